From an optimization exercise on the open Yosys and OpenROAD flow, aimed at small area, a short achievable clock period and few clock cycles per item; shortcuts taken in it are not production practice.
In this exercise RTL edits were held to simulation tests only and were not proved equivalent to the original.
Runs are listed by start time; runs that overlapped did not see each other's results, and the first one shown may already differ from the original design.
Not every run is shown, and edits may drop behaviour that the tests do not exercise.
Power figures rest on the tool's default switching activity, not on a simulated workload.

==> flow/design.v <==
module kemojo (
    input  wire        clk,
    input  wire        rst,         
    input  wire        ev_valid,
    output wire        ev_ready,
    input  wire [2:0]  ev_type,
    input  wire [31:0] ev_data,
    output wire        out_valid,   
    output wire [7:0]  out_data,    
    output wire        timer_armed  
);
    localparam OUT_CAP   = 64;
    localparam OUT_AW    = 6;
    localparam BOOT_BYTE = 8'hF1;
    localparam EV_HOST    = 3'd0;
    localparam EV_TICK    = 3'd1;
    localparam EV_KEY     = 3'd2;
    localparam EV_MOTION  = 3'd3;
    localparam EV_BUTTONS = 3'd4;
    localparam EV_EXPIRE  = 3'd5;
    localparam EV_POP     = 3'd6;
    localparam M_OFF = 2'd0, M_REL = 2'd1, M_ABS = 2'd2, M_CUR = 2'd3;
    localparam J_OFF = 2'd0, J_AUTO = 2'd1, J_MON = 2'd2;
    localparam [4:0]
        S_IDLE  = 5'd0,
        S_DISP  = 5'd1,
        S_WRST  = 5'd2,
        S_ENQ   = 5'd3,
        S_ENQW  = 5'd4,
        S_T0    = 5'd5,
        S_T1    = 5'd6,
        S_K1    = 5'd7,
        S_K2    = 5'd8,
        S_K3    = 5'd9,
        S_F     = 5'd10,
        S_M     = 5'd11,
        S_C0    = 5'd12,
        S_CX    = 5'd13,
        S_CY    = 5'd14,
        S_CL    = 5'd15,
        S_CR    = 5'd16,
        S_CN    = 5'd17,
        S_ME    = 5'd18,
        S_J0    = 5'd19,
        S_J1    = 5'd20;
    reg [4:0]  state, ret_state;
    reg [15:0] evd;                  
    reg [7:0]  cmdbuf [0:6];
    reg [2:0]  cmdlen;
    reg [7:0]        outbuf [0:OUT_CAP-1];
    reg [OUT_AW-1:0] out_head, out_tail;
    reg [OUT_AW:0]   out_count;
    reg              pause;
    reg [7:0]  pkt [0:7];
    reg [3:0]  pkt_len;
    reg [2:0]  pkt_idx;
    reg [1:0]  mmode;
    reg [2:0]  action;
    reg [15:0] abs_x, abs_y, max_x, max_y;
    reg [31:0] acc_x, acc_y;
    reg [31:0] delta_x, delta_y;
    reg [7:0]  scale_x, scale_y, thr_x, thr_y, kc_x, kc_y;
    reg        ysign;
    reg [1:0]  btn_l, btn_r, btn_l_prev, btn_r_prev;
    reg [3:0]  abs_prev_mask;
    reg [3:0]  cur_steps;
    reg [1:0]  jmode;
    reg [7:0]  jcur0, jcur1, jprev0, jprev1, jrate;
    reg        booting, mdis, jdis, medr, tarmed;
    integer i;
    assign ev_ready    = (state == S_IDLE);
    assign out_valid   = (out_count != 0);
    assign out_data    = outbuf[out_head];
    assign timer_armed = tarmed;
    function [2:0] cmd_len;
        input [7:0] c;
        begin
            case (c)
                8'h08, 8'h0D, 8'h0F, 8'h10, 8'h11, 8'h12, 8'h13, 8'h14,
                8'h15, 8'h16, 8'h18, 8'h1A,
                8'h87, 8'h88, 8'h89, 8'h8A, 8'h8B, 8'h8C, 8'h8F, 8'h90,
                8'h92, 8'h94, 8'h95, 8'h99, 8'h9A:     cmd_len = 3'd1;
                8'h07, 8'h17, 8'h80:                   cmd_len = 3'd2;
                8'h0A, 8'h0B, 8'h0C:                   cmd_len = 3'd3;
                8'h09:                                 cmd_len = 3'd5;
                8'h0E:                                 cmd_len = 3'd6;
                8'h19:                                 cmd_len = 3'd7;
                default:                               cmd_len = 3'd0;
            endcase
        end
    endfunction
    wire [7:0] host_b   = ev_data[7:0];
    wire [7:0] host_c   = (cmdlen == 3'd0) ? host_b : cmdbuf[0];
    wire [2:0] host_len = cmd_len(host_c);
    wire pl  = |btn_l;
    wire pr  = |btn_r;
    wire ppl = |btn_l_prev;
    wire ppr = |btn_r_prev;
    wire edge_l = pl != ppl;
    wire edge_r = pr != ppr;
    wire press_edge   = (pl & ~ppl) | (pr & ~ppr);
    wire release_edge = (~pl & ppl) | (~pr & ppr);
    wire [7:0] j0raw = evd[7:0];
    wire [7:0] j1raw = evd[15:8];
    wire [7:0] m0 = j0raw & 8'h8F;
    wire [7:0] m1 = j1raw & 8'h8F;
    wire [7:0] mx = (scale_x > 8'd1) ? scale_x : 8'd1;
    wire [7:0] my = (scale_y > 8'd1) ? scale_y : 8'd1;
    wire signed [41:0] prod_x = $signed(acc_x) * $signed({1'b0, mx});
    wire signed [41:0] prod_y = $signed(acc_y) * $signed({1'b0, my});
    wire signed [41:0] sum_x  = $signed({26'd0, abs_x}) + prod_x;
    wire signed [41:0] sum_y  = ysign ? ($signed({26'd0, abs_y}) - prod_y)
                                      : ($signed({26'd0, abs_y}) + prod_y);
    wire [15:0] new_abs_x = sum_x[41] ? 16'd0 :
                            (sum_x > $signed({26'd0, max_x})) ? max_x : sum_x[15:0];
    wire [15:0] new_abs_y = sum_y[41] ? 16'd0 :
                            (sum_y > $signed({26'd0, max_y})) ? max_y : sum_y[15:0];
    wire signed [31:0] dxs = delta_x;
    wire signed [31:0] dys = delta_y;
    wire [7:0] cx = (dxs < -32'sd128) ? 8'h80 : (dxs > 32'sd127) ? 8'h7F : delta_x[7:0];
    wire [7:0] cy = (dys < -32'sd128) ? 8'h80 : (dys > 32'sd127) ? 8'h7F : delta_y[7:0];
    wire signed [9:0] cxs = {{2{cx[7]}}, cx};
    wire signed [9:0] cys = {{2{cy[7]}}, cy};
    wire signed [9:0] txs = {2'b00, thr_x};
    wire signed [9:0] tys = {2'b00, thr_y};
    wire exc_x = ((cxs < 0) && (cxs < -txs)) || ((cxs > 0) && (cxs > txs));
    wire exc_y = ((cys < 0) && (cys < -tys)) || ((cys > 0) && (cys > tys));
    wire rel_due = exc_x | exc_y | edge_l | edge_r;
    wire [7:0] rel_btn = {6'd0, pl, pr};
    wire [7:0] cy_out  = ysign ? (8'd0 - cy) : cy;
    wire signed [32:0] dx33 = {delta_x[31], delta_x};
    wire signed [32:0] dy33 = {delta_y[31], delta_y};
    wire signed [32:0] kx33 = {25'd0, kc_x};
    wire signed [32:0] ky33 = {25'd0, kc_y};
    wire cur_left  = (delta_x != 0) && (dx33 <= -kx33);
    wire cur_right = (delta_x != 0) && (dx33 >=  kx33);
    wire cur_up    = (delta_y != 0) && (dy33 <= -ky33);
    wire cur_down  = (delta_y != 0) && (dy33 >=  ky33);
    wire cur_due   = cur_left | cur_right | cur_up | cur_down | edge_l | edge_r;
    wire [3:0] abs_cur  = (pr ? 4'b0001 : 4'b0010) | (pl ? 4'b0100 : 4'b1000);
    wire [3:0] abs_mask = abs_cur & abs_prev_mask;
    wire fifo_wr = !rst && (state == S_ENQW);
    always @(posedge clk) begin
        if (fifo_wr)
            outbuf[out_tail] <= pkt[pkt_idx];
    end
    wire [OUT_AW:0] out_free = OUT_CAP - out_count;
    always @(posedge clk) begin
        if (rst || state == S_WRST) begin
            state         <= S_IDLE;
            ret_state     <= S_IDLE;
            cmdlen        <= 3'd0;
            out_head      <= 0;
            out_tail      <= 0;
            out_count     <= 0;
            pause         <= 1'b0;
            pkt_len       <= 4'd0;
            pkt_idx       <= 3'd0;
            mmode         <= M_REL;
            jmode         <= J_AUTO;
            action        <= 3'd0;
            abs_x         <= 16'd0;
            abs_y         <= 16'd0;
            max_x         <= 16'hFFFF;
            max_y         <= 16'hFFFF;
            acc_x         <= 32'd0;
            acc_y         <= 32'd0;
            delta_x       <= 32'd0;
            delta_y       <= 32'd0;
            scale_x       <= 8'd1;
            scale_y       <= 8'd1;
            thr_x         <= 8'd1;
            thr_y         <= 8'd1;
            kc_x          <= 8'd1;
            kc_y          <= 8'd1;
            ysign         <= 1'b0;
            if (rst) begin
                btn_l     <= 2'b00;
                btn_r     <= 2'b00;
            end else begin
                btn_l[1]  <= 1'b0;       
                btn_r[1]  <= 1'b0;
            end
            btn_l_prev    <= 2'b00;
            btn_r_prev    <= 2'b00;
            abs_prev_mask <= 4'b0101;
            cur_steps     <= 4'd0;
            jcur0         <= 8'd0;
            jcur1         <= 8'd0;
            jprev0        <= 8'd0;
            jprev1        <= 8'd0;
            jrate         <= 8'd1;
            booting       <= 1'b1;
            mdis          <= 1'b0;
            jdis          <= 1'b0;
            medr          <= 1'b0;
            tarmed        <= 1'b1;
        end else begin
            case (state)
            S_IDLE: if (ev_valid) begin
                evd <= ev_data[15:0];
                case (ev_type)
                EV_HOST: begin
                    if (host_len == 3'd0) begin
                        cmdlen <= 3'd0;                          
                    end else begin
                        cmdbuf[cmdlen] <= host_b;
                        if (cmdlen + 3'd1 == host_len)
                            state <= S_DISP;
                        else
                            cmdlen <= cmdlen + 3'd1;
                    end
                end
                EV_TICK:
                    state <= S_T0;
                EV_KEY: begin
                    if (jmode != J_MON) begin
                        pkt[0]    <= {~ev_data[7], ev_data[6:0]};
                        pkt_len   <= 4'd1;
                        ret_state <= S_IDLE;
                        state     <= S_ENQ;
                    end
                end
                EV_MOTION: begin
                    acc_x <= acc_x + {{16{ev_data[15]}}, ev_data[15:0]};
                    acc_y <= acc_y + {{16{ev_data[31]}}, ev_data[31:16]};
                end
                EV_BUTTONS: begin
                    btn_l[0] <= ev_data[0];
                    btn_r[0] <= ev_data[1];
                end
                EV_EXPIRE: begin
                    if (tarmed) begin
                        tarmed    <= 1'b0;
                        booting   <= 1'b0;
                        medr      <= 1'b0;
                        pkt[0]    <= BOOT_BYTE;
                        pkt_len   <= 4'd1;
                        ret_state <= S_IDLE;
                        state     <= S_ENQ;
                    end
                end
                EV_POP: begin
                    if (out_count != 0) begin
                        out_head  <= out_head + 1'b1;
                        out_count <= out_count - 1'b1;
                    end
                end
                default: ;
                endcase
            end
            S_DISP: begin
                pause     <= 1'b0;
                cmdlen    <= 3'd0;
                state     <= S_IDLE;
                ret_state <= S_IDLE;
                for (i = 0; i < 8; i = i + 1)
                    pkt[i] <= 8'h00;
                pkt[0]    <= 8'hF6;
                pkt[1]    <= 8'h00;
                pkt_len   <= 4'd8;
                case (cmdbuf[0])
                8'h07: action <= cmdbuf[1][2:0];
                8'h08: begin
                    mmode <= M_REL;
                    if (booting) medr <= 1'b1;
                end
                8'h09: begin
                    mmode <= M_ABS;
                    max_x <= {cmdbuf[1], cmdbuf[2]};
                    max_y <= {cmdbuf[3], cmdbuf[4]};
                    if (abs_x > {cmdbuf[1], cmdbuf[2]}) abs_x <= {cmdbuf[1], cmdbuf[2]};
                    if (abs_y > {cmdbuf[3], cmdbuf[4]}) abs_y <= {cmdbuf[3], cmdbuf[4]};
                end
                8'h0A: begin
                    mmode <= M_CUR;
                    kc_x  <= cmdbuf[1];
                    kc_y  <= cmdbuf[2];
                end
                8'h0B: begin
                    thr_x <= cmdbuf[1];
                    thr_y <= cmdbuf[2];
                end
                8'h0C: begin
                    scale_x <= cmdbuf[1];
                    scale_y <= cmdbuf[2];
                end
                8'h0D: begin
                    pkt[0] <= 8'hF7;
                    pkt[1] <= {4'd0, abs_mask};
                    pkt[2] <= abs_x[15:8];
                    pkt[3] <= abs_x[7:0];
                    pkt[4] <= abs_y[15:8];
                    pkt[5] <= abs_y[7:0];
                    pkt_len <= 4'd6;
                    abs_prev_mask <= abs_cur ^ 4'b1111;
                    state <= S_ENQ;
                end
                8'h0E: begin
                    abs_x <= ({cmdbuf[2], cmdbuf[3]} > max_x) ? max_x : {cmdbuf[2], cmdbuf[3]};
                    abs_y <= ({cmdbuf[4], cmdbuf[5]} > max_y) ? max_y : {cmdbuf[4], cmdbuf[5]};
                end
                8'h0F: ysign <= 1'b0;
                8'h10: ysign <= 1'b1;
                8'h12: begin
                    mmode <= M_OFF;
                    if (booting) begin
                        mdis <= 1'b1;
                        if (jdis) begin
                            mmode <= M_REL;
                            jmode <= J_AUTO;
                        end
                    end
                end
                8'h13: if (!booting) pause <= 1'b1;
                8'h14: begin
                    jmode <= J_AUTO;
                    mmode <= (medr || mdis) ? M_REL : M_OFF;
                end
                8'h15: jmode <= J_OFF;
                8'h16: begin
                    pkt[0]  <= 8'hFD;
                    pkt[1]  <= jcur0;
                    pkt[2]  <= jcur1;
                    pkt_len <= 4'd3;
                    state   <= S_ENQ;
                end
                8'h17: begin
                    jmode <= J_MON;
                    jrate <= (cmdbuf[1] == 8'd0) ? 8'd1 : cmdbuf[1];
                end
                8'h1A: begin
                    jmode <= J_OFF;
                    if (booting) begin
                        jdis <= 1'b1;
                        if (mdis) begin
                            mmode <= M_REL;
                            jmode <= J_AUTO;
                        end
                    end
                end
                8'h80: if (cmdbuf[1] == 8'h01) state <= S_WRST;
                8'h87: begin
                    pkt[1] <= 8'h07;
                    pkt[2] <= {5'd0, action};
                    state  <= S_ENQ;
                end
                8'h88, 8'h89, 8'h8A: begin
                    case (mmode)
                    M_REL: pkt[1] <= 8'h08;
                    M_ABS: begin
                        pkt[1] <= 8'h09;
                        pkt[2] <= max_x[15:8];
                        pkt[3] <= max_x[7:0];
                        pkt[4] <= max_y[15:8];
                        pkt[5] <= max_y[7:0];
                    end
                    M_CUR: begin
                        pkt[1] <= 8'h0A;
                        pkt[2] <= kc_x;
                        pkt[3] <= kc_y;
                    end
                    default: pkt[1] <= 8'h12;
                    endcase
                    state <= S_ENQ;
                end
                8'h8B: begin
                    pkt[1] <= 8'h0B;
                    pkt[2] <= thr_x;
                    pkt[3] <= thr_y;
                    state  <= S_ENQ;
                end
                8'h8C: begin
                    pkt[1] <= 8'h0C;
                    pkt[2] <= scale_x;
                    pkt[3] <= scale_y;
                    state  <= S_ENQ;
                end
                8'h8F, 8'h90: begin
                    pkt[1] <= ysign ? 8'h10 : 8'h0F;
                    state  <= S_ENQ;
                end
                8'h92: begin
                    pkt[1] <= (mmode == M_OFF) ? 8'h12 : 8'h00;
                    state  <= S_ENQ;
                end
                8'h94, 8'h95, 8'h99: begin
                    case (jmode)
                    J_AUTO: pkt[1] <= 8'h14;
                    J_MON: begin
                        pkt[1] <= 8'h17;
                        pkt[2] <= jrate;
                    end
                    default: pkt[1] <= 8'h15;
                    endcase
                    state <= S_ENQ;
                end
                8'h9A: begin
                    pkt[1] <= (jmode == J_OFF) ? 8'h1A : 8'h00;
                    state  <= S_ENQ;
                end
                default: ;       
                endcase
            end
            S_ENQ: begin
                pkt_idx <= 3'd0;
                if (!booting && !pause && out_free >= {3'd0, pkt_len})
                    state <= S_ENQW;
                else
                    state <= ret_state;
            end
            S_ENQW: begin
                out_tail  <= out_tail + 1'b1;
                out_count <= out_count + 1'b1;
                pkt_idx   <= pkt_idx + 3'd1;
                if ({1'b0, pkt_idx} == pkt_len - 4'd1)
                    state <= ret_state;
            end
            S_T0: begin
                if (mmode == M_OFF) begin
                    jcur0    <= m0 | (m1 & 8'h80);
                    jcur1    <= m1;
                    btn_r[1] <= 1'b0;
                end else begin
                    jcur0    <= m0;
                    jcur1    <= m1 & 8'h0F;
                    btn_r[1] <= m1[7];
                end
                acc_x   <= 32'd0;
                acc_y   <= 32'd0;
                abs_x   <= new_abs_x;
                abs_y   <= new_abs_y;
                if (jmode == J_MON) begin
                    delta_x   <= 32'd0;
                    delta_y   <= 32'd0;
                    pkt[0]    <= {6'd0, j0raw[7], j1raw[7]};
                    pkt[1]    <= {j0raw[3:0], j1raw[3:0]};
                    pkt_len   <= 4'd2;
                    ret_state <= S_IDLE;
                    state     <= S_ENQ;
                end else begin
                    delta_x <= delta_x + acc_x;
                    delta_y <= delta_y + acc_y;
                    state   <= S_T1;
                end
            end
            S_T1: state <= action[2] ? S_K1 : S_F;
            S_K1: begin
                state <= S_K2;
                if (edge_l) begin
                    pkt[0]    <= pl ? 8'h74 : 8'hF4;
                    pkt_len   <= 4'd1;
                    ret_state <= S_K2;
                    state     <= S_ENQ;
                end
            end
            S_K2: begin
                state <= S_K3;
                if (edge_r) begin
                    pkt[0]    <= pr ? 8'h75 : 8'hF5;
                    pkt_len   <= 4'd1;
                    ret_state <= S_K3;
                    state     <= S_ENQ;
                end
            end
            S_K3: begin
                btn_l_prev <= btn_l;
                btn_r_prev <= btn_r;
                delta_x    <= 32'd0;
                delta_y    <= 32'd0;
                state      <= (jmode == J_AUTO) ? S_J0 : S_IDLE;
            end
            S_F: begin
                state <= S_M;
                if ((action[0] && press_edge) || (action[1] && release_edge)) begin
                    pkt[0]    <= 8'hF7;
                    pkt[1]    <= {4'd0, abs_mask};
                    pkt[2]    <= abs_x[15:8];
                    pkt[3]    <= abs_x[7:0];
                    pkt[4]    <= abs_y[15:8];
                    pkt[5]    <= abs_y[7:0];
                    pkt_len   <= 4'd6;
                    abs_prev_mask <= abs_cur ^ 4'b1111;
                    ret_state <= S_M;
                    state     <= S_ENQ;
                end
            end
            S_M: begin
                state <= S_ME;
                case (mmode)
                M_REL: begin
                    if (rel_due) begin
                        pkt[0]     <= 8'hF8 | rel_btn;
                        pkt[1]     <= cx;
                        pkt[2]     <= cy_out;
                        pkt_len    <= 4'd3;
                        delta_x    <= delta_x - {{24{cx[7]}}, cx};
                        delta_y    <= delta_y - {{24{cy[7]}}, cy};
                        btn_l_prev <= btn_l;
                        btn_r_prev <= btn_r;
                        ret_state  <= S_ME;
                        state      <= S_ENQ;
                    end
                end
                M_CUR: begin
                    cur_steps <= 4'd0;
                    state     <= S_C0;
                end
                default: begin
                    delta_x <= 32'd0;
                    delta_y <= 32'd0;
                end
                endcase
            end
            S_C0: state <= (cur_steps < 4'd10 && cur_due) ? S_CX : S_ME;
            S_CX: begin
                state <= S_CY;
                if (cur_left || cur_right) begin
                    pkt[0]    <= cur_left ? 8'h4B : 8'h4D;
                    pkt[1]    <= cur_left ? 8'hCB : 8'hCD;
                    pkt_len   <= 4'd2;
                    delta_x   <= cur_left ? delta_x + {24'd0, kc_x} : delta_x - {24'd0, kc_x};
                    ret_state <= S_CY;
                    state     <= S_ENQ;
                end
            end
            S_CY: begin
                state <= S_CL;
                if (cur_up || cur_down) begin
                    pkt[0]    <= cur_up ? 8'h48 : 8'h50;
                    pkt[1]    <= cur_up ? 8'hC8 : 8'hD0;
                    pkt_len   <= 4'd2;
                    delta_y   <= cur_up ? delta_y + {24'd0, kc_y} : delta_y - {24'd0, kc_y};
                    ret_state <= S_CL;
                    state     <= S_ENQ;
                end
            end
            S_CL: begin
                state <= S_CR;
                if (edge_l) begin
                    pkt[0]     <= pl ? 8'h74 : 8'hF4;
                    pkt_len    <= 4'd1;
                    btn_l_prev <= btn_l;
                    ret_state  <= S_CR;
                    state      <= S_ENQ;
                end
            end
            S_CR: begin
                state <= S_CN;
                if (edge_r) begin
                    pkt[0]     <= pr ? 8'h75 : 8'hF5;
                    pkt_len    <= 4'd1;
                    btn_r_prev <= btn_r;
                    ret_state  <= S_CN;
                    state      <= S_ENQ;
                end
            end
            S_CN: begin
                cur_steps <= cur_steps + 4'd1;
                state     <= S_C0;
            end
            S_ME: begin
                btn_l_prev <= btn_l;
                btn_r_prev <= btn_r;
                state      <= (jmode == J_AUTO) ? S_J0 : S_IDLE;
            end
            S_J0: begin
                state <= S_J1;
                if (jcur0 != jprev0) begin
                    pkt[0]    <= 8'hFE;
                    pkt[1]    <= jcur0;
                    pkt_len   <= 4'd2;
                    jprev0    <= jcur0;
                    ret_state <= S_J1;
                    state     <= S_ENQ;
                end
            end
            S_J1: begin
                state <= S_IDLE;
                if (jcur1 != jprev1) begin
                    pkt[0]    <= 8'hFF;
                    pkt[1]    <= jcur1;
                    pkt_len   <= 4'd2;
                    jprev1    <= jcur1;
                    ret_state <= S_IDLE;
                    state     <= S_ENQ;
                end
            end
            default: state <= S_IDLE;
            endcase
        end
    end
endmodule
==> flow/run.sh <==
#!/bin/bash
# synth_recipe.tcl (not shown) runs the flow's synth.tcl, then flattens the netlist and writes it again
# the make line also repeats each setting of config.mk as NAME=value (left out here)
make -C /OpenROAD-flow-scripts/flow DESIGN_CONFIG=/design/flow/config.mk WORK_HOME=/design/flow/orfs CLKGATE_MAP_FILE= SYNTH_SCRIPT=/design/flow/synth_recipe.tcl finish
==> flow/config.mk <==
export PLATFORM = sky130hd
export DESIGN_NAME = kemojo
export DESIGN_NICKNAME = kemojo
export VERILOG_FILES = /design/flow/design.v
export SDC_FILE = /design/flow/constraint.sdc
export NUM_CORES = 4
export LEC_CHECK = 0
export CAP_MARGIN = 20
export CORE_MARGIN = 2
export CORE_UTILIZATION = 40
export SLEW_MARGIN = 20
==> flow/constraint.sdc <==
create_clock -name core_clock -period 11.0 [get_ports {clk}]
set_input_delay 2.2000 -clock core_clock [delete_from_list [all_inputs] [get_ports {clk}]]
set_output_delay 2.2000 -clock core_clock [all_outputs]
set_load 0.01 [all_outputs]
==> key figures, run 1 <==
Outcome
  • Status: timing/DRC/antenna clean

Global route
  • Largest net degree at the start of global routing: 74
  • GRT Total Usage: 23.3%
  • Vias in the first global route: 62,300
  • Grt total ovfl: 0
  • First-pass GRT wire length: 372,000 um
  • Initial antenna violation count: 7

Worst setup path
  • Critical Path Sink Type: register
  • Crit-path leading delay family: compound AO/OA/AOI/OAI gates
  • Buffer and inverter count on the worst path: 4
  • Arrival time worst endpoint: 10.55 ns
  • Crit-path max cell delay: 0.80 ns
  • Crit path max fanout: 35
  • Crit Path Class: reg2reg
  • Reg2reg setup slack: 1.07 ns
  • Slowest library cell on the worst path: a21o_1
  • Most frequent CP cell: fa_1
  • CP Launch Type: register
  • Worst Path Required: 11.62 ns

Finish
  • Area Overhead vs Synth: 9.25%
  • Ratio of cells with drive above 1 in the final layout: 6.93%
  • Nets: 9,327
  • Non-Filler Instances: 10,900
  • Final instance area: 0.0868 mm^2
  • Final core occ: 44.0%

STA
  • Slew at the pin closest to its max-slew limit: 1.13 ns
  • Final Hold Violating Endpoints: 0
  • Worst clock skew: 0.109 ns
  • Setup total negative slack: 0 ns
  • Tmin final: 9.93 ns
  • Fin crit share: 90.3%
  • Final setup violation count: 0
  • Fmax achieved: 101 MHz
  • Worst rel slew slack: 24.1%
  • Final worst slack: 1.07 ns
  • RSZ-0062 raised after global routing: false
  • Fin. max-slew vios: 0
  • Worst hold slack: 0.461 ns

Floorplan
  • # IOs: 49
  • Row cnt: 163
  • Initial core utilization: 40.2%
  • Die W: 450 um
  • Die ar.: 0.202 mm^2
  • Core footprint: 0.197 mm^2
  • Die Height: 450 um

Placement
  • Pre-CTS setup slack: 1.11 ns
  • Post-placement cell area: 0.0829 mm^2
  • Final GP Congestion: 0.938
  • DPL Wire Length: 177,000 um
  • Port Buf Inserts: 48
  • # placed instances: 10,700

Synth
  • Share of the synthesized area in the top cell type: 23.4%
  • Async set-reset flop share out of synthesis: 0%
  • Main flop type after synthesis: edfxtp_1
  • Sequential share of the synthesized area: 32.0%
  • Count leader, synth: inv_1
  • Post-synth EDFFs: 620
  • Post-synthesis register bit count: 959
  • Syn Inst Count: 8,257
  • Netlist cell types: 105
  • Synth warn: 2
  • Top cell type by total area after synthesis: edfxtp_1
  • Net Count, Synth: 9,425
  • Synth cell count leaders: inv_1 (776), nand2_1 (763), ha_1 (710)
  • Syn avg cell area: 9.62 um^2
  • Synth top area cells: edfxtp_1 (23%), ha_1 (11%), fa_1 (11%)
  • Synth Cell Area: 0.0794 mm^2

Route
  • DRT Pass-1 Iters: 7
  • Antenna Nets Post-Route: 0
  • Iter 0 DRT Violations: 5,865
  • Routed len/inst: 22.1 um
  • Total number of vias: 63,400
  • Routed vias/inst: 5.82
  • Detailed Route WL: 241,000 um
  • Remaining DRCs: 0

Clock network
  • Root buffer cell: clkbuf_16
  • Worst-path clk slew: 0.08 ns
  • TritonCTS Buffers: 108
  • CTS max path bufs: 3
  • H-tree levels: 3
  • Post CTS Setup Buffer Count: 0
  • CTS sink cnt: 959
  • CTS tree: built
  • Clock latency on the worst-skew pair: 0.80 ns
  • CTS resizes: 0
  • Cts hold-fix bufs: 0

Min path
  • Hold Path Class: reg2reg

Job
  • # Max-Cap Violations: 0

Pwr
  • Total power: 9.63 mW
  • Cell leakage power: 36.6 nW
  • Worst vdd ir: 147 uV
  • Cell Pwr Density: 111 mW/mm^2
-- kinds of logic (layout without fill, tap and decap cells) --
group	count (synthesis)	count (layout)	share of synthesized area, %
other cells	0	1	0
mux	270	270	6.05
xor+xnor	385	385	4.31
compound gates	1788	1788	14.7
flops	959	959	32.0
fa+ha+maj	1130	1130	21.8
simple gates	2593	2593	15.8
buf+inv	1132	1129	5.40
-- report_power, final --
group / internal, mW / leakage, nW / switching, mW
clock network: 2.23 / 1.86 / 1.65
registers: 3.90 / 8.31 / 0.0600
logic: 0.700 / 26.4 / 1.10
-- placed cells by master (no fill, tap or decap), drive strengths merged, types with 124 or more instances in the layout --
| cell type | n |
|---|---|
| and2 | 326 |
| o21ai | 322 |
| edfxtp | 620 |
| inv | 780 |
| dfxtp | 339 |
| a21oi | 539 |
| nand3 | 188 |
| nor3 | 157 |
| mux4 | 168 |
| xnor2 | 261 |
| fa | 420 |
| nor2 | 617 |
| ha | 710 |
| a21o | 148 |
| nand2 | 763 |
| xor2 | 124 |
| clkbuf | 126 |
-- per-layer routing --
layer  track usage, %  share of wire (%)  vias to the layer above
met1             31.4                 42                    31400
met2             38.5                 47                     2324
met4             7.53                3.3                        4
li1                 -                  -                    29300
met3             3.23                7.2                      408
met5                0              0.010                        -
-- cell type report --
cell class / instances / area, um^2
fill: 19000 / 111000
multi-input combinational: 6166 / 50000
sequential: 959 / 25400
tap: 2640 / 3300
inverter: 776 / 2910
clock buffer: 126 / 2870
timing repair buffer: 148 / 1270
clock inverter: 79 / 990
antenna: 1 / 2.50
-- state kept, by name, indices dropped and copies added, names as in the netlist, 32 cells and up, named ones only --
| register | count |
|---|---|
| delta_x | 32 |
| delta_y | 32 |
| pkt | 48 |
| cmdbuf | 48 |
| acc_x | 32 |
| acc_y | 32 |
| outbuf | 512 |
-- path summary, 6_finish.rpt --
| kind | from | to | cells past startpoint |
|---|---|---|---|
| setup / recovery | scale_y[4] | abs_y[6] | 33 |
| hold / removal | ret_state[1] | ret_state[1] | 2 |
| setup reg to reg | scale_y[4] | abs_y[6] | 33 |
| hold reg to reg | ret_state[1] | ret_state[1] | 2 |
-- worst register-to-register path: cells and delay by family, from the launching register on --
kind                       cells  cell delay [ns]
DFF                            1             0.30
xor gates and xnor gates       1             0.17
and+or+nand+nor                9             2.43
adders and majority gates      6             2.70
buffers and inverters          4             0.41
muxes                          1             0.27
AOI/OAI and AO/OA             12             3.50
Testbench counts, summed over its fixed seeds: cycles 60,221, events 24,014.
==> run 2, diff against run 1 <==
==> flow/design.v (replaced) <==
module kemojo (
    input  wire        clk,
    input  wire        rst,         
    input  wire        ev_valid,
    output wire        ev_ready,
    input  wire [2:0]  ev_type,
    input  wire [31:0] ev_data,
    output wire        out_valid,   
    output wire [7:0]  out_data,    
    output wire        timer_armed  
);
    localparam BOOT_BYTE = 8'hF1;
    localparam EV_HOST    = 3'd0;
    localparam EV_TICK    = 3'd1;
    localparam EV_KEY     = 3'd2;
    localparam EV_MOTION  = 3'd3;
    localparam EV_BUTTONS = 3'd4;
    localparam EV_EXPIRE  = 3'd5;
    localparam EV_POP     = 3'd6;
    localparam M_OFF = 2'd0, M_REL = 2'd1, M_ABS = 2'd2, M_CUR = 2'd3;
    localparam J_OFF = 2'd0, J_AUTO = 2'd1, J_MON = 2'd2;
    localparam K_TICK = 2'd0, K_KEY = 2'd1, K_MOT = 2'd2, K_DISP = 2'd3;
    localparam TS_P  = 3'd0,     
               TS_F  = 3'd1,     
               TS_M  = 3'd2,     
               TS_J  = 3'd3,     
               TS_LR = 3'd4,     
               TS_C  = 3'd5;     
    reg        rdy, ovr;
    reg [5:0]  head, hp1, tail;
    reg [6:0]  count;
    reg [7:0]  hbyte;
    reg        e_v;
    reg [1:0]  e_k;
    reg [31:0] evd;
    reg        e_wrst, e_absd;
    reg [2:0]  ts;
    reg [3:0]  steps;
    reg [7:0]  c0;
    reg [2:0]  c0len;
    reg [31:0] sr;
    reg [2:0]  cmdlen;
    reg        pause, booting, mdis, jdis, medr;
    reg [1:0]  mmode, jmode;
    reg [2:0]  action;
    reg [15:0] abs_x, abs_y, max_x, max_y;
    reg [31:0] acc_x, acc_y;         
    reg [31:0] dp_x, dp_y;           
    reg [7:0]  scale_x, scale_y, thr_x, thr_y, kc_x, kc_y;
    reg        ysign;
    reg        bl0, br0, br1;        
    reg        ppl, ppr;             
    reg [3:0]  apm;                  
    reg [4:0]  jcur0, jcur1, jprev0, jprev1;    
    reg [7:0]  jrate;
    reg        exc, fresh;
    reg [3:0]  cfx, cfy;
    reg        mvx, mvy;
    reg        p_el, p_er, p_fo, p_j0, p_j1;
    reg        pe_ok, pj_ok;
    reg        busy;
    reg [17:0] ea_x, ea_y;
    reg        eb_x, eb_y, es_x, es_y, eys;
    reg [7:0]  em_x, em_y;
    function [2:0] cmd_len;
        input [7:0] c;
        begin
            case (c)
                8'h08, 8'h0D, 8'h0F, 8'h10, 8'h11, 8'h12, 8'h13, 8'h14,
                8'h15, 8'h16, 8'h18, 8'h1A,
                8'h87, 8'h88, 8'h89, 8'h8A, 8'h8B, 8'h8C, 8'h8F, 8'h90,
                8'h92, 8'h94, 8'h95, 8'h99, 8'h9A:     cmd_len = 3'd1;
                8'h07, 8'h17, 8'h80:                   cmd_len = 3'd2;
                8'h0A, 8'h0B, 8'h0C:                   cmd_len = 3'd3;
                8'h09:                                 cmd_len = 3'd5;
                8'h0E:                                 cmd_len = 3'd6;
                8'h19:                                 cmd_len = 3'd7;
                default:                               cmd_len = 3'd0;
            endcase
        end
    endfunction
    function pkt_cmd;
        input [7:0] c;
        begin
            case (c)
                8'h0D, 8'h16,
                8'h87, 8'h88, 8'h89, 8'h8A, 8'h8B, 8'h8C, 8'h8F, 8'h90,
                8'h92, 8'h94, 8'h95, 8'h99, 8'h9A:     pkt_cmd = 1'b1;
                default:                               pkt_cmd = 1'b0;
            endcase
        end
    endfunction
    wire hold   = e_v && ((busy &&
                  (((e_k == K_TICK) && ((ts == TS_P) || (ts == TS_F))) ||
                   ((e_k == K_DISP) && e_absd))) ||
                  (!fresh && (e_k == K_TICK) && ((ts == TS_P) || (ts == TS_M)) &&
                   (mmode[0] == 1'b1)) ||
                  ((e_k == K_TICK) && (ts == TS_P) && !(pe_ok && pj_ok)));
    wire run    = e_v && !hold;
    wire r_tick = run && (e_k == K_TICK);
    wire r_key  = run && (e_k == K_KEY);
    wire r_mot  = run && (e_k == K_MOT);
    wire r_disp = run && (e_k == K_DISP);
    wire warm   = r_disp && e_wrst;
    wire c_eq0 = (count == 7'd0);
    wire c_eq1 = (count == 7'd1);
    wire c_ge2 = !c_eq0 && !c_eq1;
    wire moff  = (mmode == M_OFF);
    wire jmon  = (jmode == J_MON);
    wire jauto = (jmode == J_AUTO);
    wire [7:0] j0raw = evd[7:0];
    wire [7:0] j1raw = evd[15:8];
    wire [4:0] jc0   = {j0raw[7] | (moff & j1raw[7]), j0raw[3:0]};
    wire [4:0] jc1   = {moff & j1raw[7], j1raw[3:0]};
    wire       br1_t = ~moff & j1raw[7];
    wire pl   = bl0;
    wire pr_t = br0 | br1_t;         
    wire pr_d = br0 | br1;           
    wire edge_l = p_el;
    wire edge_r = p_er;
    wire edges  = edge_l | edge_r;
    wire forced = p_fo;
    wire [3:0] abs_cur_t = {~pl, pl, ~pr_t, pr_t};
    wire [3:0] abs_cur_d = {~pl, pl, ~pr_d, pr_d};
    wire jch0 = p_j0;
    wire jch1 = p_j1;
    wire g2   = jch0 | jch1;
    wire t_p   = r_tick && (ts == TS_P);
    wire t_f   = r_tick && (ts == TS_F);
    wire t_m   = r_tick && (ts == TS_M);
    wire t_j   = r_tick && (ts == TS_J);
    wire t_lr  = r_tick && (ts == TS_LR);
    wire t_c   = r_tick && (ts == TS_C);
    wire t_mon = t_p && jmon;
    wire fgo   = !action[2] && forced;
    wire t_fgo = t_p && !jmon && fgo;
    wire t_main = (t_p && !jmon && !fgo) || t_m;
    wire m_k   = t_main && action[2];
    wire m_rel = t_main && !action[2] && (mmode == M_REL);
    wire m_oth = t_main && !action[2] && (moff || (mmode == M_ABS));
    wire m_cur = t_main && !action[2] && (mmode == M_CUR);
    wire rel_due = exc | edges;
    wire g1    = (m_k && edges) || (m_rel && rel_due);
    wire m_nc  = m_k || m_rel || m_oth;
    wire xr1 = mvx ? cfx[2] : cfx[3];
    wire xl1 = mvx ? cfx[0] : cfx[1];
    wire yd1 = mvy ? cfy[2] : cfy[3];
    wire yu1 = mvy ? cfy[0] : cfy[1];
    wire x1  = xr1 | xl1;
    wire y1  = yd1 | yu1;
    wire c_any  = x1 | y1;
    wire lt10   = (steps < 4'd10);
    wire cur_fe = m_cur && edges;                                
    wire c_step = (m_cur && !edges && c_any) || (t_c && lt10 && c_any);
    wire c_end  = (m_cur && !edges && !c_any) || (t_c && !(lt10 && c_any));
    wire c_emit = cur_fe || c_step;
    wire j_now  = t_j || (m_nc && !g1) || c_end;
    wire t_done = t_mon || (m_nc && !(g1 && g2)) || t_j || c_end;
    wire px_in = (dp_x[31:7] == {25{dp_x[31]}});
    wire py_in = (dp_y[31:7] == {25{dp_y[31]}});
    wire [7:0] cx = px_in ? dp_x[7:0] : (dp_x[31] ? 8'h80 : 8'h7F);
    wire [7:0] cy = py_in ? dp_y[7:0] : (dp_y[31] ? 8'h80 : 8'h7F);
    wire [7:0] cy_out = ysign ? (8'd0 - cy) : cy;
    reg [63:0] dpk;   reg [3:0] dlen;
    always @* begin
        dpk = {56'd0, 8'hF6};
        dlen = 4'd8;
        case (c0)
        8'h0D: begin
            dpk[47:0] = {abs_y[7:0], abs_y[15:8], abs_x[7:0], abs_x[15:8],
                         4'd0, abs_cur_d & apm, 8'hF7};
            dlen = 4'd6;
        end
        8'h16: begin
            dpk[23:0] = {jcur1[4], 3'd0, jcur1[3:0], jcur0[4], 3'd0, jcur0[3:0], 8'hFD};
            dlen = 4'd3;
        end
        8'h87: dpk[23:8] = {5'd0, action, 8'h07};
        8'h88, 8'h89, 8'h8A: begin
            case (mmode)
            M_REL: dpk[15:8] = 8'h08;
            M_ABS: dpk[47:8] = {max_y[7:0], max_y[15:8], max_x[7:0], max_x[15:8], 8'h09};
            M_CUR: dpk[31:8] = {kc_y, kc_x, 8'h0A};
            default: dpk[15:8] = 8'h12;
            endcase
        end
        8'h8B: dpk[31:8] = {thr_y, thr_x, 8'h0B};
        8'h8C: dpk[31:8] = {scale_y, scale_x, 8'h0C};
        8'h8F, 8'h90: dpk[15:8] = ysign ? 8'h10 : 8'h0F;
        8'h92: dpk[15:8] = moff ? 8'h12 : 8'h00;
        8'h94, 8'h95, 8'h99: begin
            case (jmode)
            J_AUTO: dpk[15:8] = 8'h14;
            J_MON:  dpk[23:8] = {jrate, 8'h17};
            default: dpk[15:8] = 8'h15;
            endcase
        end
        8'h9A: dpk[15:8] = (jmode == J_OFF) ? 8'h1A : 8'h00;
        default: dlen = 4'd0;
        endcase
    end
    reg [1:0] mmode_d, jmode_d;
    reg       pause_d;
    always @* begin
        mmode_d = mmode;
        jmode_d = jmode;
        pause_d = 1'b0;
        case (c0)
        8'h08: mmode_d = M_REL;
        8'h09: mmode_d = M_ABS;
        8'h0A: mmode_d = M_CUR;
        8'h12: begin
            mmode_d = M_OFF;
            if (booting && jdis) begin
                mmode_d = M_REL;
                jmode_d = J_AUTO;
            end
        end
        8'h13: pause_d = !booting;
        8'h14: begin
            jmode_d = J_AUTO;
            mmode_d = (medr || mdis) ? M_REL : M_OFF;
        end
        8'h15: jmode_d = J_OFF;
        8'h17: jmode_d = J_MON;
        8'h1A: begin
            jmode_d = J_OFF;
            if (booting && mdis) begin
                mmode_d = M_REL;
                jmode_d = J_AUTO;
            end
        end
        default: ;
        endcase
    end
    wire [15:0] min_x_a = (abs_x > sr[31:16]) ? sr[31:16] : abs_x;      
    wire [15:0] min_y_a = (abs_y > sr[15:0])  ? sr[15:0]  : abs_y;
    wire [15:0] min_x_b = (sr[31:16] > max_x) ? max_x : sr[31:16];      
    wire [15:0] min_y_b = (sr[15:0]  > max_y) ? max_y : sr[15:0];
    wire okp = !booting && (r_disp || !pause);
    wire c_top = (count[5:3] == 3'b111);                     
    wire fge1 = !count[6];
    wire fge2 = fge1 && !(count[5:0] == 6'd63);
    wire fge3 = fge1 && !(count[5:1] == 5'b11111);
    wire fge4 = fge1 && !((count[5:2] == 4'b1111) && (count[1:0] != 2'd0));
    wire fge6 = fge1 && !(count[5:2] == 4'b1111) && !(count[5:0] == 6'd59);
    wire fge8 = fge1 && !(c_top && (count[2:0] != 3'd0));
    reg [63:0] spk;  reg [3:0] slen;  reg s_on;
    always @* begin
        spk = dpk; slen = dlen; s_on = 1'b0;
        if (r_disp) s_on = 1'b1;
        if (r_key) begin
            s_on = !jmon;
            spk[7:0] = {~evd[7], evd[6:0]};
            slen = 4'd1;
        end
        if (t_mon) begin
            s_on = 1'b1;
            spk[15:0] = {j0raw[3:0], j1raw[3:0], 6'd0, j0raw[7], j1raw[7]};
            slen = 4'd2;
        end
        if (t_f) begin
            s_on = 1'b1;
            spk[47:0] = {abs_y[7:0], abs_y[15:8], abs_x[7:0], abs_x[15:8],
                         4'd0, abs_cur_t & apm, 8'hF7};
            slen = 4'd6;
        end
        if (m_rel && rel_due) begin
            s_on = 1'b1;
            spk[23:0] = {cy_out, cx, 6'b111110, pl, pr_t};
            slen = 4'd3;
        end
    end
    wire s_fit = (slen == 4'd1) ? fge1 : (slen == 4'd2) ? fge2 : (slen == 4'd3) ? fge3 :
                 (slen == 4'd6) ? fge6 : (slen == 4'd8) ? fge8 : 1'b0;
    wire s_adm = s_on && okp && s_fit;
    reg [15:0] q1, q2;  reg q1on, q2on, q1two, q2two;
    always @* begin
        q1 = 16'd0; q2 = 16'd0; q1on = 1'b0; q2on = 1'b0; q1two = 1'b1; q2two = 1'b1;
        if (c_emit) begin
            q1 = xr1 ? 16'hCD4D : 16'hCB4B;  q1on = x1;
            q2 = yd1 ? 16'hD050 : 16'hC848;  q2on = y1;
        end
        if ((m_k && edges) || t_lr) begin
            q1 = {8'd0, pl   ? 8'h74 : 8'hF4};  q1on = edge_l;  q1two = 1'b0;
            q2 = {8'd0, pr_t ? 8'h75 : 8'hF5};  q2on = edge_r;  q2two = 1'b0;
        end
        if (j_now) begin
            q1 = {jc0[4], 3'd0, jc0[3:0], 8'hFE};  q1on = jch0;
            q2 = {jc1[4], 3'd0, jc1[3:0], 8'hFF};  q2on = jch1;
        end
    end
    wire       p_a1 = okp && q1on && (q1two ? fge2 : fge1);
    wire       p_f2 = !p_a1 ? (q2two ? fge2 : fge1) :
                      q1two ? (q2two ? fge4 : fge3) : (q2two ? fge3 : fge2);
    wire       p_a2 = okp && q2on && p_f2;
    wire [2:0] p_l1 = p_a1 ? (q1two ? 3'd2 : 3'd1) : 3'd0;
    reg  [2:0] p_n;
    always @* begin
        case ({p_a1, p_a2, q1two, q2two})
        4'b0100: p_n = 3'd1;
        4'b0101: p_n = 3'd2;
        4'b0110: p_n = 3'd1;
        4'b0111: p_n = 3'd2;
        4'b1000: p_n = 3'd1;
        4'b1001: p_n = 3'd1;
        4'b1010: p_n = 3'd2;
        4'b1011: p_n = 3'd2;
        4'b1100: p_n = 3'd2;
        4'b1101: p_n = 3'd3;
        4'b1110: p_n = 3'd3;
        4'b1111: p_n = 3'd4;
        default: p_n = 3'd0;
        endcase
    end
    reg  [31:0] pv;
    always @* begin
        case (p_l1)
        3'd0:    pv = {16'd0, q2};
        3'd1:    pv = {8'd0, q2, q1[7:0]};
        default: pv = {q2, q1};
        endcase
    end
    wire        pair_on = (m_k && edges) || t_lr || j_now || c_emit;
    wire [3:0]  n_wr = s_adm ? slen : pair_on ? {1'b0, p_n} : 4'd0;
    wire [63:0] vw   = pair_on ? {32'd0, pv} : spk;
    wire        wr_any = (n_wr != 4'd0);
    wire        wr2    = (n_wr[3:1] != 3'd0);
    assign ev_ready = rdy;
    wire take   = ev_valid && rdy && !rst;
    wire a_host = take && (ev_type == EV_HOST);
    wire a_tick = take && (ev_type == EV_TICK);
    wire a_key  = take && (ev_type == EV_KEY);
    wire a_mot  = take && (ev_type == EV_MOTION);
    wire a_btn  = take && (ev_type == EV_BUTTONS);
    wire a_exp  = take && (ev_type == EV_EXPIRE) && booting;
    wire a_pop  = take && (ev_type == EV_POP) && (!c_eq0 || wr_any);
    wire [7:0] hb       = ev_data[7:0];
    wire       host_new = (cmdlen == 3'd0);
    wire [2:0] host_len = host_new ? cmd_len(hb) : c0len;
    wire       host_kn  = (host_len != 3'd0);
    wire       host_fin = host_kn && (cmdlen + 3'd1 == host_len);
    wire       h_cap    = host_new && pkt_cmd(hb);
    wire       h_wrst   = !host_new && (c0 == 8'h80) && (hb == 8'h01);
    wire       h_absd   = host_new ? (hb == 8'h0D) : ((c0 == 8'h09) || (c0 == 8'h0E));
    wire       a_disp   = a_host && host_fin;
    wire [7:0] h_first  = (hb == 8'h0D) ? 8'hF7 : (hb == 8'h16) ? 8'hFD : 8'hF6;
    wire [3:0] wlim = count[6] ? 4'd0 : c_top ? (4'd8 - {1'b0, count[2:0]}) : 4'd8;
    wire [7:0] rdb [0:7];
    genvar b;
    generate
        for (b = 0; b < 8; b = b + 1) begin : g_bank
            reg  [7:0] bm [0:7];
            wire [2:0] k   = b[2:0] - tail[2:0];
            wire       we  = ({1'b0, k} < wlim);
            wire [2:0] row = tail[5:3] + ((b[2:0] < tail[2:0]) ? 3'd1 : 3'd0);
            always @(posedge clk) begin
                if (we)
                    bm[row] <= vw[8*k +: 8];
            end
            assign rdb[b] = bm[hp1[5:3]];
        end
    endgenerate
    wire [7:0] rd_next = rdb[hp1[2:0]];
    assign out_valid   = ovr;
    assign out_data    = hbyte;
    assign timer_armed = booting;
    wire [8:0] kcx2 = {1'b0, kc_x};
    wire [8:0] kcy2 = {1'b0, kc_y};
    reg  [31:0] opx, opy;
    reg         cix, ciy;
    always @* begin
        if (e_k == K_MOT) begin                              
            opx = {{16{evd[15]}}, evd[15:0]};   cix = 1'b0;
            opy = {{16{evd[31]}}, evd[31:16]};  ciy = 1'b0;
        end else if (mmode == M_REL) begin
            opx = dp_x[31] ? 32'd128 : 32'hFFFFFF81;  cix = 1'b0;
            opy = dp_y[31] ? 32'd128 : 32'hFFFFFF81;  ciy = 1'b0;
        end else begin                                       
            opx = xr1 ? ~{23'd0, kcx2} : {23'd0, kcx2};  cix = xr1;
            opy = yd1 ? ~{23'd0, kcy2} : {23'd0, kcy2};  ciy = yd1;
        end
    end
    wire [31:0] sum_dx = dp_x + opx + {31'd0, cix};
    wire [31:0] sum_dy = dp_y + opy + {31'd0, ciy};
    wire dp_we = r_mot || t_mon || m_k || m_oth || (m_rel && rel_due) || (c_emit && (x1 || y1));
    reg [31:0] dp_x_n, dp_y_n;
    always @* begin
        dp_x_n = dp_x;
        dp_y_n = dp_y;
        if (rst || warm || t_mon || m_k || m_oth) begin
            dp_x_n = 32'd0;
            dp_y_n = 32'd0;
        end else if (r_mot) begin
            dp_x_n = sum_dx;
            dp_y_n = sum_dy;
        end else if (m_rel && rel_due) begin
            dp_x_n = px_in ? 32'd0 : sum_dx;
            dp_y_n = py_in ? 32'd0 : sum_dy;
        end else if (c_emit) begin
            if (x1) dp_x_n = sum_dx;
            if (y1) dp_y_n = sum_dy;
        end
    end
    function exc_f;
        input [31:0] d;
        input [7:0]  t;
        reg in;
        reg [7:0] c;
        reg [8:0] mag;
        begin
            in    = (d[31:7] == {25{d[31]}});
            c     = in ? d[7:0] : (d[31] ? 8'h80 : 8'h7F);
            mag   = c[7] ? (9'd0 - {1'b1, c}) : {1'b0, c};
            exc_f = (mag > {1'b0, t});
        end
    endfunction
    function [3:0] cur_f;
        input [31:0] d;
        input [7:0]  k;
        reg nz;
        reg [10:0] s1, s2;
        begin
            nz = (d != 32'd0);
            s1 = {{1{d[9]}}, d[9:0]} + {3'd0, k};             
            s2 = d[10:0] + {2'd0, k, 1'b0};                   
            cur_f[3] = !d[31] && nz && ((d[30:8] != 23'd0) || (d[7:0] >= k));
            cur_f[2] = !d[31] && nz && ((d[30:9] != 22'd0) || (d[8:0] >= {k, 1'b0}));
            cur_f[1] = d[31] && ((d[30:9] != {22{1'b1}}) || s1[10] || (s1 == 11'd0));
            cur_f[0] = d[31] && ((d[30:10] != {21{1'b1}}) || s2[10] || (s2 == 11'd0));
        end
    endfunction
    wire [31:0] acc_x_n = (rst || warm || t_p) ? 32'd0 :
                          r_mot ? acc_x + {{16{evd[15]}}, evd[15:0]} : acc_x;
    wire [31:0] acc_y_n = (rst || warm || t_p) ? 32'd0 :
                          r_mot ? acc_y + {{16{evd[31]}}, evd[31:16]} : acc_y;
    wire [7:0]  scale_x_n = (rst || warm) ? 8'd1 : (r_disp && c0 == 8'h0C) ? sr[15:8] : scale_x;
    wire [7:0]  scale_y_n = (rst || warm) ? 8'd1 : (r_disp && c0 == 8'h0C) ? sr[7:0]  : scale_y;
    wire        ysign_n   = (rst || warm) ? 1'b0 : (r_disp && c0 == 8'h0F) ? 1'b0 :
                            (r_disp && c0 == 8'h10) ? 1'b1 : ysign;
    reg d_mode;
    always @* begin
        case (c0)
        8'h07, 8'h08, 8'h09, 8'h0A, 8'h12, 8'h14, 8'h15, 8'h17, 8'h1A: d_mode = r_disp;
        default: d_mode = 1'b0;
        endcase
    end
    wire [15:0] pd   = (take && (ev_type == EV_TICK)) ? ev_data[15:0] : evd[15:0];
    wire        pd_r = br0 | (~moff & pd[15]);
    wire [4:0]  pd_j0 = {pd[7] | (moff & pd[15]), pd[3:0]};
    wire [4:0]  pd_j1 = {moff & pd[15], pd[11:8]};
    wire        pd_press   = (pl & ~ppl) | (pd_r & ~ppr);
    wire        pd_release = (~pl & ppl) | (~pd_r & ppr);
    wire        st   = t_p;                                   
    wire        e_on = st || busy;
    wire [17:0] sa_x = ea_x;
    wire [17:0] sa_y = ea_y;
    wire        sb_x = eb_x;
    wire        sb_y = eb_y;
    wire        ss_x = es_x;
    wire        ss_y = es_y;
    wire [7:0]  sm_x = em_x;
    wire [7:0]  sm_y = em_y;
    wire        sys  = eys;
    wire [18:0] ax19 = {{1{sa_x[17]}}, sa_x};
    wire [18:0] ay19 = sys ? ~{{1{sa_y[17]}}, sa_y} : {{1{sa_y[17]}}, sa_y};
    wire [18:0] px = {3'd0, abs_x} + ax19;
    wire [18:0] py = {3'd0, abs_y} + ay19 + {18'd0, sys};
    wire [18:0] gx = {3'd0, abs_x} + ax19 + {3'b111, ~max_x};
    wire [18:0] gy = {3'd0, abs_y} + ay19 + {3'b111, ~max_y} + {18'd0, sys};
    wire [15:0] nx = sb_x ? (ss_x ? 16'd0 : max_x) :
                     px[18] ? 16'd0 : !gx[18] ? max_x : px[15:0];
    wire [15:0] ny = sb_y ? ((ss_y ^ sys) ? 16'd0 : max_y) :
                     py[18] ? 16'd0 : !gy[18] ? max_y : py[15:0];
    wire [7:0]  em_x_n = sm_x >> 1;
    wire [7:0]  em_y_n = sm_y >> 1;
    wire        busy_n = !(rst || warm) && e_on && ((em_x_n != 8'd0) || (em_y_n != 8'd0));
    wire [6:0] cb_p  = count + 7'd1;
    wire [6:0] cb_m  = count - 7'd1;
    wire [6:0] cbase = a_pop ? cb_m : a_exp ? cb_p : count;
    wire [6:0] cb_hi = {cbase[6:3], 3'd0} + 7'd8;
    wire [3:0] c_lo  = {1'b0, cbase[2:0]} + n_wr;
    wire [6:0] count_n = {(c_lo[3] ? cb_hi[6:3] : cbase[6:3]), c_lo[2:0]};
    wire [5:0] tbase = a_exp ? tail + 6'd1 : tail;
    wire [5:0] tb_hi = {tbase[5:3], 3'd0} + 6'd8;
    wire [3:0] t_lo  = {1'b0, tbase[2:0]} + n_wr;
    wire [5:0] tail_n = {(t_lo[3] ? tb_hi[5:3] : tbase[5:3]), t_lo[2:0]};
    wire       cn_eq0  = c_eq0 && !wr_any && !a_exp;      
    wire       pause_n = r_disp ? pause_d : pause;
    wire [1:0] jmode_n = r_disp ? jmode_d : jmode;
    wire       key_adm = !booting && !pause_n && (jmode_n != J_MON);
    wire       e_cont  = e_v && !(run && ((e_k != K_TICK) || t_done));
    reg  [2:0] ts_n;
    always @* begin
        ts_n = ts;
        if (t_fgo) ts_n = TS_F;
        if (t_f)   ts_n = TS_M;
        if (m_nc && g1 && g2) ts_n = TS_J;
        if (cur_fe) ts_n = TS_LR;
        if (t_lr || c_step) ts_n = TS_C;
    end
    wire rdy_n = take ? !(a_tick || (a_disp && (h_wrst || (h_absd && busy_n)))) :
                 !e_cont ? 1'b1 :
                 ((e_k == K_TICK) && (ts_n == TS_J) && !cn_eq0);
    always @(posedge clk) begin
        exc   <= exc_f(dp_x, thr_x) | exc_f(dp_y, thr_y);
        cfx   <= cur_f(dp_x, kc_x);
        cfy   <= cur_f(dp_y, kc_y);
        fresh <= !(rst || warm || dp_we || (r_disp && (c0 == 8'h0A || c0 == 8'h0B)));
        mvx   <= c_emit && x1;
        mvy   <= c_emit && y1;
        p_el  <= pl ^ ppl;
        p_er  <= pd_r ^ ppr;
        p_fo  <= (action[0] & pd_press) | (action[1] & pd_release);
        p_j0  <= jauto && (pd_j0 != jprev0);
        p_j1  <= jauto && (pd_j1 != jprev1);
        pe_ok <= !(d_mode || m_nc || c_end || t_lr || warm);
        pj_ok <= !(d_mode || j_now || warm);
        dp_x <= dp_x_n;
        dp_y <= dp_y_n;
        busy <= busy_n;
        if (busy_n) begin
            ea_x <= {sa_x[16:0], 1'b0};
            ea_y <= {sa_y[16:0], 1'b0};
            eb_x <= sb_x | (sa_x[17] ^ sa_x[16]);
            eb_y <= sb_y | (sa_y[17] ^ sa_y[16]);
            em_x <= em_x_n;
            em_y <= em_y_n;
        end else begin
            ea_x <= acc_x_n[17:0];
            ea_y <= acc_y_n[17:0];
            eb_x <= (acc_x_n[31:17] != {15{acc_x_n[31]}});
            eb_y <= (acc_y_n[31:17] != {15{acc_y_n[31]}});
            es_x <= acc_x_n[31];
            es_y <= acc_y_n[31];
            eys  <= ysign_n;
            em_x <= (scale_x_n > 8'd1) ? scale_x_n : 8'd1;
            em_y <= (scale_y_n > 8'd1) ? scale_y_n : 8'd1;
        end
        if (rst || warm) begin
            rdy           <= 1'b1;
            ovr           <= 1'b0;
            e_v           <= 1'b0;
            cmdlen        <= 3'd0;
            head          <= 6'd0;
            hp1           <= 6'd1;
            tail          <= 6'd0;
            count         <= 7'd0;
            pause         <= 1'b0;
            mmode         <= M_REL;
            jmode         <= J_AUTO;
            action        <= 3'd0;
            abs_x         <= 16'd0;
            abs_y         <= 16'd0;
            max_x         <= 16'hFFFF;
            max_y         <= 16'hFFFF;
            acc_x         <= 32'd0;
            acc_y         <= 32'd0;
            scale_x       <= 8'd1;
            scale_y       <= 8'd1;
            thr_x         <= 8'd1;
            thr_y         <= 8'd1;
            kc_x          <= 8'd1;
            kc_y          <= 8'd1;
            ysign         <= 1'b0;
            if (rst) begin
                bl0       <= 1'b0;
                br0       <= 1'b0;
            end
            br1           <= 1'b0;
            ppl           <= 1'b0;
            ppr           <= 1'b0;
            apm           <= 4'b0101;
            jcur0         <= 5'd0;
            jcur1         <= 5'd0;
            jprev0        <= 5'd0;
            jprev1        <= 5'd0;
            jrate         <= 8'd1;
            booting       <= 1'b1;
            mdis          <= 1'b0;
            jdis          <= 1'b0;
            medr          <= 1'b0;
        end else begin
            rdy <= rdy_n;
            ovr <= a_exp || (a_pop ? (c_ge2 || (c_eq1 && wr_any) || wr2) : (!c_eq0 || wr_any)) ||
                   (a_key && key_adm) || (a_disp && h_cap && !booting);
            acc_x <= acc_x_n;
            acc_y <= acc_y_n;
            if (r_disp) begin
                pause <= pause_d;
                mmode <= mmode_d;
                jmode <= jmode_d;
                case (c0)
                8'h07: action <= sr[2:0];
                8'h08: if (booting) medr <= 1'b1;
                8'h09: begin
                    max_x <= sr[31:16];
                    max_y <= sr[15:0];
                    abs_x <= min_x_a;
                    abs_y <= min_y_a;
                end
                8'h0A: begin
                    kc_x  <= sr[15:8];
                    kc_y  <= sr[7:0];
                end
                8'h0B: begin
                    thr_x <= sr[15:8];
                    thr_y <= sr[7:0];
                end
                8'h0C: begin
                    scale_x <= sr[15:8];
                    scale_y <= sr[7:0];
                end
                8'h0D: apm <= ~abs_cur_d;
                8'h0E: begin
                    abs_x <= min_x_b;
                    abs_y <= min_y_b;
                end
                8'h0F: ysign <= 1'b0;
                8'h10: ysign <= 1'b1;
                8'h12: if (booting) mdis <= 1'b1;
                8'h17: jrate <= (sr[7:0] == 8'd0) ? 8'd1 : sr[7:0];
                8'h1A: if (booting) jdis <= 1'b1;
                default: ;
                endcase
            end
            if (e_on) begin
                if (sm_x[0]) abs_x <= nx;
                if (sm_y[0]) abs_y <= ny;
            end
            if (t_p) begin
                jcur0 <= jc0;
                jcur1 <= jc1;
                br1   <= br1_t;
            end
            if (t_f)
                apm <= ~abs_cur_t;
            if (m_nc || c_end) begin
                ppl <= pl;
                ppr <= pr_t;
            end
            if (t_lr) begin
                if (edge_l) ppl <= pl;
                if (edge_r) ppr <= pr_t;
            end
            if (cur_fe)
                steps <= 4'd1;
            if (c_step)
                steps <= (m_cur ? 4'd0 : steps) + 4'd1;
            if (j_now) begin
                if (jch0) jprev0 <= jc0;
                if (jch1) jprev1 <= jc1;
            end
            ts <= ts_n;
            if (!e_cont)
                e_v <= 1'b0;
            if (a_host) begin
                if (!host_kn) begin
                    cmdlen <= 3'd0;
                end else begin
                    sr <= {sr[23:0], hb};
                    if (host_new) begin
                        c0    <= hb;
                        c0len <= host_len;
                    end
                    if (host_fin) begin
                        cmdlen <= 3'd0;
                        e_v    <= 1'b1;
                        e_k    <= K_DISP;
                        e_wrst <= h_wrst;
                        e_absd <= h_absd;
                    end else begin
                        cmdlen <= cmdlen + 3'd1;
                    end
                end
            end
            if (a_tick || a_key || a_mot) begin
                e_v   <= 1'b1;
                e_k   <= a_tick ? K_TICK : a_key ? K_KEY : K_MOT;
                evd   <= ev_data;
                ts    <= TS_P;
            end
            if (a_btn) begin
                bl0 <= ev_data[0];
                br0 <= ev_data[1];
            end
            if (a_exp) begin
                booting <= 1'b0;
                medr    <= 1'b0;
            end
            if (a_pop) begin
                head <= hp1;
                hp1  <= hp1 + 6'd1;
            end
            tail  <= tail_n;
            count <= count_n;
            if (a_exp)
                hbyte <= BOOT_BYTE;
            else if (a_pop)
                hbyte <= !c_eq0 && !c_eq1 ? rd_next : c_eq1 ? vw[7:0] : vw[15:8];
            else if (c_eq0 && wr_any)
                hbyte <= vw[7:0];
            else if (cn_eq0 && a_key)
                hbyte <= {~ev_data[7], ev_data[6:0]};
            else if (cn_eq0 && a_disp && h_cap)
                hbyte <= h_first;
        end
    end
endmodule
--- a/flow/config.mk
+++ b/flow/config.mk
@@ -8,4 +8,5 @@
 export CAP_MARGIN = 20
 export CORE_MARGIN = 2
 export CORE_UTILIZATION = 40
+export SETUP_SLACK_MARGIN = 5
 export SLEW_MARGIN = 20
==> run 2 against run 1 <==
Design area fell by 24%. Sequential power up 1%. Sequential share of layout area increased by 10 points. Hold slack worse by 0.031 ns. Critical endpoint is now hbyte[5].
==> key figures, run 2 <==
Finish
  • Area occupied by multi-input gates: 0.0314 mm^2 (was 0.0500 mm^2)
  • Non-Filler Instances: 7,910 (was 10,900)
  • Commonest non-fill, non-tap cell in the layout: edfxtp_1 (was inv_1)
  • Commonest non-fill, non-tap cells in the layout: edfxtp_1 (611), nand2_1 (566), nor2_1 (541) (was inv_1 (776), nand2_1 (762), ha_1 (710))
  • Number of flip-flops in the largest register: 512 (unchanged)
  • Area Overhead vs Synth: 11.7% (was 9.25%)
  • Sequential cell area: 0.0262 mm^2 (was 0.0254 mm^2)
  • Reg with most FFs: g_bank.bm (was outbuf)
  • Fill cell count: 13,700 (was 19,000)
  • Ratio of cells with drive above 1 in the final layout: 10.7% (was 6.93%)
  • N_diodes: 0 (was 1)
  • Nets: 6,341 (was 9,327)

Route
  • Routed vias/inst: 6.02 (was 5.82)
  • Antenna Nets Post-Route: 0 (unchanged)
  • Remaining DRCs: 0 (unchanged)
  • Iter 0 DRT Violations: 5,293 (was 5,865)
  • Highest metal used: met5 (unchanged)
  • Total number of vias: 47,600 (was 63,400)
  • Met2 routed WL: 81,600 um (was 113,000 um)
  • Routed len/inst: 24.5 um (was 22.1 um)
  • Detailed Route WL: 194,000 um (was 241,000 um)
  • Met3 wire length: 17,900 um (was 17,400 um)
  • DRT Pass-1 Iters: 8 (was 7)
  • Met1 WL: 86,600 um (was 102,000 um)

Global route
  • Grt total ovfl: 0 (unchanged)
  • First-pass GRT wire length: 288,000 um (was 372,000 um)
  • Initial antenna violation count: 11 (was 7)
  • Vias in the first global route: 44,800 (was 62,300)
  • GRT Total Usage: 25.0% (was 23.3%)
  • Largest net degree at the start of global routing: 124 (was 74)

STA
  • Worst hold slack: 0.430 ns (was 0.461 ns)
  • Final setup violation count: 0 (unchanged)
  • RSZ-0062 raised after global routing: true (was false)
  • Setup total negative slack: 0 ns (unchanged)
  • Fin crit share: 54.0% (was 90.3%)
  • Tmin final: 5.94 ns (was 9.93 ns)
  • Worst rel slew slack: 21.2% (was 24.1%)
  • Fin. max-slew vios: 0 (unchanged)
  • Worst clock skew: 0.0662 ns (was 0.109 ns)
  • Fmax achieved: 168 MHz (was 101 MHz)
  • Slew at the pin closest to its max-slew limit: 1.17 ns (was 1.13 ns)
  • Final Hold Violating Endpoints: 0 (unchanged)

Pwr
  • Combinational group share of total power: 7.2% (was 18.6%)
  • Worst vdd ir: 122 uV (was 147 uV)
  • Cell leakage power: 25.4 nW (was 36.6 nW)
  • NetSw: 2.05 mW (was 2.80 mW)
  • Sw Share: 24.3% (was 29.1%)
  • Cell Pwr Density: 128 mW/mm^2 (was 111 mW/mm^2)
  • P_int: 6.39 mW (was 6.83 mW)
  • Flop pwr share: 47.4% (was 41.1%)
  • Clock power share: 45.4% (was 40.3%)

Synth
  • Async set-reset flop share out of synthesis: 0% (unchanged)
  • Post-synthesis register bit count: 1,001 (was 959)
  • Synth Cell Area: 0.0592 mm^2 (was 0.0794 mm^2)
  • Synth cell count leaders: edfxtp_1 (611), nand2_1 (568), nor2_1 (550) (was inv_1 (776), nand2_1 (763), ha_1 (710))
  • Syn Inst Count: 5,878 (was 8,257)
  • Synth top area cells: edfxtp_1 (31%), dfxtp_1 (13%), ha_1 (8.5%) (was edfxtp_1 (23%), ha_1 (11%), fa_1 (11%))
  • Netlist cell types: 94 (was 105)
  • Share of the synthesized area in the top cell type: 31.0% (was 23.4%)
  • Main flop type after synthesis: edfxtp_1 (unchanged)
  • Syn avg cell area: 10.1 um^2 (was 9.62 um^2)
  • Count leader, synth: edfxtp_1 (was inv_1)
  • Synth warn: 1 (was 2)
  • Post-synth EDFFs: 611 (was 620)
  • Net Count, Synth: 6,331 (was 9,425)
  • Sequential share of the synthesized area: 44.2% (was 32.0%)
  • Top cell type by total area after synthesis: edfxtp_1 (unchanged)

Worst setup path
  • CP Launch Type: primary input (was register)
  • Worst r2r path cells: 26 (was 33)
  • Worst reg2reg path startpoint: ts[1] (was scale_y[4])
  • Reg-to-Reg End: count[6] (was abs_y[6])
  • Worst path cell trace: clkdlybuf4s50_1 > or2_2 > or2_2 > a21oi_1 > or2_2 > nor2_1 > o21ai_0 > mux2i_1 > nor3_1 > nand3_1 > or3b_2 > a31o_2 > a21oi_2
  • Reg2reg setup slack: 5.21 ns (was 1.07 ns)
  • Slowest library cell on the worst path: clkdlybuf4s50_1 (was a21o_1)
  • Critical Path Sink Type: register (unchanged)
  • Arrival time worst endpoint: 6.35 ns (was 10.55 ns)
  • Crit Path Class: in2reg (was reg2reg)
  • Crit path max fanout: 14 (was 35)
  • Most frequent CP cell: or2_2 (was fa_1)
  • Worst Path Required: 11.42 ns (was 11.62 ns)
  • Crit-path max cell delay: 0.71 ns (was 0.80 ns)

Placement
  • Final GP Congestion: 0.979 (was 0.938)
  • Port Buf Inserts: 48 (unchanged)
  • DPL Wire Length: 142,000 um (was 177,000 um)
  • # placed instances: 7,685 (was 10,700)

Floorplan
  • Initial core utilization: 40.2% (about the same)
  • Die W: 389 um (was 450 um)
  • Core footprint: 0.147 mm^2 (was 0.197 mm^2)
  • Row cnt: 141 (was 163)
  • # IOs: 49 (unchanged)
  • Die ar.: 0.151 mm^2 (was 0.202 mm^2)
  • Die Height: 389 um (was 450 um)

Clock network
  • CTS sink cnt: 1,001 (was 959)
  • TritonCTS Buffers: 109 (was 108)
  • Root buffer cell: clkbuf_16 (unchanged)
  • CTS max path bufs: 3 (unchanged)
  • Worst-path clk slew: 0.06 ns (was 0.08 ns)
  • Cts hold-fix bufs: 0 (unchanged)
  • CTS tree: built (unchanged)
  • H-tree levels: 3 (unchanged)
  • Clock latency on the worst-skew pair: 0.78 ns (was 0.80 ns)

Min path
  • HP Start: em_x[7] (was ret_state[1])
  • WHS Path Cells: 2 (unchanged)
  • Hold Path Class: reg2reg (unchanged)
  • Hold EP: em_x[6] (was ret_state[1])

Outcome
  • Status: timing/DRC/antenna clean (unchanged)

Job
  • # Max-Cap Violations: 0 (unchanged)
[run 2: cell count changes in the layout (fill, tap and decap cells not counted), moves of 112 or more]
cell | before | now
nand2_1 | 762 | 566
and2_1 | 326 | 39
ha_1 | 710 | 400
fa_1 | 420 | 14
inv_1 | 776 | 244
xnor2_1 | 258 | 146
[run 2: critical path, delay by kind of cell]
kind	cells	cell delay [ns]
buf+inv	1	0.71
simple gates	7	2.17
compound gates	4	1.15
mux	1	0.12
[run 2: area by class of cell]
cell class,instances,share of cell area [%]
Clock inverter,73,1.30
Tap cell,1930,3.65
Timing Repair Buffer,186,2.32
Clock buffer,130,4.35
Inverter,248,1.41
Multi-Input combinational cell,4342,47.4
Sequential cell,1001,39.5
[run 2: per-layer routing]
layer	vias to the layer above	track usage, %
met3	361	5.10
met2	1986	36.5
met4	18	9.03
met5	-	0
li1	22000	-
met1	23300	36.6
[run 2: worst max path at each step]
stage | startpoint | to | slack (ns)
after floorplan | ts[1] | count[6] | 5.31
after global placement | e_k[1] | count[6] | 3.67
after detailed placement | e_k[1] | count[6] | 3.66
after CTS | e_v | count[6] | 4.95
after global routing | ts[1] | count[6] | 4.87
final | ev_data[0] | hbyte[5] | 5.06
[run 2: logic make-up after synthesis]
family          Yosys count  synth area share [%]
buf+inv                 535                  3.44
flops                  1001                  44.2
xor+xnor                243                  3.59
compound gates         1516                  16.6
mux                     356                  9.16
simple gates           1812                  14.1
fa+ha+maj               415                  8.95
[run 2: metrics by stage]
stage / setup WS [ns] / total power, mW / util [%] / area [um^2]
after detailed placement: 3.66 / 4.68 / 42.2 / 62200
after CTS: 4.95 / 8.49 / 44.8 / 66000
after floorplan: 5.31 / 4.48 / - / 59200
after global placement: 3.67 / 4.67 / 42.2 / 62100
after global routing: 4.87 / 8.70 / 44.9 / 66200
final: 5.06 / 8.45 / 44.9 / 66200
[run 2: what timing repair did]
item / in CTS / in global routing
setup buffers: 7 / 15
setup endpoints to repair: 226 / 55
pin swaps: 3 / 13
gates resized for setup: 11 / 23
[run 2: power groups by stage]
stage	Sequential (mW)	Clock, mW	Combinational, mW
after floorplan	4.07	0	0.407
after global placement	4.09	0	0.584
after detailed placement	4.09	0	0.588
after CTS	4.01	3.89	0.594
after global routing	4.01	4.03	0.666
final	4.01	3.83	0.608
Testbench counts for the RTL of run 2, summed over its fixed seeds: cycles 28,073, events 24,014.
==> run 3, diff against run 2 <==
--- a/flow/design.v
+++ b/flow/design.v
@@ -499,23 +499,65 @@
         if (cur_fe) ts_n = TS_LR;
         if (t_lr || c_step) ts_n = TS_C;
     end
-    wire rdy_n = take ? !(a_tick || (a_disp && (h_wrst || (h_absd && busy_n)))) :
+    wire pc_el  = pl ^ ppl;
+    wire pc_er  = pd_r ^ ppr;
+    wire pc_fo  = (action[0] & pd_press) | (action[1] & pd_release);
+    wire pc_j0  = jauto && (pd_j0 != jprev0);
+    wire pc_j1  = jauto && (pd_j1 != jprev1);
+    wire pe_okn = !(d_mode || m_nc || c_end || t_lr || warm);
+    wire pj_okn = !(d_mode || j_now || warm);
+    wire frsh_n = !(rst || warm || dp_we || (r_disp && (c0 == 8'h0A || c0 == 8'h0B)));
+    wire exc_d  = exc_f(dp_x, thr_x) | exc_f(dp_y, thr_y);
+    wire [3:0] cfx_d = cur_f(dp_x, kc_x);
+    wire [3:0] cfy_d = cur_f(dp_y, kc_y);
+    wire cany_d = cfx_d[3] | cfx_d[1] | cfy_d[3] | cfy_d[1];
+    wire pc_edg  = pc_el | pc_er;
+    wire pc_g2   = pc_j0 | pc_j1;
+    wire tp_last = jmon ||
+                   (!(!action[2] && pc_fo) &&
+                    (action[2]         ? !(pc_edg && pc_g2) :
+                     (mmode == M_REL)  ? !((exc_d || pc_edg) && pc_g2) :
+                     (mmode == M_CUR)  ? !(pc_edg || cany_d) : 1'b1));
+    wire tp_safe = tp_last && !busy_n && pe_okn && pj_okn && (frsh_n || !mmode[0]);
+    reg       tp_any;
+    reg [7:0] tp_b0;
+    always @* begin
+        tp_any = 1'b1;
+        tp_b0  = 8'hFE;
+        if (jmon)
+            tp_b0 = {6'd0, pd[7], pd[15]};
+        else if (action[2] && pc_el)
+            tp_b0 = pl ? 8'h74 : 8'hF4;
+        else if (action[2] && pc_er)
+            tp_b0 = pd_r ? 8'h75 : 8'hF5;
+        else if (!action[2] && (mmode == M_REL) && (exc_d || pc_edg))
+            tp_b0 = {6'b111110, pl, pd_r};
+        else if (pc_j0)
+            tp_b0 = 8'hFE;
+        else if (pc_j1)
+            tp_b0 = 8'hFF;
+        else
+            tp_any = 1'b0;
+    end
+    wire tp_adm  = tp_any && !booting && !pause_n;
+    wire tp_fast = tp_safe;
+    wire rdy_n = take ? !((a_tick && !tp_fast) || (a_disp && (h_wrst || (h_absd && busy_n)))) :
                  !e_cont ? 1'b1 :
                  ((e_k == K_TICK) && (ts_n == TS_J) && !cn_eq0);
     always @(posedge clk) begin
-        exc   <= exc_f(dp_x, thr_x) | exc_f(dp_y, thr_y);
-        cfx   <= cur_f(dp_x, kc_x);
-        cfy   <= cur_f(dp_y, kc_y);
-        fresh <= !(rst || warm || dp_we || (r_disp && (c0 == 8'h0A || c0 == 8'h0B)));
+        exc   <= exc_d;
+        cfx   <= cfx_d;
+        cfy   <= cfy_d;
+        fresh <= frsh_n;
         mvx   <= c_emit && x1;
         mvy   <= c_emit && y1;
-        p_el  <= pl ^ ppl;
-        p_er  <= pd_r ^ ppr;
-        p_fo  <= (action[0] & pd_press) | (action[1] & pd_release);
-        p_j0  <= jauto && (pd_j0 != jprev0);
-        p_j1  <= jauto && (pd_j1 != jprev1);
-        pe_ok <= !(d_mode || m_nc || c_end || t_lr || warm);
-        pj_ok <= !(d_mode || j_now || warm);
+        p_el  <= pc_el;
+        p_er  <= pc_er;
+        p_fo  <= pc_fo;
+        p_j0  <= pc_j0;
+        p_j1  <= pc_j1;
+        pe_ok <= pe_okn;
+        pj_ok <= pj_okn;
         dp_x <= dp_x_n;
         dp_y <= dp_y_n;
         busy <= busy_n;
@@ -582,7 +624,7 @@
             medr          <= 1'b0;
         end else begin
             rdy <= rdy_n;
-            ovr <= a_exp || (a_pop ? (c_ge2 || (c_eq1 && wr_any) || wr2) : (!c_eq0 || wr_any)) ||
+            ovr <= (a_tick && tp_fast && cn_eq0 && tp_adm) || a_exp || (a_pop ? (c_ge2 || (c_eq1 && wr_any) || wr2) : (!c_eq0 || wr_any)) ||
                    (a_key && key_adm) || (a_disp && h_cap && !booting);
             acc_x <= acc_x_n;
             acc_y <= acc_y_n;
@@ -704,6 +746,8 @@
                 hbyte <= {~ev_data[7], ev_data[6:0]};
             else if (cn_eq0 && a_disp && h_cap)
                 hbyte <= h_first;
+            else if (cn_eq0 && a_tick)
+                hbyte <= tp_b0;
         end
     end
 endmodule
==> run 3 against run 2 <==
Global-route usage rose by 0.66 points. Clock skew is 0.0025 ns higher. Routed wire length up 6.2%. Non-clock buffer count increased by 5. Count of clock-buffer cells in the layout up 27. Setup slack got worse by 0.021 ns. Critical path type is now reg2reg. Via count rose by 5.7%. Maximum frequency fell by 0.35%. Still clean on timing, DRC and antenna. Die area increased by 2.6%.
==> key figures, run 3 <==
Outcome
  • Status: timing/DRC/antenna clean (unchanged)

Clock network
  • Cts hold-fix bufs: 0 (unchanged)
  • Worst-path clk slew: 0.06 ns (about the same)
  • Clock latency on the worst-skew pair: 0.76 ns (was 0.78 ns)
  • TritonCTS Buffers: 110 (was 109)
  • CTS sink cnt: 1,001 (unchanged)
  • H-tree levels: 3 (unchanged)
  • CTS max path bufs: 3 (unchanged)
  • CTS tree: built (unchanged)
  • Root buffer cell: clkbuf_16 (unchanged)

Min path
  • Hold Path Class: reg2reg (unchanged)

Finish
  • Final core occ: 44.8% (was 44.9%)
  • Ratio of cells with drive above 1 in the final layout: 10.5% (was 10.7%)
  • Reg with most FFs: g_bank.bm (unchanged)
  • Number of flip-flops in the largest register: 512 (unchanged)
  • Commonest non-fill, non-tap cells in the layout: nand2_1 (713), edfxtp_1 (611), a21oi_1 (506) (was edfxtp_1 (611), nand2_1 (566), nor2_1 (541))
  • Area Overhead vs Synth: 11.5% (was 11.7%)
  • Commonest non-fill, non-tap cell in the layout: nand2_1 (was edfxtp_1)
  • Nets: 6,623 (was 6,341)

Pwr
  • Cell Pwr Density: 124 mW/mm^2 (was 128 mW/mm^2)
  • Worst vdd ir: 126 uV (was 122 uV)
  • Cell leakage power: 26.4 nW (was 25.4 nW)
  • Total power: 8.39 mW (was 8.45 mW)

STA
  • Tmin final: 5.96 ns (was 5.94 ns)
  • Worst clock skew: 0.0687 ns (was 0.0662 ns)
  • Setup total negative slack: 0 ns (unchanged)
  • Final worst slack: 5.04 ns (was 5.06 ns)
  • Final Hold Violating Endpoints: 0 (unchanged)
  • Worst rel slew slack: 22.7% (was 21.2%)
  • RSZ-0062 raised after global routing: true (unchanged)
  • Fin crit share: 54.2% (was 54.0%)
  • Fmax achieved: 168 MHz (about the same)
  • Fin. max-slew vios: 0 (unchanged)
  • Slew at the pin closest to its max-slew limit: 1.14 ns (was 1.17 ns)
  • Final setup violation count: 0 (unchanged)

Worst setup path
  • Slowest library cell on the worst path: or4b_2 (was clkdlybuf4s50_1)
  • Worst setup path startpoint: c0[4] (was ev_data[0])
  • Critical Path Sink Type: register (unchanged)
  • Crit Path Class: reg2reg (was in2reg)
  • Worst reg2reg path startpoint: c0[4] (was ts[1])
  • Worst r2r path cells: 12 (was 26)
  • Worst path cell trace: or4b_2 > nor2_1 > and3_1 > buf_4 > a22oi_1 > a21oi_1 > a211oi_1 > a2111oi_0 > buf_4 > o21ai_0 > mux4_2 > o21ai_0 (was clkdlybuf4s50_1 > or2_2 > or2_2 > a21oi_1 > or2_2 > nor2_1 > o21ai_0 > mux2i_1 > nor3_1 > nand3_1 > or3b_2 > a31o_2 > a21oi_2)
  • Arrival time worst endpoint: 6.36 ns (was 6.35 ns)
  • Reg-to-Reg End: g_bank[7].bm[5][4] (was count[6])
  • Worst Path Required: 11.40 ns (was 11.42 ns)
  • CP Capture Point: g_bank[7].bm[5][4] (was hbyte[5])
  • Crit-path max cell delay: 0.90 ns (was 0.71 ns)
  • Crit path max fanout: 17 (was 14)
  • Reg2reg setup slack: 5.04 ns (was 5.21 ns)
  • CP Launch Type: register (was primary input)

Synth
  • Async set-reset flop share out of synthesis: 0% (unchanged)
  • Netlist cell types: 102 (was 94)
  • Post-synthesis register bit count: 1,001 (unchanged)
  • Synth cell count leaders: nand2_1 (717), edfxtp_1 (611), a21oi_1 (508) (was edfxtp_1 (611), nand2_1 (568), nor2_1 (550))
  • Post-synthesis compound-gate area fraction: 17.0% (was 16.6%)
  • Post-synthesis adder-cell area fraction: 8.72% (was 8.95%)
  • Syn Inst Count: 6,194 (was 5,878)
  • Post-synth EDFFs: 611 (unchanged)
  • Count leader, synth: nand2_1 (was edfxtp_1)
  • Share of the synthesized area in the top cell type: 30.2% (was 31.0%)
  • Top cell type by total area after synthesis: edfxtp_1 (unchanged)
  • Main combinational cell family by area after synthesis: compound AO/OA/AOI/OAI gates (unchanged)
  • Synth warn: 1 (unchanged)
  • Post-synthesis simple-gate area fraction: 15.9% (was 14.1%)
  • Synth Cell Area: 0.0608 mm^2 (was 0.0592 mm^2)
  • Mux cell area share after synthesis: 8.59% (was 9.16%)
  • Post-synthesis xor/xnor area fraction: 3.18% (was 3.59%)
  • Sequential share of the synthesized area: 43.0% (was 44.2%)
  • Synth top area cells: edfxtp_1 (30%), dfxtp_1 (13%), ha_1 (8.3%) (was edfxtp_1 (31%), dfxtp_1 (13%), ha_1 (8.5%))
  • Main flop type after synthesis: edfxtp_1 (unchanged)
  • Syn avg cell area: 9.81 um^2 (was 10.1 um^2)
  • Net Count, Synth: 6,647 (was 6,331)

Route
  • Routed vias/inst: 6.06 (was 6.02)
  • Routed len/inst: 24.8 um (was 24.5 um)
  • Antenna Nets Post-Route: 0 (unchanged)
  • Remaining DRCs: 0 (unchanged)
  • Iter 0 DRT Violations: 5,908 (was 5,293)
  • DRT Pass-1 Iters: 8 (unchanged)
  • Detailed Route WL: 206,000 um (was 194,000 um)
  • Total number of vias: 50,300 (was 47,600)

Floorplan
  • # IOs: 49 (unchanged)
  • Die Height: 394 um (was 389 um)
  • Core footprint: 0.151 mm^2 (was 0.147 mm^2)
  • Die ar.: 0.155 mm^2 (was 0.151 mm^2)
  • Die W: 394 um (was 389 um)
  • Row cnt: 143 (was 141)
  • Initial core utilization: 40.2% (about the same)

Global route
  • Largest net degree at the start of global routing: 92 (was 124)
  • GRT Total Usage: 25.7% (was 25.0%)
  • Vias in the first global route: 47,500 (was 44,800)
  • Grt total ovfl: 0 (unchanged)
  • First-pass GRT wire length: 306,000 um (was 288,000 um)
  • Initial antenna violation count: 15 (was 11)

Placement
  • DPL Wire Length: 151,000 um (was 142,000 um)
  • Final GP Congestion: 0.987 (was 0.979)
  • Port Buf Inserts: 48 (unchanged)
  • Pre-CTS setup slack: 4.11 ns (was 3.66 ns)

Job
  • # Max-Cap Violations: 0 (unchanged)
-- run 3: cell types whose count changed after synthesis, sizes merged, moves of 26 or more --
cell | before | now
mux2i | 164 | 122
nand3 | 142 | 187
clkbuf | 239 | 269
or3 | 26 | 91
o21ai | 232 | 307
a22o | 36 | 10
nand2 | 568 | 718
nor2 | 550 | 487
o22ai | 51 | 25
-- run 3: what timing repair did --
action,in CTS,in global routing
resized for setup,9,28
pin swaps,0,2
setup buffers,0,13
setup endpoints to repair,7,107
cloned,1,0
-- run 3: layer usage --
layer	track usage (%)	part of all wire [%]	vias to the layer above
met3	4.15	8.6	435
met2	38.2	43	2243
met5	0	0.032	-
met1	36.6	44	24600
li1	-	-	23100
met4	11.6	5.0	10
-- run 3: cell families (layout without fill, tap and decap cells) --
| logic type | Yosys count | count (layout) |
|---|---|---|
| simple gates | 2057 | 2057 |
| compound gates | 1605 | 1606 |
| flops | 1001 | 1001 |
| buf+inv | 561 | 630 |
| fa+ha+maj | 415 | 415 |
| mux | 334 | 334 |
| xor+xnor | 221 | 221 |
| other cells | 0 | 7 |
-- run 3: where the power goes --
group / internal [mW] / switching [mW] / total, mW
sequential: 3.98 / 0.0314 / 4.01
clock: 2.14 / 1.62 / 3.76
combinational: 0.224 / 0.391 / 0.615
total: 6.35 / 2.04 / 8.39
-- run 3: how the worst min path moves through the flow --
stage          slack, ns  cells after the start    start  endpoint
3_5_place_dp        0.44                      2  em_y[6]   em_y[5]
3_3_place_gp        0.43                      2  em_y[5]   em_y[4]
2_1_floorplan       0.42                      2  em_x[6]   em_x[5]
4_1_cts             0.43                      2  em_y[6]   em_y[5]
6_report            0.44                      2  em_y[6]   em_y[5]
5_1_grt             0.45                      2  em_x[7]   em_x[6]
-- run 3: cell type report --
| type | instances | area [um^2] |
|---|---|---|
| multi-input cells | 4633 | 32900 |
| clock inverters | 49 | 576 |
| diodes | 7 | 17.5 |
| well taps | 2030 | 2540 |
| fillers | 14400 | 83600 |
| inverters | 233 | 882 |
| clock buffers | 157 | 3080 |
| flip-flops and latches | 1001 | 26200 |
| repair buffers | 191 | 1610 |
-- run 3: per-stage QoR --
stage | std cells | hold slack (ns) | area [um^2]
after detailed placement | 8072 | 0.435 | 63800
after global routing | 8294 | 0.447 | 67700
final | 8301 | 0.441 | 67800
after floorplan | 6194 | 0.416 | 60800
after CTS | 8279 | 0.427 | 67500
after global placement | 8070 | 0.427 | 63700
-- run 3: critical path, delay by kind of cell (launching register included) --
family,cells,cell delay [ns]
muxes,1,0.57
AOI/OAI and AO/OA,6,2.24
buffers and inverters,2,0.51
and+or+nand+nor,3,1.64
DFF,1,0.62
Testbench counts for the RTL of run 3, summed over its fixed seeds: cycles 27,240, events 24,014.
==> run 4, diff against run 3 <==
--- a/flow/design.v
+++ b/flow/design.v
@@ -30,11 +30,11 @@
     reg [5:0]  head, hp1, tail;
     reg [6:0]  count;
     reg [7:0]  hbyte;
-    reg        e_v;
-    reg [1:0]  e_k;
+    reg [3:0]  ek;                   
+    wire       e_v = |ek;
     reg [31:0] evd;
     reg        e_wrst, e_absd;
-    reg [2:0]  ts;
+    reg [5:0]  tsh;                  
     reg [3:0]  steps;
     reg [7:0]  c0;
     reg [2:0]  c0len;
@@ -79,6 +79,18 @@
             endcase
         end
     endfunction
+    function [31:0] add_sx;
+        input [31:0] a;
+        input [15:0] b;
+        input        ci;
+        reg [16:0] lo;
+        begin
+            lo = {1'b0, a[15:0]} + {1'b0, b} + {16'd0, ci};
+            add_sx[15:0] = lo[15:0];
+            add_sx[31:16] = (lo[16] && !b[15]) ? a[31:16] + 16'd1 :
+                            (!lo[16] && b[15]) ? a[31:16] - 16'd1 : a[31:16];
+        end
+    endfunction
     function pkt_cmd;
         input [7:0] c;
         begin
@@ -91,16 +103,16 @@
         end
     endfunction
     wire hold   = e_v && ((busy &&
-                  (((e_k == K_TICK) && ((ts == TS_P) || (ts == TS_F))) ||
-                   ((e_k == K_DISP) && e_absd))) ||
-                  (!fresh && (e_k == K_TICK) && ((ts == TS_P) || (ts == TS_M)) &&
+                  ((ek[K_TICK] && (tsh[TS_P] || tsh[TS_F])) ||
+                   (ek[K_DISP] && e_absd))) ||
+                  (!fresh && ek[K_TICK] && (tsh[TS_P] || tsh[TS_M]) &&
                    (mmode[0] == 1'b1)) ||
-                  ((e_k == K_TICK) && (ts == TS_P) && !(pe_ok && pj_ok)));
+                  (ek[K_TICK] && tsh[TS_P] && !(pe_ok && pj_ok)));
     wire run    = e_v && !hold;
-    wire r_tick = run && (e_k == K_TICK);
-    wire r_key  = run && (e_k == K_KEY);
-    wire r_mot  = run && (e_k == K_MOT);
-    wire r_disp = run && (e_k == K_DISP);
+    wire r_tick = run && ek[K_TICK];
+    wire r_key  = run && ek[K_KEY];
+    wire r_mot  = run && ek[K_MOT];
+    wire r_disp = run && ek[K_DISP];
     wire warm   = r_disp && e_wrst;
     wire c_eq0 = (count == 7'd0);
     wire c_eq1 = (count == 7'd1);
@@ -125,12 +137,12 @@
     wire jch0 = p_j0;
     wire jch1 = p_j1;
     wire g2   = jch0 | jch1;
-    wire t_p   = r_tick && (ts == TS_P);
-    wire t_f   = r_tick && (ts == TS_F);
-    wire t_m   = r_tick && (ts == TS_M);
-    wire t_j   = r_tick && (ts == TS_J);
-    wire t_lr  = r_tick && (ts == TS_LR);
-    wire t_c   = r_tick && (ts == TS_C);
+    wire t_p   = r_tick && tsh[TS_P];
+    wire t_f   = r_tick && tsh[TS_F];
+    wire t_m   = r_tick && tsh[TS_M];
+    wire t_j   = r_tick && tsh[TS_J];
+    wire t_lr  = r_tick && tsh[TS_LR];
+    wire t_c   = r_tick && tsh[TS_C];
     wire t_mon = t_p && jmon;
     wire fgo   = !action[2] && forced;
     wire t_fgo = t_p && !jmon && fgo;
@@ -149,7 +161,7 @@
     wire x1  = xr1 | xl1;
     wire y1  = yd1 | yu1;
     wire c_any  = x1 | y1;
-    wire lt10   = (steps < 4'd10);
+    wire lt10   = !(steps[3] && (steps[2] || steps[1]));
     wire cur_fe = m_cur && edges;                                
     wire c_step = (m_cur && !edges && c_any) || (t_c && lt10 && c_any);
     wire c_end  = (m_cur && !edges && !c_any) || (t_c && !(lt10 && c_any));
@@ -370,7 +382,7 @@
     reg  [31:0] opx, opy;
     reg         cix, ciy;
     always @* begin
-        if (e_k == K_MOT) begin                              
+        if (ek[K_MOT]) begin                              
             opx = {{16{evd[15]}}, evd[15:0]};   cix = 1'b0;
             opy = {{16{evd[31]}}, evd[31:16]};  ciy = 1'b0;
         end else if (mmode == M_REL) begin
@@ -381,8 +393,8 @@
             opy = yd1 ? ~{23'd0, kcy2} : {23'd0, kcy2};  ciy = yd1;
         end
     end
-    wire [31:0] sum_dx = dp_x + opx + {31'd0, cix};
-    wire [31:0] sum_dy = dp_y + opy + {31'd0, ciy};
+    wire [31:0] sum_dx = add_sx(dp_x, opx[15:0], cix);
+    wire [31:0] sum_dy = add_sx(dp_y, opy[15:0], ciy);
     wire dp_we = r_mot || t_mon || m_k || m_oth || (m_rel && rel_due) || (c_emit && (x1 || y1));
     reg [31:0] dp_x_n, dp_y_n;
     always @* begin
@@ -430,10 +442,10 @@
             cur_f[0] = d[31] && ((d[30:10] != {21{1'b1}}) || s2[10] || (s2 == 11'd0));
         end
     endfunction
-    wire [31:0] acc_x_n = (rst || warm || t_p) ? 32'd0 :
-                          r_mot ? acc_x + {{16{evd[15]}}, evd[15:0]} : acc_x;
-    wire [31:0] acc_y_n = (rst || warm || t_p) ? 32'd0 :
-                          r_mot ? acc_y + {{16{evd[31]}}, evd[31:16]} : acc_y;
+    wire [31:0] acc_x_n = (warm || t_p) ? 32'd0 :
+                          r_mot ? add_sx(acc_x, evd[15:0], 1'b0) : acc_x;
+    wire [31:0] acc_y_n = (warm || t_p) ? 32'd0 :
+                          r_mot ? add_sx(acc_y, evd[31:16], 1'b0) : acc_y;
     wire [7:0]  scale_x_n = (rst || warm) ? 8'd1 : (r_disp && c0 == 8'h0C) ? sr[15:8] : scale_x;
     wire [7:0]  scale_y_n = (rst || warm) ? 8'd1 : (r_disp && c0 == 8'h0C) ? sr[7:0]  : scale_y;
     wire        ysign_n   = (rst || warm) ? 1'b0 : (r_disp && c0 == 8'h0F) ? 1'b0 :
@@ -466,8 +478,14 @@
     wire [18:0] ay19 = sys ? ~{{1{sa_y[17]}}, sa_y} : {{1{sa_y[17]}}, sa_y};
     wire [18:0] px = {3'd0, abs_x} + ax19;
     wire [18:0] py = {3'd0, abs_y} + ay19 + {18'd0, sys};
-    wire [18:0] gx = {3'd0, abs_x} + ax19 + {3'b111, ~max_x};
-    wire [18:0] gy = {3'd0, abs_y} + ay19 + {3'b111, ~max_y} + {18'd0, sys};
+    wire [18:0] gx_a = {3'd0, abs_x}, gx_b = ax19, gx_c = {3'b111, ~max_x};
+    wire [18:0] gy_a = {3'd0, abs_y}, gy_b = ay19, gy_c = {3'b111, ~max_y};
+    wire [18:0] gx_s = gx_a ^ gx_b ^ gx_c;
+    wire [18:0] gx_k = (gx_a & gx_b) | (gx_a & gx_c) | (gx_b & gx_c);
+    wire [18:0] gy_s = gy_a ^ gy_b ^ gy_c;
+    wire [18:0] gy_k = (gy_a & gy_b) | (gy_a & gy_c) | (gy_b & gy_c);
+    wire [18:0] gx = gx_s + {gx_k[17:0], 1'b0};
+    wire [18:0] gy = gy_s + {gy_k[17:0], sys};
     wire [15:0] nx = sb_x ? (ss_x ? 16'd0 : max_x) :
                      px[18] ? 16'd0 : !gx[18] ? max_x : px[15:0];
     wire [15:0] ny = sb_y ? ((ss_y ^ sys) ? 16'd0 : max_y) :
@@ -489,15 +507,15 @@
     wire       pause_n = r_disp ? pause_d : pause;
     wire [1:0] jmode_n = r_disp ? jmode_d : jmode;
     wire       key_adm = !booting && !pause_n && (jmode_n != J_MON);
-    wire       e_cont  = e_v && !(run && ((e_k != K_TICK) || t_done));
-    reg  [2:0] ts_n;
+    wire       e_cont  = e_v && !(run && (!ek[K_TICK] || t_done));
+    reg  [5:0] tsh_n;
     always @* begin
-        ts_n = ts;
-        if (t_fgo) ts_n = TS_F;
-        if (t_f)   ts_n = TS_M;
-        if (m_nc && g1 && g2) ts_n = TS_J;
-        if (cur_fe) ts_n = TS_LR;
-        if (t_lr || c_step) ts_n = TS_C;
+        tsh_n = tsh;
+        if (t_fgo) tsh_n = 6'd1 << TS_F;
+        if (t_f)   tsh_n = 6'd1 << TS_M;
+        if (m_nc && g1 && g2) tsh_n = 6'd1 << TS_J;
+        if (cur_fe) tsh_n = 6'd1 << TS_LR;
+        if (t_lr || c_step) tsh_n = 6'd1 << TS_C;
     end
     wire pc_el  = pl ^ ppl;
     wire pc_er  = pd_r ^ ppr;
@@ -543,7 +561,7 @@
     wire tp_fast = tp_safe;
     wire rdy_n = take ? !((a_tick && !tp_fast) || (a_disp && (h_wrst || (h_absd && busy_n)))) :
                  !e_cont ? 1'b1 :
-                 ((e_k == K_TICK) && (ts_n == TS_J) && !cn_eq0);
+                 (ek[K_TICK] && tsh_n[TS_J] && !cn_eq0);
     always @(posedge clk) begin
         exc   <= exc_d;
         cfx   <= cfx_d;
@@ -582,7 +600,7 @@
         if (rst || warm) begin
             rdy           <= 1'b1;
             ovr           <= 1'b0;
-            e_v           <= 1'b0;
+            ek            <= 4'd0;
             cmdlen        <= 3'd0;
             head          <= 6'd0;
             hp1           <= 6'd1;
@@ -693,22 +711,21 @@
                 if (jch0) jprev0 <= jc0;
                 if (jch1) jprev1 <= jc1;
             end
-            ts <= ts_n;
+            tsh <= tsh_n;
             if (!e_cont)
-                e_v <= 1'b0;
+                ek <= 4'd0;
             if (a_host) begin
+                sr <= {sr[23:0], hb};
+                if (host_new) begin
+                    c0    <= hb;
+                    c0len <= host_len;
+                end
                 if (!host_kn) begin
                     cmdlen <= 3'd0;
                 end else begin
-                    sr <= {sr[23:0], hb};
-                    if (host_new) begin
-                        c0    <= hb;
-                        c0len <= host_len;
-                    end
                     if (host_fin) begin
                         cmdlen <= 3'd0;
-                        e_v    <= 1'b1;
-                        e_k    <= K_DISP;
+                        ek     <= 4'd1 << K_DISP;
                         e_wrst <= h_wrst;
                         e_absd <= h_absd;
                     end else begin
@@ -717,10 +734,9 @@
                 end
             end
             if (a_tick || a_key || a_mot) begin
-                e_v   <= 1'b1;
-                e_k   <= a_tick ? K_TICK : a_key ? K_KEY : K_MOT;
+                ek    <= {a_disp, a_mot, a_key, a_tick};
                 evd   <= ev_data;
-                ts    <= TS_P;
+                tsh   <= 6'd1 << TS_P;
             end
             if (a_btn) begin
                 bl0 <= ev_data[0];
@@ -742,12 +758,9 @@
                 hbyte <= !c_eq0 && !c_eq1 ? rd_next : c_eq1 ? vw[7:0] : vw[15:8];
             else if (c_eq0 && wr_any)
                 hbyte <= vw[7:0];
-            else if (cn_eq0 && a_key)
-                hbyte <= {~ev_data[7], ev_data[6:0]};
-            else if (cn_eq0 && a_disp && h_cap)
-                hbyte <= h_first;
-            else if (cn_eq0 && a_tick)
-                hbyte <= tp_b0;
+            else if (c_eq0)      
+                hbyte <= (ev_type == EV_KEY)  ? {~ev_data[7], ev_data[6:0]} :
+                         (ev_type == EV_TICK) ? tp_b0 : h_first;
         end
     end
 endmodule
==> run 4 against run 3 <==
Highest routed layer unchanged. Final cell count is 5.1% lower. Sequential cell count is 4 higher. Utilization is 0.11 points lower. Non-clock buffer count is 17 lower. Die area is 2.6% lower. Count of clock-buffer cells in the layout is 13 lower. Power is 4.4% higher.
==> key figures, run 4 <==
Finish
  • Ratio of cells with drive above 1 in the final layout: 10.3% (was 10.5%)
  • Commonest non-fill, non-tap cells in the layout: edfxtp_1 (612), nand2_1 (581), nor2_1 (542) (was nand2_1 (713), edfxtp_1 (611), a21oi_1 (506))
  • Area Overhead vs Synth: 11.1% (was 11.5%)
  • Non-Filler Instances: 7,878 (was 8,301)
  • Nets: 6,288 (was 6,623)
  • Commonest non-fill, non-tap cell in the layout: edfxtp_1 (was nand2_1)
  • Reg with most FFs: g_bank.bm (unchanged)
  • Number of flip-flops in the largest register: 512 (unchanged)
  • Final instance area: 0.0658 mm^2 (was 0.0678 mm^2)

Synth
  • Netlist cell types: 103 (was 102)
  • Synth warn: 1 (unchanged)
  • Synth cell count leaders: edfxtp_1 (612), nand2_1 (584), nor2_1 (550) (was nand2_1 (717), edfxtp_1 (611), a21oi_1 (508))
  • Sequential share of the synthesized area: 44.3% (was 43.0%)
  • Share of the synthesized area in the top cell type: 31.0% (was 30.2%)
  • Count leader, synth: edfxtp_1 (was nand2_1)
  • Top cell type by total area after synthesis: edfxtp_1 (unchanged)
  • Syn avg cell area: 10.1 um^2 (was 9.81 um^2)
  • Synth Cell Area: 0.0592 mm^2 (was 0.0608 mm^2)
  • Post-synthesis register bit count: 1,005 (was 1,001)
  • Post-synth EDFFs: 612 (was 611)
  • Syn Inst Count: 5,877 (was 6,194)
  • Net Count, Synth: 6,311 (was 6,647)
  • Async set-reset flop share out of synthesis: 0% (unchanged)
  • Main flop type after synthesis: edfxtp_1 (unchanged)
  • Synth top area cells: edfxtp_1 (31%), dfxtp_1 (13%), ha_1 (7.4%) (was edfxtp_1 (30%), dfxtp_1 (13%), ha_1 (8.3%))

Global route
  • Vias in the first global route: 44,700 (was 47,500)
  • Initial antenna violation count: 15 (unchanged)
  • Grt total ovfl: 0 (unchanged)
  • GRT Total Usage: 25.9% (was 25.7%)
  • First-pass GRT wire length: 295,000 um (was 306,000 um)
  • Largest net degree at the start of global routing: 74 (was 92)

Clock network
  • CTS max path bufs: 3 (unchanged)
  • Root buffer cell: clkbuf_16 (unchanged)
  • Cts hold-fix bufs: 0 (unchanged)
  • CTS sink cnt: 1,005 (was 1,001)
  • TritonCTS Buffers: 107 (was 110)
  • CTS tree: built (unchanged)
  • H-tree levels: 3 (unchanged)
  • Clock latency on the worst-skew pair: 0.76 ns (about the same)
  • Worst-path clk slew: 0.06 ns (about the same)

Floorplan
  • # IOs: 49 (unchanged)
  • Die W: 389 um (was 394 um)
  • Die Height: 389 um (was 394 um)
  • Initial core utilization: 40.2% (about the same)
  • Die ar.: 0.151 mm^2 (was 0.155 mm^2)
  • Core footprint: 0.147 mm^2 (was 0.151 mm^2)
  • Row cnt: 141 (was 143)

Pwr
  • NetSw: 2.27 mW (was 2.04 mW)
  • P_int: 6.48 mW (was 6.35 mW)
  • Cell Pwr Density: 133 mW/mm^2 (was 124 mW/mm^2)
  • Cell leakage power: 25.1 nW (was 26.4 nW)
  • Combinational group share of total power: 11.3% (was 7.3%)
  • Total power: 8.75 mW (was 8.39 mW)
  • Sw Share: 25.9% (was 24.3%)
  • Flop pwr share: 46.6% (was 47.8%)
  • Worst vdd ir: 134 uV (was 126 uV)
  • Clock power share: 42.1% (was 44.9%)

Route
  • Total number of vias: 47,900 (was 50,300)
  • Remaining DRCs: 0 (unchanged)
  • DRT Pass-1 Iters: 6 (was 8)
  • Routed vias/inst: 6.08 (was 6.06)
  • Antenna Nets Post-Route: 0 (unchanged)
  • Detailed Route WL: 200,000 um (was 206,000 um)
  • Routed len/inst: 25.4 um (was 24.8 um)
  • Iter 0 DRT Violations: 5,715 (was 5,908)

Placement
  • Final GP Congestion: 0.984 (was 0.987)
  • Port Buf Inserts: 48 (unchanged)
  • DPL Wire Length: 148,000 um (was 151,000 um)
  • # placed instances: 7,667 (was 8,072)
  • Pre-CTS setup slack: 4.76 ns (was 4.11 ns)
  • Post-placement cell area: 0.0620 mm^2 (was 0.0638 mm^2)

STA
  • RSZ-0062 raised after global routing: true (unchanged)
  • Worst clock skew: 0.0569 ns (was 0.0687 ns)
  • Fmax achieved: 170 MHz (was 168 MHz)
  • Tmin final: 5.88 ns (was 5.96 ns)
  • Setup total negative slack: 0 ns (unchanged)
  • Fin. max-slew vios: 0 (unchanged)
  • Final Hold Violating Endpoints: 0 (unchanged)
  • Final worst slack: 5.12 ns (was 5.04 ns)
  • Final setup violation count: 0 (unchanged)
  • Slew at the pin closest to its max-slew limit: 1.20 ns (was 1.14 ns)
  • Fin crit share: 53.4% (was 54.2%)
  • Worst rel slew slack: 19.7% (was 22.7%)

Worst setup path
  • Crit-path max cell delay: 0.89 ns (was 0.90 ns)
  • Worst reg2reg path startpoint: c0[6] (was c0[4])
  • Arrival time worst endpoint: 6.27 ns (was 6.36 ns)
  • CP Launch Type: register (unchanged)
  • Worst r2r path cells: 10 (was 12)
  • Crit path max fanout: 26 (was 17)
  • Worst path cell trace: or4_1 > nor3_1 > buf_4 > or2_2 > a211oi_1 > a211oi_1 > nor3_1 > a21oi_1 > mux2i_1 > o21ai_0 (was or4b_2 > nor2_1 > and3_1 > buf_4 > a22oi_1 > a21oi_1 > a211oi_1 > a2111oi_0 > buf_4 > o21ai_0 > mux4_2 > o21ai_0)
  • Reg-to-Reg End: g_bank[2].bm[3][4] (was g_bank[7].bm[5][4])
  • Worst Path Required: 11.40 ns (about the same)
  • Buffer and inverter count on the worst path: 1 (was 2)
  • Crit-path leading delay family: compound AO/OA/AOI/OAI gates (unchanged)
  • Slowest library cell on the worst path: o21ai_0 (was or4b_2)
  • Crit Path Class: reg2reg (unchanged)
  • Reg2reg setup slack: 5.12 ns (was 5.04 ns)
  • Critical Path Sink Type: register (unchanged)

Min path
  • WHS Path Cells: 2 (unchanged)
  • HP Start: em_x[5] (was em_y[6])
  • Hold Path Class: reg2reg (unchanged)
  • Hold EP: em_x[4] (was em_y[5])

Outcome
  • Status: timing/DRC/antenna clean (unchanged)

Job
  • # Max-Cap Violations: 0 (unchanged)
[run 4: power by group through the flow]
stage	Combinational (mW)	Sequential, mW	Clock (mW)
2_1_floorplan	0.673	4.13	0
3_3_place_gp	0.952	4.15	0
3_5_place_dp	0.956	4.15	0
4_1_cts	0.962	4.07	3.74
5_1_grt	1.09	4.08	3.88
6_report	0.991	4.08	3.69
[run 4: what timing repair did]
action                                  CTS  global route
endpoints found under the setup margin    5            24
pin swaps                                 0             2
gates resized for setup                   6            28
setup buffers                             0             6
[run 4: routing by layer]
metal	GRT usage (%)	up-vias	part of all wire, %
met5	0	-	0.046
met4	10.9	14	4.8
met3	3.98	382	8.6
met2	38.9	2218	44
met1	36.9	23400	43
li1	-	21800	-
[run 4: worst max path at each step]
stage	start	to	slack, ns	cells past startpoint
6_report	c0[6]	g_bank[2].bm[3][4]	5.12	10
5_1_grt	dp_x[25]	hbyte[1]	4.99	21
4_1_cts	dp_x[7]	hbyte[1]	4.99	21
3_5_place_dp	ev_valid	count[6]	4.76	17
3_3_place_gp	ev_valid	count[6]	4.73	17
2_1_floorplan	ev_type[2]	hbyte[0]	5.89	14
[run 4: area by class of cell]
| class | count | area, um^2 |
|---|---|---|
| inverter | 305 | 1140 |
| sequential | 1005 | 26300 |
| antenna | 6 | 15.0 |
| timing repair buffer | 174 | 1450 |
| multi-input combinational | 4261 | 31000 |
| fill | 13900 | 81500 |
| tap | 1930 | 2410 |
| clock buffer | 144 | 2940 |
| clock inverter | 53 | 588 |
[run 4: cell families after synthesis]
kind of cell | synth area share [%]
flip-flops | 44.3
adder cells (fa/ha/maj) | 8.94
XOR/XNOR | 3.08
AO/OA/AOI/OAI | 15.2
AND/OR/NAND/NOR | 15.2
buffers and inverters | 3.93
multiplexers | 9.30
[run 4: stage by stage]
step	hold WS [ns]	utilization [%]
finish	0.390	44.7
global route	0.418	44.6
CTS	0.387	44.5
detailed placement	0.429	42.1
global placement	0.427	42.1
floorplan	0.416	-
[run 4: worst min-delay path: cells and delay by family (launching register included)]
kind	cells	cell delay (ns)
and+or+nand+nor	2	0.09
DFF	1	0.31
Testbench counts for the RTL of run 4, summed over its fixed seeds: cycles 27,240, events 24,014.
==> run 5, diff against run 4 <==
==> flow/flow/run.sh (new file) <==
#!/bin/bash
# Standard layout (standard.sh), with the setup repair aiming further
# below the clock period: the repair margin is raised from 5 ns to 7 ns.
# Every tool's output goes to standard.log in this folder.
set -e
sed 's/SETUP_SLACK_MARGIN=5/SETUP_SLACK_MARGIN=7/' standard.sh > standard_m7.sh
bash standard_m7.sh > standard.log 2>&1
==> flow/standard.sh (new file) <==
#!/bin/bash
# synth_recipe.tcl (not shown) runs the flow's synth.tcl, then flattens the netlist and writes it again
# the make line also repeats each setting of config.mk as NAME=value (left out here)
make -C /OpenROAD-flow-scripts/flow DESIGN_CONFIG=/design/flow/config.mk WORK_HOME=/design/flow/orfs CLKGATE_MAP_FILE= SYNTH_SCRIPT=/design/flow/synth_recipe.tcl "${@:-finish}"
removed: flow/run.sh
==> run 5 against run 4 <==
Combinational power grew 47%. Power up 8.4%. Global-route usage grew 0.82 points. Non-clock buffer count up 345. Clock power grew 6.8%. Via count increased by 4.7%. Area after synthesis unchanged.
==> key figures, run 5 <==
Worst setup path
  • Crit Path Class: reg2reg (unchanged)
  • CP Launch Type: register (unchanged)
  • Worst r2r path cells: 24 (was 10)
  • Crit path max fanout: 4 (was 26)
  • Reg2reg setup slack: 6.00 ns (was 5.12 ns)
  • Worst reg2reg path startpoint: tsh[0] (was c0[6])
  • Reg-to-Reg End: count[6] (was g_bank[2].bm[3][4])
  • Worst Path Required: 11.62 ns (was 11.40 ns)
  • Critical Path Sink Type: register (unchanged)
  • Arrival time worst endpoint: 5.62 ns (was 6.27 ns)

Floorplan
  • Die W: 389 um (unchanged)
  • Initial core utilization: 40.2% (unchanged)
  • Die ar.: 0.151 mm^2 (unchanged)
  • # IOs: 49 (unchanged)
  • Core footprint: 0.147 mm^2 (unchanged)
  • Row cnt: 141 (unchanged)
  • Die Height: 389 um (unchanged)

Clock network
  • Worst-path clk slew: 0.07 ns (was 0.06 ns)
  • Root buffer cell: clkbuf_16 (unchanged)
  • CTS tree: built (unchanged)
  • Cts hold-fix bufs: 0 (unchanged)
  • Clock latency on the worst-skew pair: 0.77 ns (was 0.76 ns)
  • TritonCTS Buffers: 112 (was 107)
  • CTS max path bufs: 3 (unchanged)
  • CTS sink cnt: 1,005 (unchanged)
  • H-tree levels: 3 (unchanged)

Pwr
  • Sw Share: 26.7% (was 25.9%)
  • Worst vdd ir: 139 uV (was 134 uV)
  • Clock power share: 41.6% (was 42.1%)
  • Total power: 9.48 mW (was 8.75 mW)
  • Combinational group share of total power: 15.4% (was 11.3%)
  • Cell Pwr Density: 129 mW/mm^2 (was 133 mW/mm^2)
  • P_int: 6.96 mW (was 6.48 mW)
  • Flop pwr share: 43.1% (was 46.6%)
  • NetSw: 2.53 mW (was 2.27 mW)
  • Cell leakage power: 27.9 nW (was 25.1 nW)

Synth
  • Synth cell count leaders: edfxtp_1 (612), nand2_1 (584), nor2_1 (550) (unchanged)
  • Post-synth EDFFs: 612 (unchanged)
  • Async set-reset flop share out of synthesis: 0% (unchanged)
  • Net Count, Synth: 6,311 (unchanged)
  • Sequential share of the synthesized area: 44.3% (unchanged)
  • Synth warn: 1 (unchanged)
  • Post-synthesis register bit count: 1,005 (unchanged)
  • Netlist cell types: 103 (unchanged)
  • Synth Cell Area: 0.0592 mm^2 (unchanged)
  • Share of the synthesized area in the top cell type: 31.0% (unchanged)
  • Main flop type after synthesis: edfxtp_1 (unchanged)
  • Synth top area cells: edfxtp_1 (31%), dfxtp_1 (13%), ha_1 (7.4%) (unchanged)
  • Syn avg cell area: 10.1 um^2 (unchanged)
  • Syn Inst Count: 5,877 (unchanged)
  • Top cell type by total area after synthesis: edfxtp_1 (unchanged)
  • Count leader, synth: edfxtp_1 (unchanged)

Route
  • Routed len/inst: 25.5 um (was 25.4 um)
  • Total number of vias: 50,100 (was 47,900)
  • DRT Pass-1 Iters: 6 (unchanged)
  • Met3 wire length: 18,700 um (was 17,200 um)
  • Detailed Route WL: 210,000 um (was 200,000 um)
  • Met1 WL: 87,600 um (was 86,100 um)
  • Routed vias/inst: 6.09 (was 6.08)
  • Iter 0 DRT Violations: 5,967 (was 5,715)
  • Met2 routed WL: 92,500 um (was 86,900 um)
  • Antenna Nets Post-Route: 0 (unchanged)
  • Remaining DRCs: 0 (unchanged)
  • Highest metal used: met5 (unchanged)

STA
  • Fmax achieved: 200 MHz (was 170 MHz)
  • Slew at the pin closest to its max-slew limit: 1.36 ns (was 1.20 ns)
  • Final setup violation count: 0 (unchanged)
  • Worst clock skew: 0.0722 ns (was 0.0569 ns)
  • Tmin final: 5.00 ns (was 5.88 ns)
  • Fin crit share: 45.5% (was 53.4%)
  • Final Hold Violating Endpoints: 0 (unchanged)
  • Fin. max-slew vios: 0 (unchanged)
  • Worst rel slew slack: 9.11% (was 19.7%)
  • RSZ-0062 raised after global routing: true (unchanged)
  • Worst hold slack: 0.438 ns (was 0.390 ns)
  • Setup total negative slack: 0 ns (unchanged)

Finish
  • Ratio of cells with drive above 1 in the final layout: 24.3% (was 10.3%)
  • Area Overhead vs Synth: 23.7% (was 11.1%)
  • Non-Filler Instances: 8,235 (was 7,878)
  • Reg with most FFs: g_bank.bm (unchanged)
  • Sequential cell area: 0.0264 mm^2 (was 0.0263 mm^2)
  • Number of flip-flops in the largest register: 512 (unchanged)
  • Commonest non-fill, non-tap cells in the layout: edfxtp_1 (612), nand2_1 (560), nor2_1 (499) (was edfxtp_1 (612), nand2_1 (581), nor2_1 (542))
  • Area occupied by multi-input gates: 0.0348 mm^2 (was 0.0310 mm^2)
  • Nets: 6,646 (was 6,288)
  • Commonest non-fill, non-tap cell in the layout: edfxtp_1 (unchanged)
  • Final instance area: 0.0733 mm^2 (was 0.0658 mm^2)
  • Fill cell count: 13,000 (was 13,900)

Global route
  • GRT Total Usage: 26.7% (was 25.9%)
  • First-pass GRT wire length: 306,000 um (was 295,000 um)
  • Largest net degree at the start of global routing: 61 (was 74)
  • Vias in the first global route: 46,900 (was 44,700)
  • Initial antenna violation count: 6 (was 15)
  • Grt total ovfl: 0 (unchanged)

Placement
  • Port Buf Inserts: 48 (unchanged)
  • Post-placement cell area: 0.0623 mm^2 (was 0.0620 mm^2)
  • DPL Wire Length: 146,000 um (was 148,000 um)
  • # placed instances: 7,661 (was 7,667)
  • Final GP Congestion: 1.00 (was 0.984)

Min path
  • Hold Path Class: reg2reg (unchanged)
  • Hold EP: em_x[4] (unchanged)
  • HP Start: em_x[5] (unchanged)
  • WHS Path Cells: 2 (unchanged)

Outcome
  • Status: timing/DRC/antenna clean (unchanged)

Job
  • # Max-Cap Violations: 0 (unchanged)
run 5: changes by cell type in the layout (fill, tap and decap cells not counted), moves of 29 or more:
cell	change
mux2i_1	-46
a21oi_1	-65
o21ai_0	-68
buf_4	+247
nor2_1	-43
a21oi_2	+46
o21ai_2	+36
buf_6	+69
nor2_4	+29
dfxtp_1	-41
run 5: timing repair:
item	4_1_cts	5_1_grt
cloned	9	3
gates resized for setup	623	404
endpoints found under the setup margin	1113	888
setup buffers	207	147
pin swaps	178	232
run 5: worst max-delay path by stage:
stage | startpoint | to | slack [ns]
after CTS | busy | count[6] | 6.09
final | tsh[0] | count[6] | 6.00
after global placement | ev_valid | count[6] | 4.59
after detailed placement | ev_valid | count[6] | 4.51
after floorplan | dp_x[7] | hbyte[0] | 6.26
after global routing | tsh[0] | count[6] | 5.83
run 5: through the flow:
stage / util [%] / setup slack [ns]
after floorplan: - / 6.26
after global placement: 42.3 / 4.59
after detailed placement: 42.3 / 4.51
after CTS: 47.7 / 6.09
after global routing: 49.7 / 5.83
final: 49.7 / 6.00
run 5: layout make-up:
type / count / share of cell area [%]
clock inverters: 59 / 0.967
well taps: 1930 / 3.30
multi-input cells: 4269 / 47.5
inverters: 305 / 1.61
repair buffers: 519 / 6.39
diodes: 1 / 0.00342
clock buffers: 147 / 4.27
flip-flops and latches: 1005 / 36.0
run 5: cells by family after synthesis:
kind of cell / count (synthesis) / synth area share, %
compound gates: 1376 / 15.2
xor+xnor: 208 / 3.08
fa+ha+maj: 396 / 8.94
buf+inv: 611 / 3.93
flops: 1005 / 44.3
mux: 370 / 9.30
simple gates: 1911 / 15.2
run 5: critical path: stages (launching register included):
cell,delay (ns)
edfxtp_1,0.50
buf_6,0.19
a31oi_4,0.24
nor4_4,0.08
buf_4,0.17
or3_4,0.32
o31a_1,0.29
or2_4,0.28
a21oi_4,0.17
ha_4,0.14
nor2_1,0.03
mux2_4,0.28
and4b_4,0.38
a21oi_4,0.09
a21oi_2,0.16
nor2_1,0.07
o22ai_2,0.16
ha_1,0.26
a21o_1,0.17
a21oi_2,0.19
xnor2_2,0.15
and2b_1,0.21
nand4b_1,0.12
xor2_1,0.17
nor2_1,0.05
run 5: power by group through the flow:
stage | Combinational, mW | Clock, mW | Sequential [mW]
finish | 1.46 | 3.94 | 4.09
global route | 1.55 | 4.13 | 4.09
CTS | 1.23 | 3.99 | 4.08
detailed placement | 0.968 | 0 | 4.16
global placement | 0.955 | 0 | 4.16
floorplan | 0.705 | 0 | 4.13
run 5: layer usage:
metal / GRT usage [%] / vias up
met5: 0 / -
met4: 11.9 / 6
met3: 4.81 / 530
met2: 40.9 / 2338
met1: 36.8 / 24700
li1: - / 22500
==> run 6, diff against run 5 <==
==> flow/flow/run.sh (replaced) <==
#!/bin/bash
# Standard layout (standard.sh), with the setup repair aiming further
# below the clock period: the repair margin is raised from 5 ns to 6 ns.
# Every tool's output goes to standard.log in this folder.
set -e
sed 's/SETUP_SLACK_MARGIN=5/SETUP_SLACK_MARGIN=6/' standard.sh > standard_m6.sh
bash standard_m6.sh > standard.log 2>&1
==> run 6 against run 5 <==
Still clean on timing, DRC and antenna. Non-clock buffer count decreased by 244. Hold slack got worse by 0.0054 ns. Critical path depth is 2 higher. Largest cell class unchanged. Largest power group unchanged. Area after synthesis did not move. Utilization down 3.8 points.
==> key figures, run 6 <==
Floorplan
  • Initial core utilization: 40.2% (unchanged)
  • Die W: 389 um (unchanged)
  • # IOs: 49 (unchanged)
  • Die ar.: 0.151 mm^2 (unchanged)
  • Die Height: 389 um (unchanged)
  • Row cnt: 141 (unchanged)
  • Core footprint: 0.147 mm^2 (unchanged)

Synth
  • Post-synthesis register bit count: 1,005 (unchanged)
  • Post-synth EDFFs: 612 (unchanged)
  • Count leader, synth: edfxtp_1 (unchanged)
  • Synth warn: 1 (unchanged)
  • Synth cell count leaders: edfxtp_1 (612), nand2_1 (584), nor2_1 (550) (unchanged)
  • Synth top area cells: edfxtp_1 (31%), dfxtp_1 (13%), ha_1 (7.4%) (unchanged)
  • Share of the synthesized area in the top cell type: 31.0% (unchanged)
  • Main flop type after synthesis: edfxtp_1 (unchanged)
  • Netlist cell types: 103 (unchanged)
  • Synth Cell Area: 0.0592 mm^2 (unchanged)
  • Async set-reset flop share out of synthesis: 0% (unchanged)
  • Sequential share of the synthesized area: 44.3% (unchanged)
  • Net Count, Synth: 6,311 (unchanged)
  • Top cell type by total area after synthesis: edfxtp_1 (unchanged)
  • Syn Inst Count: 5,877 (unchanged)
  • Syn avg cell area: 10.1 um^2 (unchanged)

Clock network
  • CTS max path bufs: 3 (unchanged)
  • Clock latency on the worst-skew pair: 0.77 ns (about the same)
  • Root buffer cell: clkbuf_16 (unchanged)
  • CTS sink cnt: 1,005 (unchanged)
  • TritonCTS Buffers: 109 (was 112)
  • CTS tree: built (unchanged)
  • H-tree levels: 3 (unchanged)
  • Worst-path clk slew: 0.06 ns (was 0.07 ns)

STA
  • Final Hold Violating Endpoints: 0 (unchanged)
  • Fmax achieved: 201 MHz (was 200 MHz)
  • Fin. max-slew vios: 0 (unchanged)
  • Fin crit share: 45.3% (was 45.5%)
  • Worst clock skew: 0.0587 ns (was 0.0722 ns)
  • Tmin final: 4.99 ns (was 5.00 ns)
  • Setup total negative slack: 0 ns (unchanged)
  • Worst rel slew slack: 20.7% (was 9.11%)
  • Slew at the pin closest to its max-slew limit: 1.19 ns (was 1.36 ns)
  • Final setup violation count: 0 (unchanged)
  • RSZ-0062 raised after global routing: true (unchanged)
  • Final worst slack: 6.01 ns (was 6.00 ns)

Global route
  • Grt total ovfl: 0 (unchanged)
  • Initial antenna violation count: 15 (was 6)
  • Vias in the first global route: 45,300 (was 46,900)
  • GRT Total Usage: 26.1% (was 26.7%)
  • Largest net degree at the start of global routing: 103 (was 61)
  • First-pass GRT wire length: 298,000 um (was 306,000 um)

Finish
  • Nets: 6,394 (was 6,646)
  • Number of flip-flops in the largest register: 512 (unchanged)
  • Final core occ: 45.9% (was 49.7%)
  • Ratio of cells with drive above 1 in the final layout: 13.7% (was 24.3%)
  • Commonest non-fill, non-tap cell in the layout: edfxtp_1 (unchanged)
  • Area Overhead vs Synth: 14.2% (was 23.7%)
  • Non-Filler Instances: 7,990 (was 8,235)
  • Reg with most FFs: g_bank.bm (unchanged)
  • Commonest non-fill, non-tap cells in the layout: edfxtp_1 (612), nand2_1 (578), nor2_1 (536) (was edfxtp_1 (612), nand2_1 (560), nor2_1 (499))

Route
  • Remaining DRCs: 0 (unchanged)
  • Iter 0 DRT Violations: 5,829 (was 5,967)
  • Routed vias/inst: 6.05 (was 6.09)
  • Detailed Route WL: 203,000 um (was 210,000 um)
  • Antenna Nets Post-Route: 0 (unchanged)
  • Total number of vias: 48,300 (was 50,100)
  • DRT Pass-1 Iters: 6 (unchanged)
  • Routed len/inst: 25.3 um (was 25.5 um)

Placement
  • Final GP Congestion: 1.03 (was 1.00)
  • Port Buf Inserts: 48 (unchanged)
  • Pre-CTS setup slack: 4.57 ns (was 4.51 ns)
  • DPL Wire Length: 147,000 um (was 146,000 um)
  • # placed instances: 7,674 (was 7,661)

Min path
  • Hold Path Class: reg2reg (unchanged)

Worst setup path
  • Crit path max fanout: 4 (unchanged)
  • Buffer and inverter count on the worst path: 5 (was 2)
  • Crit-path leading delay family: simple AND/OR/NAND/NOR gates (unchanged)
  • Crit Path Class: reg2reg (unchanged)
  • Crit-path max cell delay: 0.45 ns (was 0.50 ns)
  • Slowest library cell on the worst path: nor4_4 (was edfxtp_1)
  • Worst Path Required: 11.63 ns (was 11.62 ns)
  • CP Launch Type: register (unchanged)
  • Critical Path Sink Type: register (unchanged)
  • Arrival time worst endpoint: 5.61 ns (was 5.62 ns)

Outcome
  • Status: timing/DRC/antenna clean (unchanged)

Pwr
  • Total power: 9.12 mW (was 9.48 mW)
  • Worst vdd ir: 127 uV (was 139 uV)
  • Cell Pwr Density: 135 mW/mm^2 (was 129 mW/mm^2)
  • Cell leakage power: 25.9 nW (was 27.9 nW)

Job
  • # Max-Cap Violations: 0 (unchanged)
[run 6: cell counts after synthesis]
Identical to the previous run, type by type.
[run 6: metal layers]
layer  up-vias  part of all wire [%]  track usage [%]
met1     23600                    43             36.3
li1      22000                     -                -
met2      2217                    43             39.2
met3       424                   9.0             4.87
met5         -                 0.046                0
met4        14                   5.0             11.9
[run 6: tightest hold or removal path: cells and delay by family (launching register included)]
kind / cells / cell delay [ns]
DFF: 1 / 0.31
and+or+nand+nor: 2 / 0.09
[run 6: cell families after synthesis]
| kind of cell | Yosys count | share of synthesized area (%) |
|---|---|---|
| xor+xnor | 208 | 3.08 |
| compound gates | 1376 | 15.2 |
| mux | 370 | 9.30 |
| fa+ha+maj | 396 | 8.94 |
| simple gates | 1911 | 15.2 |
| flops | 1005 | 44.3 |
| buf+inv | 611 | 3.93 |
[run 6: what timing repair did]
| action | CTS | global route |
|---|---|---|
| gates resized for setup | 123 | 136 |
| setup buffers | 41 | 59 |
| gates cloned | 2 | 3 |
| endpoints found under the setup margin | 467 | 389 |
| pin swaps | 22 | 48 |
| hold buffers | 0 | 0 |
[run 6: worst paths after layout]
kind              slack [ns]      from       end  cells past startpoint
setup / recovery        6.01  mmode[1]  count[6]                     26
hold / removal          0.43   em_y[6]   em_y[5]                      2
setup reg to reg        6.01  mmode[1]  count[6]                     26
hold reg to reg         0.43   em_y[6]   em_y[5]                      2
[run 6: area by class of cell]
type                    instances  area [um^2]
clock inverters                60          739
repair buffers                275         2330
flip-flops and latches       1005        26300
fillers                     13600        79700
clock buffers                 146         2990
diodes                          5         12.5
well taps                    1930         2410
inverters                     305         1150
multi-input cells            4264        31700
[run 6: power by group]
part           leakage, nW  internal (mW)  switching, mW
registers             9.22           4.02         0.0635
logic                 14.9          0.500          0.685
clock network         1.79           2.21           1.65
total                 25.9           6.73           2.40
[run 6: stage by stage]
stage | hold slack [ns] | instance area (um^2)
final | 0.433 | 67600
after global routing | 0.468 | 67600
after CTS | 0.441 | 66600
after detailed placement | 0.436 | 62100
after global placement | 0.428 | 62000
after floorplan | 0.416 | 59200
==> run 7, diff against run 6 <==
--- a/flow/config.mk
+++ b/flow/config.mk
@@ -7,6 +7,6 @@
 export LEC_CHECK = 0
 export CAP_MARGIN = 20
 export CORE_MARGIN = 2
-export CORE_UTILIZATION = 40
+export CORE_UTILIZATION = 50
 export SETUP_SLACK_MARGIN = 5
 export SLEW_MARGIN = 20
==> run 7 against run 6 <==
Still clean on timing, DRC and antenna. Die area fell by 20%. Sequential cell count did not move. Final cell count fell by 5.6%. Hold slack improved by 0.0095 ns. Sequential power barely moved. Routed wire length fell by 1.2%. Largest cell class unchanged.
==> key figures, run 7 <==
Outcome
  • Status: timing/DRC/antenna clean (unchanged)

Job
  • # Max-Cap Violations: 0 (unchanged)

Route
  • Routed vias/inst: 6.32 (was 6.05)
  • Detailed Route WL: 200,000 um (was 203,000 um)
  • Remaining DRCs: 0 (unchanged)
  • Total number of vias: 47,600 (was 48,300)
  • Iter 0 DRT Violations: 5,380 (was 5,829)
  • DRT Pass-1 Iters: 10 (was 6)
  • Routed len/inst: 26.5 um (was 25.3 um)
  • Antenna Nets Post-Route: 0 (unchanged)

Synth
  • Top cell type by total area after synthesis: edfxtp_1 (unchanged)
  • Share of the synthesized area in the top cell type: 31.0% (unchanged)
  • Async set-reset flop share out of synthesis: 0% (unchanged)
  • Syn avg cell area: 10.1 um^2 (unchanged)
  • Synth cell count leaders: edfxtp_1 (612), nand2_1 (584), nor2_1 (550) (unchanged)
  • Syn Inst Count: 5,877 (unchanged)
  • Main flop type after synthesis: edfxtp_1 (unchanged)
  • Netlist cell types: 103 (unchanged)
  • Synth top area cells: edfxtp_1 (31%), dfxtp_1 (13%), ha_1 (7.4%) (unchanged)
  • Post-synth EDFFs: 612 (unchanged)
  • Net Count, Synth: 6,311 (unchanged)
  • Count leader, synth: edfxtp_1 (unchanged)
  • Post-synthesis register bit count: 1,005 (unchanged)
  • Synth warn: 1 (unchanged)
  • Synth Cell Area: 0.0592 mm^2 (unchanged)
  • Sequential share of the synthesized area: 44.3% (unchanged)

STA
  • Final setup violation count: 0 (unchanged)
  • Fin. max-slew vios: 0 (unchanged)
  • Fmax achieved: 200 MHz (was 201 MHz)
  • Slew at the pin closest to its max-slew limit: 1.12 ns (was 1.19 ns)
  • Worst rel slew slack: 25.3% (was 20.7%)
  • Fin crit share: 45.5% (was 45.3%)
  • Final Hold Violating Endpoints: 0 (unchanged)
  • Setup total negative slack: 0 ns (unchanged)
  • Tmin final: 5.00 ns (was 4.99 ns)
  • RSZ-0062 raised after global routing: true (unchanged)
  • Worst clock skew: 0.0237 ns (was 0.0587 ns)
  • Final worst slack: 6.00 ns (was 6.01 ns)

Finish
  • Ratio of cells with drive above 1 in the final layout: 13.4% (was 13.7%)
  • Number of flip-flops in the largest register: 512 (unchanged)
  • Commonest non-fill, non-tap cell in the layout: edfxtp_1 (unchanged)
  • Commonest non-fill, non-tap cells in the layout: edfxtp_1 (612), nand2_1 (577), nor2_1 (536) (was edfxtp_1 (612), nand2_1 (578), nor2_1 (536))
  • Non-Filler Instances: 7,542 (was 7,990)
  • Fill cell count: 10,100 (was 13,600)
  • Area Overhead vs Synth: 12.6% (was 14.2%)
  • Reg with most FFs: g_bank.bm (unchanged)
  • Sequential cell area: 0.0263 mm^2 (about the same)
  • Area occupied by multi-input gates: 0.0318 mm^2 (was 0.0317 mm^2)
  • Nets: 6,340 (was 6,394)

Global route
  • Vias in the first global route: 45,000 (was 45,300)
  • Grt total ovfl: 0 (unchanged)
  • GRT Total Usage: 32.4% (was 26.1%)
  • Initial antenna violation count: 7 (was 15)
  • First-pass GRT wire length: 295,000 um (was 298,000 um)
  • Largest net degree at the start of global routing: 97 (was 103)

Worst setup path
  • Worst Path Required: 11.60 ns (was 11.63 ns)
  • Crit Path Class: reg2reg (unchanged)
  • Crit path max fanout: 4 (unchanged)
  • Critical Path Sink Type: register (unchanged)
  • Arrival time worst endpoint: 5.60 ns (was 5.61 ns)
  • CP Launch Type: register (unchanged)
  • Worst r2r path cells: 26 (unchanged)

Clock network
  • Worst-path clk slew: 0.07 ns (was 0.06 ns)
  • TritonCTS Buffers: 108 (was 109)
  • H-tree levels: 3 (unchanged)
  • Root buffer cell: clkbuf_16 (unchanged)
  • CTS max path bufs: 3 (unchanged)
  • Cts hold-fix bufs: 0 (unchanged)
  • Clock latency on the worst-skew pair: 0.74 ns (was 0.77 ns)
  • CTS tree: built (unchanged)
  • CTS sink cnt: 1,005 (unchanged)

Floorplan
  • Die ar.: 0.121 mm^2 (was 0.151 mm^2)
  • Die Height: 348 um (was 389 um)
  • Core footprint: 0.118 mm^2 (was 0.147 mm^2)
  • Die W: 348 um (was 389 um)
  • Initial core utilization: 50.3% (was 40.2%)
  • # IOs: 49 (unchanged)
  • Row cnt: 126 (was 141)

Placement
  • Pre-CTS setup slack: 4.75 ns (was 4.57 ns)
  • Final GP Congestion: 0.994 (was 1.03)
  • DPL Wire Length: 146,000 um (was 147,000 um)
  • Port Buf Inserts: 48 (unchanged)
  • # placed instances: 7,269 (was 7,674)

Min path
  • Hold Path Class: reg2reg (unchanged)
  • WHS Path Cells: 2 (unchanged)

Pwr
  • Total power: 8.89 mW (was 9.12 mW)
  • Cell Pwr Density: 133 mW/mm^2 (was 135 mW/mm^2)
  • Cell leakage power: 25.6 nW (was 25.9 nW)
  • Worst vdd ir: 139 uV (was 127 uV)
==> run 7: kinds of logic after synthesis <==
logic type	after synthesis	share of synthesized area (%)
DFF	1005	44.3
AOI/OAI and AO/OA	1376	15.2
xor gates and xnor gates	208	3.08
adders and majority gates	396	8.94
muxes	370	9.30
buffers and inverters	611	3.93
and+or+nand+nor	1911	15.2
==> run 7: per-layer routing <==
| metal | wire length, um | global-route usage (%) | share of wire, % | up-vias |
|---|---|---|---|---|
| met5 | 29 | 0 | 0.014 | - |
| met4 | 13000 | 18.0 | 6.5 | 4 |
| met3 | 15100 | 5.22 | 7.6 | 495 |
| met2 | 90200 | 50.9 | 45 | 2024 |
| met1 | 81700 | 42.8 | 41 | 23200 |
| li1 | - | - | - | 21900 |
==> run 7: cell type report <==
class,instances,share of cell area [%]
flip-flops and latches,1005,39.5
clock inverters,67,0.973
inverters,305,1.73
clock buffers,138,4.35
diodes,5,0.0188
well taps,1536,2.88
multi-input cells,4263,47.7
repair buffers,223,2.83
==> run 7: path summary, 6_finish.rpt <==
check                               from       end  slack [ns]
worst max register to register  mmode[1]  count[6]        6.00
worst min register to register   em_x[6]   em_x[5]        0.44
worst max-delay path            mmode[1]  count[6]        6.00
worst min-delay path             em_x[6]   em_x[5]        0.44
==> run 7: worst max-delay path, cell delays in order (launching register included) <==
cell and delay, ns:
dfxtp_4 0.39, inv_4 0.05, ha_4 0.16, buf_12 0.12, nor2b_4 0.12, o21ai_2 0.17, a21oi_4 0.10, or3_4 0.39
o31a_1 0.34, or2_4 0.28, a21oi_4 0.15, ha_4 0.15, nor2_2 0.03, mux2_4 0.29, and4b_2 0.37, a21oi_4 0.10
a21oi_2 0.18, nor2_1 0.07, o22ai_2 0.13, ha_1 0.26, a21o_1 0.16, a21oi_2 0.17, xnor2_2 0.13, and2b_1 0.21
nand4b_1 0.11, xor2_1 0.17, nor2_1 0.05
==> run 7: what timing repair did <==
item / CTS / global route
pin swaps: 25 / 54
setup buffers: 28 / 30
resized for setup: 109 / 148
endpoints found under the setup margin: 353 / 216
cloned: 3 / 2
==> run 7: stage by stage <==
| step | cell area [um^2] | hold WS [ns] | util (%) |
|---|---|---|---|
| floorplan | 59200 | 0.416 | - |
| global placement | 61600 | 0.429 | 52.3 |
| detailed placement | 61600 | 0.434 | 52.3 |
| CTS | 65800 | 0.442 | 55.8 |
| global route | 66600 | 0.453 | 56.6 |
| finish | 66600 | 0.442 | 56.6 |
==> run 7: report_power, final <==
part           internal [mW]  switching [mW]
Sequential              4.02          0.0677
Combinational          0.464           0.679
Clock                   2.03            1.64
==> run 8, diff against run 7 <==
--- a/flow/config.mk
+++ b/flow/config.mk
@@ -7,6 +7,6 @@
 export LEC_CHECK = 0
 export CAP_MARGIN = 20
 export CORE_MARGIN = 2
-export CORE_UTILIZATION = 50
+export CORE_UTILIZATION = 56
 export SETUP_SLACK_MARGIN = 5
 export SLEW_MARGIN = 20
==> run 8 against run 7 <==
Still clean on timing, DRC and antenna. Register-to-register slack worse by 0.08 ns. Setup slack worse by 0.075 ns. Sequential share of layout area up 0.12 points. Via count up 0.64%. Count of clock-buffer cells in the layout up 23. Hold slack worse by 0.0022 ns. Design area down 0.42%. Critical path depth up 1. Synthesized cell count unchanged. First-iteration DRC count down 2.2%. Maximum frequency down 1.5%.
==> key figures, run 8 <==
Outcome
  • Status: timing/DRC/antenna clean (unchanged)

Synth
  • Sequential share of the synthesized area: 44.3% (unchanged)
  • Syn avg cell area: 10.1 um^2 (unchanged)
  • Post-synthesis register bit count: 1,005 (unchanged)
  • Post-synth EDFFs: 612 (unchanged)
  • Synth cell count leaders: edfxtp_1 (612), nand2_1 (584), nor2_1 (550) (unchanged)
  • Syn Inst Count: 5,877 (unchanged)
  • Count leader, synth: edfxtp_1 (unchanged)
  • Share of the synthesized area in the top cell type: 31.0% (unchanged)
  • Synth warn: 1 (unchanged)
  • Main flop type after synthesis: edfxtp_1 (unchanged)
  • Synth Cell Area: 0.0592 mm^2 (unchanged)
  • Synth top area cells: edfxtp_1 (31%), dfxtp_1 (13%), ha_1 (7.4%) (unchanged)
  • Async set-reset flop share out of synthesis: 0% (unchanged)
  • Netlist cell types: 103 (unchanged)
  • Net Count, Synth: 6,311 (unchanged)
  • Top cell type by total area after synthesis: edfxtp_1 (unchanged)

Route
  • DRT Pass-1 Iters: 9 (was 10)
  • Detailed Route WL: 198,000 um (was 200,000 um)
  • Iter 0 DRT Violations: 5,261 (was 5,380)
  • Antenna Nets Post-Route: 0 (unchanged)
  • Routed len/inst: 26.7 um (was 26.5 um)
  • Remaining DRCs: 0 (unchanged)
  • Total number of vias: 48,000 (was 47,600)
  • Routed vias/inst: 6.47 (was 6.32)

Global route
  • First-pass GRT wire length: 291,000 um (was 295,000 um)
  • GRT Total Usage: 36.0% (was 32.4%)
  • Grt total ovfl: 0 (unchanged)
  • Largest net degree at the start of global routing: 79 (was 97)
  • Vias in the first global route: 45,100 (was 45,000)
  • Initial antenna violation count: 7 (unchanged)

STA
  • Final setup violation count: 0 (unchanged)
  • Fin. max-slew vios: 0 (unchanged)
  • Tmin final: 5.08 ns (was 5.00 ns)
  • Fin crit share: 46.2% (was 45.5%)
  • Final worst slack: 5.92 ns (was 6.00 ns)
  • RSZ-0062 raised after global routing: true (unchanged)
  • Slew at the pin closest to its max-slew limit: 1.13 ns (was 1.12 ns)
  • Fmax achieved: 197 MHz (was 200 MHz)
  • Worst rel slew slack: 24.8% (was 25.3%)
  • Final Hold Violating Endpoints: 0 (unchanged)
  • Setup total negative slack: 0 ns (unchanged)
  • Worst clock skew: 0.0346 ns (was 0.0237 ns)

Finish
  • Area occupied by multi-input gates: 0.0316 mm^2 (was 0.0318 mm^2)
  • Sequential cell area: 0.0263 mm^2 (about the same)
  • Commonest non-fill, non-tap cell in the layout: edfxtp_1 (unchanged)
  • Nets: 6,364 (was 6,340)
  • Ratio of cells with drive above 1 in the final layout: 12.8% (was 13.4%)
  • Final core occ: 63.1% (was 56.6%)
  • Reg with most FFs: g_bank.bm (unchanged)
  • Fill cell count: 8,735 (was 10,100)
  • Commonest non-fill, non-tap cells in the layout: edfxtp_1 (612), nand2_1 (579), nor2_1 (539) (was edfxtp_1 (612), nand2_1 (577), nor2_1 (536))
  • Number of flip-flops in the largest register: 512 (unchanged)
  • Non-Filler Instances: 7,417 (was 7,542)
  • Area Overhead vs Synth: 12.1% (was 12.6%)

Min path
  • Hold Path Class: reg2reg (unchanged)
  • HP Start: em_y[6] (was em_x[6])

Worst setup path
  • Crit path max fanout: 4 (unchanged)
  • Worst Path Required: 11.59 ns (was 11.60 ns)
  • Slowest library cell on the worst path: dfxtp_4 (unchanged)
  • Crit Path Class: reg2reg (unchanged)
  • Crit-path max cell delay: 0.38 ns (was 0.39 ns)
  • Buffer and inverter count on the worst path: 5 (was 2)
  • CP Launch Type: register (unchanged)
  • Critical Path Sink Type: register (unchanged)
  • Reg2reg setup slack: 5.92 ns (was 6.00 ns)
  • Arrival time worst endpoint: 5.66 ns (was 5.60 ns)
  • Worst reg2reg path startpoint: mmode[1] (unchanged)
  • Worst setup path startpoint: mmode[1] (unchanged)
  • Crit-path leading delay family: simple AND/OR/NAND/NOR gates (unchanged)

Floorplan
  • Core footprint: 0.105 mm^2 (was 0.118 mm^2)
  • Die ar.: 0.108 mm^2 (was 0.121 mm^2)
  • # IOs: 49 (unchanged)
  • Die W: 329 um (was 348 um)
  • Row cnt: 119 (was 126)
  • Initial core utilization: 56.3% (was 50.3%)
  • Die Height: 329 um (was 348 um)

Pwr
  • Worst vdd ir: 148 uV (was 139 uV)
  • Cell leakage power: 25.6 nW (about the same)
  • Total power: 8.88 mW (was 8.89 mW)
  • Cell Pwr Density: 134 mW/mm^2 (was 133 mW/mm^2)

Placement
  • DPL Wire Length: 145,000 um (was 146,000 um)
  • Final GP Congestion: 0.981 (was 0.994)
  • Pre-CTS setup slack: 4.70 ns (was 4.75 ns)
  • Port Buf Inserts: 48 (unchanged)
  • # placed instances: 7,143 (was 7,269)

Clock network
  • CTS sink cnt: 1,005 (unchanged)
  • Root buffer cell: clkbuf_16 (unchanged)
  • Worst-path clk slew: 0.07 ns (about the same)
  • Clock latency on the worst-skew pair: 0.74 ns (about the same)
  • CTS max path bufs: 3 (unchanged)
  • H-tree levels: 3 (unchanged)
  • CTS tree: built (unchanged)
  • TritonCTS Buffers: 108 (unchanged)

Job
  • # Max-Cap Violations: 0 (unchanged)
[run 8: tightest hold or removal path, stage by stage, from the launching register on]
cell	delay [ns]
dfxtp_1	0.31
nand2_1	0.05
nand2_1	0.04
[run 8: routing by layer]
metal	up-vias	routed length [um]	global-route usage, %
met3	552	15100	5.29
met2	2177	91800	58.0
li1	22000	-	-
met1	23300	77800	46.3
met4	4	13600	21.4
met5	-	30	0
[run 8: area by class of cell]
| class | instances | share of cell area, % |
|---|---|---|
| diodes | 4 | 0.0151 |
| clock buffers | 161 | 4.57 |
| clock inverters | 41 | 0.782 |
| inverters | 305 | 1.74 |
| multi-input cells | 4263 | 47.6 |
| flip-flops and latches | 1005 | 39.6 |
| well taps | 1391 | 2.62 |
| repair buffers | 247 | 3.05 |
[run 8: path summary, 6_finish.rpt]
check                  end  depth (start not counted)
setup reg to reg  count[6]                         27
hold / removal     em_y[5]                          2
setup / recovery  count[6]                         27
hold reg to reg    em_y[5]                          2
[run 8: logic make-up (layout without fill, tap and decap cells)]
kind of cell | Yosys count | in the layout | share of synthesized area, %
buffers and inverters | 611 | 754 | 3.93
AO/OA/AOI/OAI | 1376 | 1378 | 15.2
multiplexers | 370 | 370 | 9.30
flip-flops | 1005 | 1005 | 44.3
adder cells (fa/ha/maj) | 396 | 396 | 8.94
AND/OR/NAND/NOR | 1911 | 1911 | 15.2
other | 0 | 4 | 0
XOR/XNOR | 208 | 208 | 3.08
[run 8: report_power, final]
group | switching, mW | internal (mW)
sequential | 0.0596 | 4.02
clock | 1.58 | 2.09
combinational | 0.684 | 0.455
total | 2.32 | 6.56
[run 8: metrics by stage]
step,area (um^2),hold WS (ns)
after floorplan,59200,0.416
after global placement,61400,0.428
after detailed placement,61500,0.432
after CTS,65700,0.441
after global routing,66400,0.466
final,66400,0.440
[run 8: timing repair]
item                       CTS  global route
hold endpoints to repair     0             0
hold buffers                 0             0
resized for setup          107           111
gates cloned                 2             1
setup endpoints to repair  347           237
pin swaps                   18            43
setup buffers               37            28

## re-timing with driven ports
No port has a modelled driver above. Below, the same layouts with a new extraction and two added sets of constraints. Step 1 assumes that a clkbuf_16 drives the clock port and a buf_2 every other input. Step 2, shift: input delay + t, output delay - t, t = (earliest + latest rising clock arrival at the registers) / 2. This alone moves slack from input paths to output paths. a / b / c = ideal / step 1 / step 2; a / b = the first two.
| run | shift t [ns] | setup slack, ns | worst setup path at the end | pins driven straight from the clock port |
|---|---|---|---|---|
| run 1 | 0.832 | 1.068 / 1.068 / 1.068 | register to register | 1 |
| run 2 | 0.815 | 5.063 / 5.064 / 4.249 | input to register | 1 |
| run 3 | 0.808 | 5.042 / 5.042 / 4.363 | input to register | 1 |
| run 4 | 0.809 | 5.123 / 5.123 / 4.690 | input to register | 1 |
| run 5 | 0.816 | 5.999 / 5.999 / 5.687 | input to register | 1 |
| run 6 | 0.819 | 6.014 / 6.014 / 5.200 | input to register | 1 |
| run 7 | 0.810 | 5.998 / 5.998 / 5.443 | input to register | 1 |
| run 8 | 0.798 | 5.923 / 5.923 / 5.241 | input to register | 1 |
After both steps every run listed still meets setup and hold.
